This is an optimization exercise on Yosys and OpenROAD, whose aim is small area, a short achievable clock period and few clock cycles, not a production implementation.
At most, simulation tests tie the RTL to the original design; equivalence was not proved.
Order is by start time. A run may have started before the one above it ended, and the first run may already hold edits.
The series may have gaps, and a smaller design here may also do less where the tests do not look.
The RTL of run 1 was laid out without a check of its function.
Power is estimated from default activity; no workload was simulated.

--- design/flow/run.sh ---
#!/bin/bash
# synth_recipe.tcl (not shown) runs the flow's synth.tcl, then flattens the netlist and writes it again
# the make line also repeats each setting of config.mk as NAME=value (left out here)
make -C /OpenROAD-flow-scripts/flow DESIGN_CONFIG=/design/flow/config.mk WORK_HOME=/design/flow/orfs CLKGATE_MAP_FILE= SYNTH_SCRIPT=/design/flow/synth_recipe.tcl finish
--- design/flow/config.mk ---
export PLATFORM = sky130hd
export DESIGN_NAME = rle_line_enc
export DESIGN_NICKNAME = rle_line_enc
export VERILOG_FILES = /design/flow/design.v
export SDC_FILE = /design/flow/constraint.sdc
export NUM_CORES = 4
export LEC_CHECK = 0
export CAP_MARGIN = 20
export CORE_MARGIN = 2
export CORE_UTILIZATION = 30
export PLACE_DENSITY = 0.55
export SLEW_MARGIN = 20
--- design/flow/constraint.sdc ---
create_clock -name core_clock -period 11.0 [get_ports {clk}]
set_input_delay 2.2000 -clock core_clock [delete_from_list [all_inputs] [get_ports {clk}]]
set_output_delay 2.2000 -clock core_clock [all_outputs]
set_load 0.01 [all_outputs]
--- design/flow/design.v ---
module rle_line_enc (
    input  wire        clk,
    input  wire        rst,
    input  wire        cfg_valid,
    output wire        cfg_ready,
    input  wire [15:0] cfg_width,     
    input  wire        cfg_b16,       
    input  wire        s_valid,
    output wire        s_ready,
    input  wire [15:0] s_data,
    output wire        m_valid,
    input  wire        m_ready,
    output wire [15:0] m_data,
    output wire        m_last,
    output wire [17:0] m_len
);
    localparam [2:0] S_IDLE   = 3'd0,
                     S_FILL   = 3'd1,
                     S_DECIDE = 3'd2,
                     S_SCAN   = 3'd3,
                     S_CTRL   = 3'd4,
                     S_DATA   = 3'd5;
    reg [2:0]  state;
    reg        b16;
    reg [15:0] in_left;     
    reg [15:0] x_left;      
    reg [17:0] len;         
    reg [15:0] win [0:127];
    reg [6:0]  head;
    reg [7:0]  cnt;         
    reg        rep;         
    reg [6:0]  n;           
    reg [6:0]  e;           
    wire [6:0] max_n = (x_left < 16'd127) ? x_left[6:0] : 7'd127;
    reg  [6:0] ia;
    always @(*) begin
        case (state)
            S_SCAN:  ia = rep ? (n - 7'd1) : n;
            S_DATA:  ia = e;
            default: ia = 7'd0;
        endcase
    end
    wire [15:0] pa = win[head + ia];
    wire [15:0] pb = win[head + ia + 7'd1];
    wire        same = (pa == pb);
    wire [17:0] bsize = b16 ? 18'd2 : 18'd1;
    wire win_full = (cnt == 8'd128) || (in_left == 16'd0);
    assign cfg_ready = (state == S_IDLE);
    assign s_ready   = (state == S_FILL) && (cnt != 8'd128) && (in_left != 16'd0);
    assign m_valid = (state == S_CTRL) || (state == S_DATA);
    assign m_data  = (state == S_CTRL) ? {8'h00, rep ? 1'b0 : 1'b1, n} : pa;
    wire   pkt_end = (state == S_DATA) && (rep || (e == n - 7'd1));
    assign m_last  = pkt_end && ({9'd0, n} == x_left);
    assign m_len   = len + bsize;
    always @(posedge clk) begin
        if (s_valid && s_ready)
            win[head + cnt[6:0]] <= b16 ? s_data : {8'h00, s_data[7:0]};
    end
    always @(posedge clk) begin
        if (rst) begin
            state   <= S_IDLE;
            b16     <= 1'b0;
            in_left <= 16'd0;
            x_left  <= 16'd0;
            len     <= 18'd0;
            head    <= 7'd0;
            cnt     <= 8'd0;
            rep     <= 1'b0;
            n       <= 7'd1;
            e       <= 7'd0;
        end else begin
            case (state)
                S_IDLE: begin
                    if (cfg_valid) begin
                        b16     <= cfg_b16;
                        in_left <= cfg_width;
                        x_left  <= cfg_width;
                        len     <= 18'd0;
                        head    <= 7'd0;
                        cnt     <= 8'd0;
                        state   <= S_FILL;
                    end
                end
                S_FILL: begin
                    if (s_valid && s_ready) begin
                        cnt     <= cnt + 8'd1;
                        in_left <= in_left - 16'd1;
                    end
                    if (win_full)
                        state <= S_DECIDE;
                end
                S_DECIDE: begin
                    rep   <= (x_left >= 16'd2) && same;
                    n     <= 7'd1;
                    state <= S_SCAN;
                end
                S_SCAN: begin
                    if (rep) begin
                        if (n < max_n && same)
                            n <= n + 7'd1;
                        else
                            state <= S_CTRL;
                    end else begin
                        if (n < max_n && !(({9'd0, n} + 16'd1 < x_left) && same))
                            n <= n + 7'd1;
                        else
                            state <= S_CTRL;
                    end
                end
                S_CTRL: begin
                    if (m_ready) begin
                        len   <= len + bsize;
                        e     <= 7'd0;
                        state <= S_DATA;
                    end
                end
                S_DATA: begin
                    if (m_ready) begin
                        len <= len + bsize;
                        if (pkt_end) begin
                            head   <= head + n;
                            cnt    <= cnt - {1'b0, n};
                            x_left <= x_left - {9'd0, n};
                            state  <= ({9'd0, n} == x_left) ? S_IDLE : S_FILL;
                        end else begin
                            e <= e + 7'd1;
                        end
                    end
                end
                default: state <= S_IDLE;
            endcase
        end
    end
endmodule
==> impl_table.tex, run 1 <==
\begin{tabular}{lr}
\hline
Metric & Value \\
\hline
\multicolumn{2}{l}{\textbf{Routing}} \\
Number of search-and-repair iterations in the first detailed-routing pass & 6 \\
DRC & 0 \\
Routed len/inst & 33.8 um \\
Aggregate routed wire length & 352000 um \\
Total number of vias & 61500 \\
Starting DRC count in detailed routing & 8738 \\
Vias per std cell & 5.91 \\
Antenna Violating Nets Remaining & 0 \\
\multicolumn{2}{l}{\textbf{Layout}} \\
Sequential cell area & 63200 um2 \\
Multi-input logic area & 38600 um2 \\
Fill cell instance count of the final layout & 31800 \\
Post-synthesis to final-layout area growth & 14.5\% \\
Fraction of final layout cells sized beyond drive strength 1 & 33.3\% \\
Final \#Nets & 5762 \\
\multicolumn{2}{l}{\textbf{Setup path}} \\
Kind of end point of the critical path & output pin \\
Endpoint of the lowest-slack register-to-register path & n[0] \\
Worst reg-to-reg path cell count & 23 \\
Largest fanout on the critical path & 50 \\
Data required time at the worst endpoint & 8.80 ns \\
Reg-to-reg setup timing slack & 1.45 ns \\
Startpoint type of the worst setup path & flip-flop \\
Worst reg2reg path startpoint & state[2] \\
Kind of critical path & reg2out \\
Data arrival time of the worst path & 8.20 ns \\
\multicolumn{2}{l}{\textbf{Synth}} \\
Fraction of post-synthesis cell area in the top cell type by area & 59.6\% \\
Post-synthesis cell count & 5519 \\
Most common library cells after synthesis & 2048 x sky130\_fd\_sc\_hd\_\_edfxtp\_1, 1161 x sky130\_fd\_sc\_hd\_\_mux4\_2, 343 x sky130\_fd\_sc\_hd\_\_nor2\_1 \\
Number of distinct standard cells referenced by the synthesized netlist & 98 \\
Post-synthesis sequential area ratio & 61.3\% \\
Post-synthesis instance area & 103000 um2 \\
Ys flop type & sky130\_fd\_sc\_hd\_\_edfxtp\_1 \\
Most frequent cell after synthesis & sky130\_fd\_sc\_hd\_\_edfxtp\_1 \\
Number of enable flip-flop cells after synthesis & 2048 \\
Post-synthesis sequential element count & 2132 \\
Number of nets in the synthesized netlist & 5616 \\
Syn Area/Cell & 18.7 um2 \\
Top cells by area, synth & sky130\_fd\_sc\_hd\_\_edfxtp\_1 60\%, sky130\_fd\_sc\_hd\_\_mux4\_2 25\%, sky130\_fd\_sc\_hd\_\_mux2i\_1 2.1\% \\
Leading area contributor after synthesis & sky130\_fd\_sc\_hd\_\_edfxtp\_1 \\
Fraction of synthesis flops using an asynchronous set or reset pin & 0\% \\
Number of warnings reported in the yosys synthesis log & 1 \\
\multicolumn{2}{l}{\textbf{Timing}} \\
Final Slew Violations & 0 \\
Fin Clk Skew & 0.0586 ns \\
Final total negative setup slack & 0 ns \\
Period minus WS final & 10.40 ns \\
Unrepaired setup endpoints after global routing & false \\
Ratio of final minimum period to clock period & 94.6\% \\
Maximum clock rate & 96.1 MHz \\
Relative slew slack & 16.8\% \\
Total of endpoints with negative setup slack in the final report & 0 \\
Number of hold violations in the final report & 0 \\
Measured slew at the worst slew-check pin & 1.25 ns \\
\multicolumn{2}{l}{\textbf{Min path}} \\
Hold Path Origin & len[16] \\
Worst Hold Path Cells & 2 \\
Min-Delay Path Class & reg2reg \\
Hold path endpoint & len[16] \\
\multicolumn{2}{l}{\textbf{Floorplanning}} \\
I/O pin count & 76 \\
Area of the placeable core & 342000 um2 \\
Starting utilization of the core area & 30.1\% \\
Die extent in x & 590 um \\
Total Die Area & 348000 um2 \\
Y dimension of the die & 590 um \\
Total number of placement rows & 215 \\
\multicolumn{2}{l}{\textbf{Status}} \\
Outcome & complete, no violations \\
\multicolumn{2}{l}{\textbf{CTS}} \\
Source-to-sink clock delay at the later pin of the worst-skew pair & 0.92 ns \\
Num CTS Buffers & 224 \\
Post-CTS Setup Bufs & 0 \\
Clock tree root buffer cell & sky130\_fd\_sc\_hd\_\_clkbuf\_16 \\
Worst-path clk slew & 0.07 ns \\
H-tree depth & 4 \\
Count of hold buffers inserted by post-cts repair & 0 \\
Number of buffers on the longest clock path & 3 \\
CTS-repair resized insts & 0 \\
Number of sinks on the clock net & 2132 \\
TritonCTS clock tree & built \\
\multicolumn{2}{l}{\textbf{Placed design}} \\
Final weighted congestion in routability-driven placement & 0.914 \\
HPWL reported at the end of detailed placement & 224000 um \\
Total of buffers placed on input and output ports & 75 \\
\multicolumn{2}{l}{\textbf{Power and ir drop}} \\
Final Total Pwr & 19.0 mW \\
Maximum resistive drop on vdd & 0.000175 V \\
Cell leakage power & 36.0 nW \\
PwrDens & 161 nW/um2 \\
\multicolumn{2}{l}{\textbf{Job}} \\
Total of max-cap violations & 0 \\
\multicolumn{2}{l}{\textbf{Global routing}} \\
Global-route total usage across every layer & 19.8\% \\
Via count of the first global-routing pass & 60100 \\
Antenna violations before repair & 13 \\
Global-route wire length before repair & 486000 um \\
Final global-route overflow total & 0 \\
Maximum number of pins on one net before global-route repair & 97 \\
\hline
\end{tabular}
power breakdown:
group	switching (mW)	internal [mW]
Clock	3.29	4.35
Combinational	1.35	0.972
Sequential	0.0577	8.99
cell usage in the layout, fill, tap and decap left out, types with 18 or more instances in the layout:
cell	count
sky130_fd_sc_hd__a21o_1	21
sky130_fd_sc_hd__clkinv_1	40
sky130_fd_sc_hd__nand3_1	93
sky130_fd_sc_hd__and3_1	39
sky130_fd_sc_hd__clkbuf_1	48
sky130_fd_sc_hd__ha_1	51
sky130_fd_sc_hd__mux4_2	1161
sky130_fd_sc_hd__nor2b_1	18
sky130_fd_sc_hd__nor2_4	69
sky130_fd_sc_hd__clkinv_2	35
sky130_fd_sc_hd__inv_1	33
sky130_fd_sc_hd__a22oi_1	33
sky130_fd_sc_hd__buf_4	214
sky130_fd_sc_hd__nor3_1	32
sky130_fd_sc_hd__xnor2_1	43
sky130_fd_sc_hd__dfxtp_1	84
sky130_fd_sc_hd__o21ai_0	63
sky130_fd_sc_hd__buf_12	39
sky130_fd_sc_hd__mux2i_1	219
sky130_fd_sc_hd__a31oi_1	39
sky130_fd_sc_hd__edfxtp_1	2048
sky130_fd_sc_hd__clkdlybuf4s50_1	66
sky130_fd_sc_hd__clkbuf_16	226
sky130_fd_sc_hd__bufinv_16	24
sky130_fd_sc_hd__nor4_1	23
sky130_fd_sc_hd__nor2_1	213
sky130_fd_sc_hd__nand2b_1	18
sky130_fd_sc_hd__nand4_1	18
sky130_fd_sc_hd__a21oi_1	74
sky130_fd_sc_hd__nand2_1	287
sky130_fd_sc_hd__xor2_1	27
sky130_fd_sc_hd__a211oi_1	48
sky130_fd_sc_hd__nor2_2	62
worst max-delay path by stage:
stage	startpoint	to	slack [ns]	depth (start not counted)
after floorplan	state[2]	n[0]	2.50	36
after global placement	state[2]	n[0]	1.68	24
after detailed placement	state[2]	m_data[8]	1.64	18
after CTS	state[2]	m_data[8]	0.61	18
after global routing	state[2]	m_data[8]	0.38	18
final	state[2]	m_data[8]	0.60	18
critical path, stage by stage (launching register included):
cell,delay [ns]
sky130_fd_sc_hd__dfxtp_1,0.53
sky130_fd_sc_hd__nor2b_1,0.40
sky130_fd_sc_hd__and2_1,0.19
sky130_fd_sc_hd__buf_4,0.29
sky130_fd_sc_hd__nand2_1,0.09
sky130_fd_sc_hd__o21ai_0,0.18
sky130_fd_sc_hd__ha_4,0.22
sky130_fd_sc_hd__inv_1,0.06
sky130_fd_sc_hd__fa_4,1.32
sky130_fd_sc_hd__buf_12,0.41
sky130_fd_sc_hd__buf_4,0.27
sky130_fd_sc_hd__mux4_2,0.21
sky130_fd_sc_hd__mux4_2,0.27
sky130_fd_sc_hd__and3_1,0.24
sky130_fd_sc_hd__a211oi_1,0.07
sky130_fd_sc_hd__a211oi_1,0.86
sky130_fd_sc_hd__nor2_1,0.13
sky130_fd_sc_hd__nor2_1,0.59
sky130_fd_sc_hd__clkdlybuf4s50_1,0.72
stage by stage:
step           worst slack, ns  utilization (%)  instance area, um2  hold slack (ns)  cells
4_1_cts                  0.611             34.5              118000            0.471  10400
5_1_grt                  0.378             34.5              118000            0.505  10400
3_5_place_dp              1.64             32.3              111000            0.463   9993
2_1_floorplan             2.50                -              103000            0.445   5519
3_3_place_gp              1.68             32.3              111000            0.458   9989
6_report                 0.596             34.5              118000            0.472  10400
area by class of cell:
class	count	share of cell area (%)
flip-flops and latches	2132	53.5
multi-input cells	2948	32.7
clock buffers	276	4.96
well taps	4557	4.83
repair buffers	325	2.69
clock inverters	138	1.24
inverters	34	0.108
diodes	7	0.0148
layer usage:
metal | part of all wire [%] | wire (um) | GRT usage (%)
met1 | 39 | 137000 | 26.1
met2 | 47 | 164000 | 31.3
met3 | 10 | 35200 | 4.71
met4 | 4.5 | 15900 | 8.29
met5 | 0.0051 | 18 | 0
cell families (layout without fill, tap and decap cells):
logic type | Yosys count | after routing | synth area share (%)
XOR/XNOR | 79 | 79 | 0.692
buffers and inverters | 439 | 773 | 2.22
flip-flops | 2132 | 2132 | 61.3
AND/OR/NAND/NOR | 949 | 949 | 4.16
adder cells (fa/ha/maj) | 59 | 59 | 0.760
other | 0 | 7 | 0
multiplexers | 1392 | 1392 | 27.6
AO/OA/AOI/OAI | 469 | 469 | 3.28
sequential cells by signal (all words and copies together) (netlist names), 3 cells and up:
name,flops
cnt,8
e,7
head,7
in_left,16
len,18
n,7
state,3
win,2048
x_left,16
==> inputs of run 2 (changes only) <==
==> design/flow/design.v (replaced) <==
module rle_line_enc (
    input  wire        clk,
    input  wire        rst,
    input  wire        cfg_valid,
    output wire        cfg_ready,
    input  wire [15:0] cfg_width,     
    input  wire        cfg_b16,       
    input  wire        s_valid,
    output wire        s_ready,
    input  wire [15:0] s_data,
    output wire        m_valid,
    input  wire        m_ready,
    output wire [15:0] m_data,
    output wire        m_last,
    output wire [17:0] m_len
);
    localparam integer N = 130;           
    localparam integer K = 16;            
    reg [15:0] in_left;                   
    reg        il_zero, il_one;           
    reg        pend;                      
    reg        b16_cur, b16_old;
    wire have_job = !il_zero || pend;
    assign cfg_ready = !pend && (il_zero || il_one);
    wire cfg_hs = cfg_valid && cfg_ready;
    reg        iv, ilast, ib16;           
    reg [15:0] idata;
    reg        av, alast, ab16;           
    reg [15:0] adata;
    reg        eqr;                       
    wire       fire;
    wire       advance = !av || fire;
    assign s_ready = have_job && (!iv || advance);
    wire       acc = s_valid && s_ready;
    wire        new_b16  = pend ? b16_old : b16_cur;
    wire        new_last = pend || il_one;
    wire [15:0] new_data = new_b16 ? s_data : {8'h00, s_data[7:0]};
    localparam [1:0] P_NONE = 2'd0, P_REP = 2'd1, P_LIT = 2'd2;
    reg [1:0] pst;
    reg [6:0] pcnt;
    wire       eq   = eqr && !alast;
    wire [6:0] cnt1 = pcnt + 7'd1;
    wire       c127 = (cnt1 == 7'd127);
    wire p_none = (pst == P_NONE);
    wire p_rep  = (pst == P_REP);
    wire p_lit  = (pst == P_LIT);
    wire rep_last = p_rep && !(eq && !c127);
    wire slots2   = (p_none && !eq) || rep_last;        
    wire slots1   = p_lit && !eq;                       
    wire close    = p_lit && (eq || c127 || alast);     
    wire [6:0] close_len = eq ? pcnt : cnt1;
    wire lit_open = p_none && !eq && !alast;            
    wire [15:0] hdr_word = p_none ? {1'b1, !alast, alast, ab16, 4'b0000, 1'b1, 7'd1}
                                  : {1'b1, 1'b0,   alast, ab16, 4'b0000, 1'b0, cnt1};
    reg [7:0] np;                         
    reg [2:0] fh;                         
    reg [4:0] hp;                         
    wire np_ge3 = (np >= 8'd3);
    wire np_2   = (np == 8'd2);
    wire np_1   = (np == 8'd1);
    wire ok2    = np_ge3 ? (fh[2] && fh[1]) : (np_2 && fh[1] && fh[0]);
    wire ok1    = (np_1 && fh[0]) || (np_2 && fh[1]) || (np == 8'd3 && fh[2]);
    reg [7:0] fq0, fq1, fq2, fq3;         
    reg [1:0] fwp, frp;
    reg [2:0] fcnt;
    wire      ffull  = fcnt[2];
    wire      fempty = (fcnt == 3'd0);
    wire patch_ok = (hp != K[4:0]);
    wire fifo_ok  = !(close && !patch_ok && ffull);
    wire wr_ok    = slots2 ? ok2 : (slots1 ? ok1 : 1'b1);
    assign fire = av && (alast || iv) && wr_ok && fifo_ok;
    wire do2   = fire && slots2;
    wire do1   = fire && slots1;
    wire dpush = fire && close && !patch_ok;
    wire dpat  = fire && close && patch_ok;
    wire selA3 = do2 && np_ge3;
    wire selA2 = do2 && !np_ge3;
    wire selB2 = (do2 && np_ge3) || (do1 && np == 8'd2);
    wire selB1 = (do2 && !np_ge3) || (do1 && np_1);
    wire selB3 = do1 && (np == 8'd3);
    reg  [16*N-1:0] ring;
    wire [15:0] S = ring[16*N-1 -: 16];
    reg [6:0]  rcnt;                      
    reg        rlastpkt, rb16;
    reg [7:0]  skip;                      
    reg        flushing;                  
    reg        ov, olast;
    reg [15:0] od;
    reg [17:0] olen;
    assign m_valid = ov;
    assign m_data  = od;
    assign m_last  = olast;
    assign m_len   = olen;
    wire [7:0] fhead = (frp == 2'd0) ? fq0 : (frp == 2'd1) ? fq1 : (frp == 2'd2) ? fq2 : fq3;
    wire in_skip = (skip != 8'd0);
    wire hdr_mode = (rcnt == 7'd0);
    wire can_out = !ov || m_ready;
    wire hdr_ok  = S[15] && (!S[14] || !fempty);
    wire consume = !in_skip && can_out && (!hdr_mode || hdr_ok);
    wire miss    = !in_skip && !consume && (!hdr_mode || S[15]);
    wire skip_free = ({1'b0, np} + {1'b0, skip} < N);
    wire freeS   = flushing || consume || (in_skip ? skip_free : (hdr_mode && !S[15]));
    wire pop     = consume && hdr_mode && S[14];
    wire [7:0] h_ctrl = S[14] ? {1'b1, fhead[6:0]} : S[7:0];
    wire       h_last = S[14] ? fhead[7] : S[13];
    wire       e_b16  = hdr_mode ? S[12] : rb16;
    integer k;
    reg [16*N-1:0] ring_n;
    always @(*) begin
        ring_n = {ring[16*N-17:0], 16'h0000};
        ring_n[15:0] = {S[15] && !freeS && !rst, S[14:0]};
        for (k = 1; k <= K; k = k + 1) begin
            if (dpat && hp == k - 1) begin
                ring_n[16*k + 14] = 1'b0;
                ring_n[16*k + 13] = alast;
                ring_n[16*k +: 7] = close_len;
            end
        end
        if (selB1) ring_n[16*1 +: 16] = adata;
        if (selA2) ring_n[16*2 +: 16] = hdr_word;
        if (selB2) ring_n[16*2 +: 16] = adata;
        if (selA3) ring_n[16*3 +: 16] = hdr_word;
        if (selB3) ring_n[16*3 +: 16] = adata;
    end
    always @(posedge clk) ring <= ring_n;
    always @(posedge clk) begin
        if (rst) begin
            in_left  <= 16'd0;
            il_zero  <= 1'b1;
            il_one   <= 1'b0;
            pend     <= 1'b0;
            b16_cur  <= 1'b0;
            b16_old  <= 1'b0;
            iv       <= 1'b0;
            av       <= 1'b0;
            pst      <= P_NONE;
            pcnt     <= 7'd0;
            np       <= 8'd1;
            fh       <= 3'b111;
            hp       <= K[4:0];
            fwp      <= 2'd0;
            frp      <= 2'd0;
            fcnt     <= 3'd0;
            rcnt     <= 7'd0;
            skip     <= N - 1;
            flushing <= 1'b1;
            ov       <= 1'b0;
            olast    <= 1'b1;
        end else begin
            if (cfg_hs) begin
                b16_cur <= cfg_b16;
                in_left <= cfg_width;
                il_zero <= (cfg_width == 16'd0);
                il_one  <= (cfg_width == 16'd1);
                if (il_one && !acc) begin
                    pend    <= 1'b1;
                    b16_old <= b16_cur;
                end
            end else if (acc && !pend) begin
                in_left <= in_left - 16'd1;
                il_zero <= (in_left == 16'd1);
                il_one  <= (in_left == 16'd2);
            end
            if (acc && pend)
                pend <= 1'b0;
            if (advance) begin
                av    <= iv;
                adata <= idata;
                alast <= ilast;
                ab16  <= ib16;
                iv    <= acc;
                eqr   <= (new_data == idata);
            end else if (acc) begin
                iv    <= 1'b1;
                eqr   <= (new_data == adata);
            end
            if (acc) begin
                idata <= new_data;
                ilast <= new_last;
                ib16  <= new_b16;
            end
            if (fire) begin
                case (pst)
                    P_NONE: begin
                        if (eq) begin
                            pst <= P_REP; pcnt <= 7'd1;
                        end else if (!alast) begin
                            pst <= P_LIT; pcnt <= 7'd1;
                        end
                    end
                    P_REP: begin
                        if (rep_last) pst <= P_NONE;
                        else          pcnt <= cnt1;
                    end
                    default: begin
                        if (eq) begin
                            pst <= P_REP; pcnt <= 7'd1;
                        end else if (c127 || alast) begin
                            pst <= P_NONE;
                        end else begin
                            pcnt <= cnt1;
                        end
                    end
                endcase
            end
            if (do2)
                np <= np_ge3 ? 8'd2 : 8'd1;
            else if (!do1)
                np <= (np == N - 1) ? 8'd0 : np + 8'd1;
            fh <= {fh[1:0], freeS};
            if (fire && lit_open)
                hp <= np_ge3 ? 5'd3 : 5'd2;
            else if (hp != K[4:0])
                hp <= hp + 5'd1;
            if (dpush) begin
                case (fwp)
                    2'd0: fq0 <= {alast, close_len};
                    2'd1: fq1 <= {alast, close_len};
                    2'd2: fq2 <= {alast, close_len};
                    default: fq3 <= {alast, close_len};
                endcase
                fwp <= fwp + 2'd1;
            end
            if (pop)
                frp <= frp + 2'd1;
            fcnt <= fcnt + {2'b00, dpush} - {2'b00, pop};
            if (skip != 8'd0) begin
                skip <= skip - 8'd1;
                if (skip == 8'd1) flushing <= 1'b0;
            end else if (miss) begin
                skip <= N - 1;
            end
            if (consume) begin
                ov    <= 1'b1;
                olen  <= (olast ? 18'd0 : olen) + (e_b16 ? 18'd2 : 18'd1);
                if (hdr_mode) begin
                    od       <= {8'h00, h_ctrl};
                    olast    <= 1'b0;
                    rb16     <= S[12];
                    rlastpkt <= h_last;
                    rcnt     <= h_ctrl[7] ? h_ctrl[6:0] : 7'd1;
                end else begin
                    od    <= S;
                    olast <= rlastpkt && (rcnt == 7'd1);
                    rcnt  <= rcnt - 7'd1;
                end
            end else if (m_ready) begin
                ov <= 1'b0;
            end
        end
    end
endmodule
==> run 2 against run 1 <==
  * Register-to-register slack gained 5.2 ns
  * Synthesized area decreased by 48%
  * Combinational power decreased by 91%
  * Count of clock-buffer cells in the layout rose by 26
  * Final cell count decreased by 41%
  * Flip-flop and latch count is 126 higher
  * Non-clock buffer count down 240
  * Hold slack worse by 0.17 ns
  * Clock skew shrank 0.017 ns
  * Die area shrank 48%
  * Global-route usage down 11 points
  * Design area is 46% lower
==> impl_table.tex, run 2 <==
\begin{tabular}{lr}
\hline
Metric & Value \\
\hline
\multicolumn{2}{l}{\textbf{Floorplanning}} \\
Starting utilization of the core area & 30.3\% \\
Y dimension of the die & 426 um \\
Area of the placeable core & 177000 um2 \\
Total number of placement rows & 154 \\
Total Die Area & 182000 um2 \\
I/O pin count & 76 \\
Die extent in x & 426 um \\
\multicolumn{2}{l}{\textbf{Setup path}} \\
Delay contributed by the slowest stage of the critical path & 0.76 ns \\
Cell with the biggest individual delay on the critical path & sky130\_fd\_sc\_hd\_\_edfxtp\_1 \\
Data required time at the worst endpoint & 8.80 ns \\
WP buf/inv & 2 \\
Startpoint type of the worst setup path & flip-flop \\
Largest fanout on the critical path & 26 \\
Data arrival time of the worst path & 3.84 ns \\
Kind of end point of the critical path & output pin \\
Kind of critical path & reg2out \\
CP delay by family, top & buffers and inverters \\
Critical path cell sequence & nor2\_2 > clkinv\_1 > nand2\_1 > a21oi\_2 > o211ai\_1 > and2\_1 > clkdlybuf4s50\_1 \\
Reg-to-reg setup timing slack & 6.64 ns \\
\multicolumn{2}{l}{\textbf{Routing}} \\
Starting DRC count in detailed routing & 1223 \\
DRC & 0 \\
Aggregate routed wire length & 76500 um \\
Routed len/inst & 12.4 um \\
Number of search-and-repair iterations in the first detailed-routing pass & 5 \\
Vias per std cell & 3.84 \\
Antenna Violating Nets Remaining & 0 \\
Total number of vias & 23800 \\
\multicolumn{2}{l}{\textbf{Synth}} \\
Number of enable flip-flop cells after synthesis & 105 \\
Most frequent cell after synthesis & sky130\_fd\_sc\_hd\_\_dfxtp\_1 \\
Post-synthesis cell count & 3461 \\
Post-synthesis sequential element count & 2258 \\
Top cells by area, synth & sky130\_fd\_sc\_hd\_\_dfxtp\_1 81\%, sky130\_fd\_sc\_hd\_\_edfxtp\_1 5.9\%, sky130\_fd\_sc\_hd\_\_nand2\_1 1.3\% \\
Post-synthesis instance area & 53500 um2 \\
Post-synthesis sequential area ratio & 86.5\% \\
Number of distinct standard cells referenced by the synthesized netlist & 83 \\
Most common library cells after synthesis & 2153 x sky130\_fd\_sc\_hd\_\_dfxtp\_1, 190 x sky130\_fd\_sc\_hd\_\_nand2\_1, 156 x sky130\_fd\_sc\_hd\_\_nor2\_1 \\
Fraction of synthesis flops using an asynchronous set or reset pin & 0\% \\
Leading area contributor after synthesis & sky130\_fd\_sc\_hd\_\_dfxtp\_1 \\
Number of nets in the synthesized netlist & 3538 \\
Ys flop type & sky130\_fd\_sc\_hd\_\_dfxtp\_1 \\
Syn Area/Cell & 15.4 um2 \\
Number of warnings reported in the yosys synthesis log & 1 \\
Fraction of post-synthesis cell area in the top cell type by area & 80.6\% \\
\multicolumn{2}{l}{\textbf{CTS}} \\
Worst-path clk slew & 0.06 ns \\
CTS-repair resized insts & 0 \\
TritonCTS clock tree & built \\
Post-CTS Setup Bufs & 0 \\
H-tree depth & 4 \\
Number of buffers on the longest clock path & 3 \\
Num CTS Buffers & 205 \\
Number of sinks on the clock net & 2258 \\
Source-to-sink clock delay at the later pin of the worst-skew pair & 0.79 ns \\
Count of hold buffers inserted by post-cts repair & 0 \\
Clock tree root buffer cell & sky130\_fd\_sc\_hd\_\_clkbuf\_16 \\
\multicolumn{2}{l}{\textbf{Timing}} \\
Fin Clk Skew & 0.0420 ns \\
Unrepaired setup endpoints after global routing & false \\
Total of endpoints with negative setup slack in the final report & 0 \\
Maximum clock rate & 166 MHz \\
Final total negative setup slack & 0 ns \\
Final hold slack & 0.298 ns \\
Final Slew Violations & 0 \\
Measured slew at the worst slew-check pin & 1.07 ns \\
Number of hold violations in the final report & 0 \\
Period minus WS final & 6.04 ns \\
Relative slew slack & 28.3\% \\
Ratio of final minimum period to clock period & 54.9\% \\
\multicolumn{2}{l}{\textbf{Global routing}} \\
Met3 usage in global routing & 2.36\% \\
Met2 Usage GRT & 12.1\% \\
Global-route total usage across every layer & 8.46\% \\
Via count of the first global-routing pass & 23400 \\
Met1 routing resource usage after global routing & 11.9\% \\
Global-route wire length before repair & 124000 um \\
Maximum number of pins on one net before global-route repair & 76 \\
Busiest grt layer & met2 \\
Final global-route overflow total & 0 \\
Antenna violations before repair & 1 \\
\multicolumn{2}{l}{\textbf{Power and ir drop}} \\
Cell leakage power & 24.8 nW \\
Relative contribution of sequential cells to total power & 53.7\% \\
Maximum resistive drop on vdd & 0.000137 V \\
Switching power share of the total & 19.8\% \\
PwrDens & 245 nW/um2 \\
Switching power summed over all nets & 3.12 mW \\
Combinational share of power & 1.4\% \\
Internal power & 12.6 mW \\
Proportion of power drawn by the clock network & 44.9\% \\
\multicolumn{2}{l}{\textbf{Placed design}} \\
HPWL reported at the end of detailed placement & 44100 um \\
Post-placement cell count & 5808 \\
Total of buffers placed on input and output ports & 75 \\
Final weighted congestion in routability-driven placement & 0.810 \\
\multicolumn{2}{l}{\textbf{Layout}} \\
Finished Core Util & 36.2\% \\
Post-Layout Cell Count & 6189 \\
Fraction of final layout cells sized beyond drive strength 1 & 10.9\% \\
Final \#Nets & 3753 \\
Number of flip-flops in the largest register & 2080 \\
Post-synthesis to final-layout area growth & 19.6\% \\
Commonest non-fill, non-tap cell in the layout & sky130\_fd\_sc\_hd\_\_dfxtp\_1 \\
Commonest cells after routing, fill and taps aside & 2153 x sky130\_fd\_sc\_hd\_\_dfxtp\_1, 212 x sky130\_fd\_sc\_hd\_\_clkbuf\_16, 189 x sky130\_fd\_sc\_hd\_\_nand2\_1 \\
Ant. Diodes & 0 \\
\multicolumn{2}{l}{\textbf{Status}} \\
Outcome & complete, no violations \\
\multicolumn{2}{l}{\textbf{Job}} \\
Total of max-cap violations & 0 \\
\multicolumn{2}{l}{\textbf{Min path}} \\
Min-Delay Path Class & reg2reg \\
\hline
\end{tabular}
## run 2: cell count changes in the layout (fill, tap and decap cells not counted), sizes merged, moves of 48 or more
cell / delta
nand3: -58
nor2: -187
mux4: -1161
buf: -248
o21ai: +48
mux2i: -184
nand2: -98
edfxtp: -1943
dfxtp: +2069
## run 2: metrics by stage
step	power (mW)	instance area (um2)	setup WS [ns]
6_report	15.7	64000	4.96
4_1_cts	15.9	63900	4.84
3_3_place_gp	8.82	56900	5.73
3_5_place_dp	8.82	56900	5.72
2_1_floorplan	8.74	53500	6.38
5_1_grt	16.3	64000	4.62
## run 2: worst reg2reg max path, delay by kind of cell, from the launching register on
family	cells	cell delay, ns
xor gates and xnor gates	2	0.32
and+or+nand+nor	5	1.45
buffers and inverters	4	0.72
adders and majority gates	3	0.90
AOI/OAI and AO/OA	1	0.08
DFF	1	0.76
## run 2: per-layer routing
layer / part of all wire, % / wire length [um]
met1: 51 / 39300
met4: 2.6 / 1960
met2: 41 / 31300
met3: 5.2 / 4000
met5: 0 / 0
## run 2: area by class of cell
cell class | instances | area [um2]
clock inverter | 78 | 942
fill | 16500 | 113000
multi-input combinational | 1071 | 6730
timing repair buffer | 85 | 841
inverter | 55 | 211
tap | 2340 | 2930
clock buffer | 302 | 6050
sequential | 2258 | 46300
## run 2: power by group through the flow
stage	registers, mW	logic [mW]	clock network (mW)
2_1_floorplan	8.58	0.157	0
3_3_place_gp	8.61	0.213	0
5_1_grt	8.44	0.241	7.63
3_5_place_dp	8.61	0.214	0
4_1_cts	8.43	0.217	7.31
6_report	8.42	0.216	7.05
## run 2: logic make-up (layout without fill, tap and decap cells)
| family | after synthesis | count (layout) | synth area share [%] |
|---|---|---|---|
| AOI/OAI and AO/OA | 320 | 320 | 3.75 |
| xor gates and xnor gates | 73 | 73 | 1.20 |
| adders and majority gates | 39 | 39 | 0.955 |
| buffers and inverters | 132 | 520 | 0.988 |
| DFF | 2258 | 2258 | 86.5 |
| muxes | 78 | 78 | 1.58 |
| and+or+nand+nor | 561 | 561 | 5.02 |
## run 2: final timing paths
path	cells past startpoint	end	startpoint
max	7	s_ready	alast
min	0	ring[1859]	ring[1843]
max reg2reg	15	fcnt[2]	alast
min reg2reg	0	ring[1859]	ring[1843]
Testbench counts for the RTL of run 2, summed over its fixed seeds: cycles 73,525.
==> inputs of run 3 (changes only) <==
--- a/design/flow/config.mk
+++ b/design/flow/config.mk
@@ -10,2 +10,4 @@
 export CORE_UTILIZATION = 30
+export CTS_CLUSTER_DIAMETER = 100
+export CTS_CLUSTER_SIZE = 30
 export PLACE_DENSITY = 0.55
==> run 3 against run 2 <==
  * Setup slack better by 0.033 ns
  * Largest power group unchanged
  * Flip-flop and latch count unchanged
  * Final cell count down 4.4%
  * Count of clock-buffer cells in the layout down 204
  * Utilization down 2.6 points
  * Combinational power about the same
  * Clock skew up 0.0064 ns
  * Fmax up 0.56%
  * Highest routed layer unchanged
  * Clock power down 46%
  * Synthesized area unchanged
  * Critical path type unchanged
  * Power down 21%
  * Still clean on timing, DRC and antenna
  * Critical endpoint unchanged
==> impl_table.tex, run 3 <==
\begin{tabular}{lr}
\hline
Metric & Value \\
\hline
\multicolumn{2}{l}{\textbf{Setup path}} \\
Cell with the biggest individual delay on the critical path & sky130\_fd\_sc\_hd\_\_edfxtp\_1 \\
Delay contributed by the slowest stage of the critical path & 0.78 ns \\
Largest fanout on the critical path & 26 \\
Data required time at the worst endpoint & 8.80 ns \\
Data arrival time of the worst path & 3.81 ns \\
Kind of critical path & reg2out \\
Kind of end point of the critical path & output pin \\
Critical path cell sequence & nor2\_2 > clkinv\_1 > nand2\_1 > a21oi\_2 > o211ai\_1 > and2\_1 > clkdlybuf4s50\_1 \\
Startpoint type of the worst setup path & flip-flop \\
\multicolumn{2}{l}{\textbf{Timing}} \\
Total of endpoints with negative setup slack in the final report & 0 \\
Period minus WS final & 6.01 ns \\
Relative slew slack & 27.1\% \\
Maximum clock rate & 167 MHz \\
Fin Clk Skew & 0.0484 ns \\
Unrepaired setup endpoints after global routing & false \\
Number of hold violations in the final report & 0 \\
Final hold slack & 0.291 ns \\
Measured slew at the worst slew-check pin & 1.09 ns \\
Final Slew Violations & 0 \\
Ratio of final minimum period to clock period & 54.6\% \\
Final total negative setup slack & 0 ns \\
\multicolumn{2}{l}{\textbf{Synth}} \\
Fraction of synthesis flops using an asynchronous set or reset pin & 0\% \\
Post-synthesis sequential element count & 2258 \\
Number of warnings reported in the yosys synthesis log & 1 \\
Number of nets in the synthesized netlist & 3538 \\
Syn Area/Cell & 15.4 um2 \\
Post-synthesis instance area & 53500 um2 \\
Most common library cells after synthesis & 2153 x sky130\_fd\_sc\_hd\_\_dfxtp\_1, 190 x sky130\_fd\_sc\_hd\_\_nand2\_1, 156 x sky130\_fd\_sc\_hd\_\_nor2\_1 \\
Fraction of post-synthesis cell area in the top cell type by area & 80.6\% \\
Post-synthesis sequential area ratio & 86.5\% \\
Top cells by area, synth & sky130\_fd\_sc\_hd\_\_dfxtp\_1 81\%, sky130\_fd\_sc\_hd\_\_edfxtp\_1 5.9\%, sky130\_fd\_sc\_hd\_\_nand2\_1 1.3\% \\
Most frequent cell after synthesis & sky130\_fd\_sc\_hd\_\_dfxtp\_1 \\
Post-synthesis cell count & 3461 \\
Leading area contributor after synthesis & sky130\_fd\_sc\_hd\_\_dfxtp\_1 \\
Number of distinct standard cells referenced by the synthesized netlist & 83 \\
Ys flop type & sky130\_fd\_sc\_hd\_\_dfxtp\_1 \\
Number of enable flip-flop cells after synthesis & 105 \\
\multicolumn{2}{l}{\textbf{CTS}} \\
Clock tree root buffer cell & sky130\_fd\_sc\_hd\_\_clkbuf\_16 \\
CTS-repair resized insts & 0 \\
Post-CTS Setup Bufs & 0 \\
Num CTS Buffers & 87 \\
Source-to-sink clock delay at the later pin of the worst-skew pair & 0.71 ns \\
TritonCTS clock tree & built \\
Count of hold buffers inserted by post-cts repair & 0 \\
H-tree depth & 3 \\
Number of sinks on the clock net & 2258 \\
Number of buffers on the longest clock path & 3 \\
Worst-path clk slew & 0.12 ns \\
\multicolumn{2}{l}{\textbf{Job}} \\
Total of max-cap violations & 0 \\
\multicolumn{2}{l}{\textbf{Layout}} \\
Commonest non-fill, non-tap cell in the layout & sky130\_fd\_sc\_hd\_\_dfxtp\_1 \\
Finished Core Util & 33.6\% \\
Final Cell Area & 59400 um2 \\
Final \#Nets & 3635 \\
Post-synthesis to final-layout area growth & 11.1\% \\
Fill cell instance count of the final layout & 16800 \\
Number of flip-flops in the largest register & 2080 \\
Commonest cells after routing, fill and taps aside & 2153 x sky130\_fd\_sc\_hd\_\_dfxtp\_1, 189 x sky130\_fd\_sc\_hd\_\_nand2\_1, 154 x sky130\_fd\_sc\_hd\_\_nor2\_1 \\
Fraction of final layout cells sized beyond drive strength 1 & 5.28\% \\
\multicolumn{2}{l}{\textbf{Floorplanning}} \\
I/O pin count & 76 \\
Y dimension of the die & 426 um \\
Area of the placeable core & 177000 um2 \\
Die extent in x & 426 um \\
Starting utilization of the core area & 30.3\% \\
Total number of placement rows & 154 \\
Total Die Area & 182000 um2 \\
\multicolumn{2}{l}{\textbf{Global routing}} \\
Global-route total usage across every layer & 8.07\% \\
Global-route wire length before repair & 119000 um \\
Via count of the first global-routing pass & 21900 \\
Final global-route overflow total & 0 \\
Antenna violations before repair & 0 \\
Maximum number of pins on one net before global-route repair & 76 \\
\multicolumn{2}{l}{\textbf{Routing}} \\
Routed len/inst & 12.5 um \\
Starting DRC count in detailed routing & 1424 \\
Total number of vias & 22900 \\
Number of search-and-repair iterations in the first detailed-routing pass & 5 \\
Vias per std cell & 3.86 \\
DRC & 0 \\
Aggregate routed wire length & 73700 um \\
Antenna Violating Nets Remaining & 0 \\
\multicolumn{2}{l}{\textbf{Placed design}} \\
Post-DP Area & 56900 um2 \\
Total of buffers placed on input and output ports & 75 \\
HPWL reported at the end of detailed placement & 44100 um \\
Final weighted congestion in routability-driven placement & 0.810 \\
\multicolumn{2}{l}{\textbf{Status}} \\
Outcome & complete, no violations \\
\multicolumn{2}{l}{\textbf{Power and ir drop}} \\
Cell leakage power & 22.5 nW \\
Maximum resistive drop on vdd & 0.000107 V \\
PwrDens & 210 nW/um2 \\
\multicolumn{2}{l}{\textbf{Min path}} \\
Min-Delay Path Class & reg2reg \\
\hline
\end{tabular}
[run 3: through the flow]
step	worst slack (ns)	total power, mW	cells
final	4.99	12.4	5919
after global routing	4.64	13.0	5918
after CTS	4.86	12.7	5917
after detailed placement	5.72	8.82	5808
after global placement	5.73	8.82	5808
after floorplan	6.38	8.74	3461
[run 3: worst paths after layout]
check | from | endpoint | slack [ns] | cells past startpoint
setup / recovery | alast | s_ready | 4.99 | 7
hold / removal | ring[1843] | ring[1859] | 0.29 | 0
setup reg to reg | alast | fcnt[2] | 6.62 | 15
hold reg to reg | ring[1843] | ring[1859] | 0.29 | 0
[run 3: cell type report]
cell class / instances / area, um2 / area share (%)
clock buffer: 98 / 2260 / 3.81
antenna: 1 / 2.50 / 0.00421
inverter: 55 / 211 / 0.356
timing repair buffer: 85 / 841 / 1.42
sequential: 2258 / 46300 / 77.9
clock inverter: 11 / 181 / 0.305
multi-input combinational: 1071 / 6730 / 11.3
tap: 2340 / 2930 / 4.93
[run 3: critical path: cells and delay by family, from the launching register on]
family | cells | cell delay [ns]
compound gates | 2 | 0.46
buf+inv | 2 | 0.92
flops | 1 | 0.78
simple gates | 3 | 0.91
[run 3: cells by family (layout without fill, tap and decap cells)]
family          Yosys count  in the layout  share of synthesized area (%)
fa+ha+maj                39             39                          0.955
other cells               0              1                              0
mux                      78             78                           1.58
buf+inv                 132            249                          0.988
flops                  2258           2258                           86.5
xor+xnor                 73             73                           1.20
simple gates            561            561                           5.02
compound gates          320            320                           3.75
[run 3: metal layers]
layer / track usage, % / vias up / share of wire, %
li1: - / 11400 / -
met1: 11.8 / 11000 / 52
met2: 11.8 / 326 / 41
met3: 1.86 / 134 / 4.3
met4: 2.58 / 0 / 2.6
met5: 0 / - / 0
[run 3: power breakdown]
part | switching [mW] | total (mW) | internal (mW)
sequential | 0.0581 | 8.42 | 8.36
clock | 2.31 | 3.82 | 1.51
combinational | 0.124 | 0.216 | 0.0918
total | 2.49 | 12.4 | 9.96
==> inputs of run 4 (changes only) <==
==> design/flow/design.v (replaced) <==
module rle_line_enc (
    input  wire        clk,
    input  wire        rst,
    input  wire        cfg_valid,
    output wire        cfg_ready,
    input  wire [15:0] cfg_width,     
    input  wire        cfg_b16,       
    input  wire        s_valid,
    output wire        s_ready,
    input  wire [15:0] s_data,
    output wire        m_valid,
    input  wire        m_ready,
    output wire [15:0] m_data,
    output wire        m_last,
    output wire [17:0] m_len
);
    localparam integer N = 129;           
    localparam integer K = 16;            
    reg [15:0] in_left;                   
    reg        il_zero, il_one, il_two;   
    reg        pend;                      
    reg        b16_cur, b16_old;
    reg        cfg_rdy;                   
    assign cfg_ready = cfg_rdy;
    wire cfg_hs = cfg_valid && cfg_rdy;
    reg        s_rdy;                     
    reg        jlast, jb16;               
    reg [15:0] jdata;
    reg        iv, ilast, ib16;           
    reg [15:0] idata;
    reg        av, alast, ab16;           
    reg [15:0] adata;
    reg        eqr;                       
    assign s_ready = s_rdy;
    wire acc = s_valid && s_rdy;
    wire        fire;
    wire        advance = !av || fire;
    wire        i_free  = !iv || advance;
    wire        new_b16  = pend ? b16_old : b16_cur;
    wire        new_last = pend || il_one;
    wire [15:0] new_data = new_b16 ? s_data : {8'h00, s_data[7:0]};
    wire        jv    = !s_rdy;
    wire        xv    = jv || acc;
    wire [15:0] xdata = jv ? jdata : new_data;
    wire        xlast = jv ? jlast : new_last;
    wire        xb16  = jv ? jb16  : new_b16;
    wire        eq_ix = (idata == xdata);
    wire        eq_ax = (adata == xdata);
    localparam [1:0] P_NONE = 2'd0, P_REP = 2'd1, P_LIT = 2'd2;
    reg [1:0] pst;
    reg [6:0] pcnt;
    reg       c126;                       
    wire       eq   = eqr && !alast;
    wire [6:0] cnt1 = pcnt + 7'd1;
    wire p_none = (pst == P_NONE);
    wire p_rep  = (pst == P_REP);
    wire p_lit  = (pst == P_LIT);
    wire lit_start = p_none && !eq;                     
    wire rep_last  = p_rep && !(eq && !c126);           
    wire slots1    = p_lit && !eq;                      
    wire close     = p_lit && (eq || c126 || alast);    
    wire [6:0] close_len = eq ? pcnt : cnt1;
    wire lit_open  = lit_start && !alast;               
    wire [15:0] hdr_word = p_none ? {1'b1, !alast, alast, ab16, 4'b0000, 1'b1, 7'd1}
                                  : {1'b1, 1'b0,   alast, ab16, 4'b0000, 1'b0, cnt1};
    reg [7:0] np;                         
    reg       np1, np2, np3, npge2, npge3;
    reg [2:0] fh;                         
    reg [4:0] hp;                         
    reg       hp_far;                     
    wire okL = npge2 && fh[1] && fh[0];
    wire okR = npge3 ? (fh[2] && fh[1]) : (np2 && fh[1] && fh[0]);
    wire ok1 = (np1 && fh[0]) || (np2 && fh[1]) || (np3 && fh[2]);
    reg [7:0] fq0, fq1, fq2, fq3;         
    reg [1:0] fwp, frp;
    reg [2:0] fcnt;
    reg       ffull, fempty;
    wire fifo_ok = !(close && hp_far && ffull);
    wire wr_ok   = (!lit_start || okL) && (!rep_last || okR) && (!slots1 || ok1);
    assign fire = av && (alast || iv) && wr_ok && fifo_ok;
    wire doL   = fire && lit_start;
    wire doR   = fire && rep_last;
    wire do1   = fire && slots1;
    wire dpush = fire && close && hp_far;
    wire dpat  = fire && close && !hp_far;
    wire selB1 = doL || (doR && !npge3) || (do1 && np1);
    wire selA2 = doL || (doR && !npge3);
    wire selB2 = (doR && npge3) || (do1 && np2);
    wire selA3 = doR && npge3;
    wire selB3 = do1 && np3;
    reg  [16*N-1:0] ring;
    wire [15:0] S = ring[16*N-1 -: 16];
    reg [6:0]  rcnt;                      
    reg        hdr_mode, rcnt1;           
    reg        rlastpkt, rb16;
    reg [7:0]  skip;                      
    reg        in_skip;                   
    reg        flushing;                  
    reg        ov, olast;
    reg [15:0] od;
    reg [17:0] olen;
    assign m_valid = ov;
    assign m_data  = od;
    assign m_last  = olast;
    assign m_len   = olen;
    wire [7:0] fhead = (frp == 2'd0) ? fq0 : (frp == 2'd1) ? fq1 : (frp == 2'd2) ? fq2 : fq3;
    wire can_out = !ov || m_ready;
    wire hdr_ok  = S[15] && (!S[14] || !fempty);
    wire consume = !in_skip && can_out && (!hdr_mode || hdr_ok);
    wire miss    = !in_skip && !consume && (!hdr_mode || S[15]);
    wire skip_free = ({1'b0, np} + {1'b0, skip} < N);
    wire freeS   = flushing || consume || (in_skip ? skip_free : (hdr_mode && !S[15]));
    wire pop     = consume && hdr_mode && S[14];
    wire [7:0] h_ctrl = S[14] ? {1'b1, fhead[6:0]} : S[7:0];
    wire       h_last = S[14] ? fhead[7] : S[13];
    wire       e_b16  = hdr_mode ? S[12] : rb16;
    wire [6:0] h_cnt  = h_ctrl[7] ? h_ctrl[6:0] : 7'd1;
    integer k;
    reg [16*N-1:0] ring_n;
    always @(*) begin
        ring_n = {ring[16*N-17:0], 16'h0000};
        ring_n[15:0] = {S[15] && !freeS && !rst, S[14:0]};
        for (k = 1; k <= K; k = k + 1) begin
            if (dpat && hp == k - 1) begin
                ring_n[16*k + 14] = 1'b0;
                ring_n[16*k + 13] = alast;
                ring_n[16*k +: 7] = close_len;
            end
        end
        if (selB1) ring_n[16*1 +: 16] = adata;
        if (selA2) ring_n[16*2 +: 16] = hdr_word;
        if (selB2) ring_n[16*2 +: 16] = adata;
        if (selA3) ring_n[16*3 +: 16] = hdr_word;
        if (selB3) ring_n[16*3 +: 16] = adata;
    end
    always @(posedge clk) ring <= ring_n;
    reg  [7:0] np_n;
    reg  [2:0] fcnt_n;
    reg  [7:0] skip_n;
    reg  [6:0] rcnt_n;
    reg  [6:0] pcnt_n;
    always @(*) begin
        if (doL)
            np_n = 8'd1;
        else if (doR)
            np_n = npge3 ? 8'd2 : 8'd1;
        else if (do1)
            np_n = np;
        else
            np_n = (np == N - 1) ? 8'd0 : np + 8'd1;
        fcnt_n = fcnt + {2'b00, dpush} - {2'b00, pop};
        if (in_skip)   skip_n = skip - 8'd1;
        else if (miss) skip_n = N - 1;
        else           skip_n = 8'd0;
        rcnt_n = rcnt;
        if (consume) rcnt_n = hdr_mode ? h_cnt : rcnt - 7'd1;
        pcnt_n = pcnt;
        if (fire) begin
            if (p_none || (p_lit && eq)) pcnt_n = 7'd1;
            else                         pcnt_n = cnt1;
        end
    end
    always @(posedge clk) begin
        if (rst) begin
            in_left  <= 16'd0;
            il_zero  <= 1'b1;
            il_one   <= 1'b0;
            il_two   <= 1'b0;
            pend     <= 1'b0;
            b16_cur  <= 1'b0;
            b16_old  <= 1'b0;
            cfg_rdy  <= 1'b1;
            s_rdy    <= 1'b1;
            iv       <= 1'b0;
            av       <= 1'b0;
            pst      <= P_NONE;
            pcnt     <= 7'd0;
            c126     <= 1'b0;
            np       <= 8'd1;
            np1      <= 1'b1;
            np2      <= 1'b0;
            np3      <= 1'b0;
            npge2    <= 1'b0;
            npge3    <= 1'b0;
            fh       <= 3'b111;
            hp       <= K[4:0];
            hp_far   <= 1'b1;
            fwp      <= 2'd0;
            frp      <= 2'd0;
            fcnt     <= 3'd0;
            ffull    <= 1'b0;
            fempty   <= 1'b1;
            rcnt     <= 7'd0;
            hdr_mode <= 1'b1;
            rcnt1    <= 1'b0;
            skip     <= N - 1;
            in_skip  <= 1'b1;
            flushing <= 1'b1;
            ov       <= 1'b0;
            olast    <= 1'b1;
        end else begin
            if (cfg_hs) begin
                b16_cur <= cfg_b16;
                in_left <= cfg_width;
                il_zero <= (cfg_width == 16'd0);
                il_one  <= (cfg_width == 16'd1);
                il_two  <= (cfg_width == 16'd2);
                if (il_one && !acc) begin
                    pend    <= 1'b1;
                    b16_old <= b16_cur;
                end
                cfg_rdy <= !(il_one && !acc) && (cfg_width == 16'd1);
            end else begin
                if (acc && !pend) begin
                    in_left <= in_left - 16'd1;
                    il_zero <= il_one;
                    il_one  <= il_two;
                    il_two  <= (in_left == 16'd3);
                end
                cfg_rdy <= !(pend && !acc) &&
                           ((acc && !pend) ? (il_one || il_two) : (il_one || il_zero));
            end
            if (acc && pend)
                pend <= 1'b0;
            if (i_free) begin
                iv    <= xv;
                idata <= xdata;
                ilast <= xlast;
                ib16  <= xb16;
                eqr   <= advance ? eq_ix : eq_ax;
                s_rdy <= 1'b1;
            end else if (acc) begin
                jdata <= new_data;
                jlast <= new_last;
                jb16  <= new_b16;
                s_rdy <= 1'b0;
            end
            if (advance) begin
                av    <= iv;
                adata <= idata;
                alast <= ilast;
                ab16  <= ib16;
            end
            if (fire) begin
                case (pst)
                    P_NONE:  pst <= eq ? P_REP : (alast ? P_NONE : P_LIT);
                    P_REP:   if (rep_last) pst <= P_NONE;
                    default: pst <= eq ? P_REP : ((c126 || alast) ? P_NONE : P_LIT);
                endcase
            end
            pcnt <= pcnt_n;
            c126 <= (pcnt_n == 7'd126);
            np    <= np_n;
            np1   <= (np_n == 8'd1);
            np2   <= (np_n == 8'd2);
            np3   <= (np_n == 8'd3);
            npge2 <= (np_n >= 8'd2);
            npge3 <= (np_n >= 8'd3);
            fh    <= {fh[1:0], freeS};
            if (fire && lit_open) begin
                hp     <= 5'd2;
                hp_far <= 1'b0;
            end else if (!hp_far) begin
                hp     <= hp + 5'd1;
                hp_far <= (hp == K - 1);
            end
            if (dpush) begin
                case (fwp)
                    2'd0: fq0 <= {alast, close_len};
                    2'd1: fq1 <= {alast, close_len};
                    2'd2: fq2 <= {alast, close_len};
                    default: fq3 <= {alast, close_len};
                endcase
                fwp <= fwp + 2'd1;
            end
            if (pop)
                frp <= frp + 2'd1;
            fcnt   <= fcnt_n;
            ffull  <= (fcnt_n == 3'd4);
            fempty <= (fcnt_n == 3'd0);
            skip    <= skip_n;
            in_skip <= (skip_n != 8'd0);
            if (skip == 8'd1) flushing <= 1'b0;
            rcnt     <= rcnt_n;
            hdr_mode <= (rcnt_n == 7'd0);
            rcnt1    <= (rcnt_n == 7'd1);
            if (consume) begin
                ov    <= 1'b1;
                olen  <= (olast ? 18'd0 : olen) + (e_b16 ? 18'd2 : 18'd1);
                if (hdr_mode) begin
                    od       <= {8'h00, h_ctrl};
                    olast    <= 1'b0;
                    rb16     <= S[12];
                    rlastpkt <= h_last;
                end else begin
                    od    <= S;
                    olast <= rlastpkt && rcnt1;
                end
            end else if (m_ready) begin
                ov <= 1'b0;
            end
        end
    end
endmodule
--- a/design/flow/config.mk
+++ b/design/flow/config.mk
@@ -9,6 +9,6 @@
 export CORE_MARGIN = 2
-export CORE_UTILIZATION = 30
+export CORE_UTILIZATION = 45
 export CTS_CLUSTER_DIAMETER = 100
 export CTS_CLUSTER_SIZE = 30
-export PLACE_DENSITY = 0.55
+export PLACE_DENSITY = 0.65
 export SLEW_MARGIN = 20
==> run 4 against run 3 <==
  * Still clean on timing, DRC and antenna
  * Design area shrank 0.78%
  * Clock power shrank 1%
  * Final cell count shrank 12%
  * Register-to-register slack lost 0.38 ns
  * Flip-flop and latch count grew 17
  * Hold slack gained 0.018 ns
  * Sequential power grew 1%
  * Sequential share of layout area grew 1.5 points
  * Synthesized area grew 0.94%
  * Via count shrank 1.3%
  * Wire length shrank 5.6%
  * Critical path depth is the same
  * Largest cell class unchanged
  * Largest power group unchanged
==> impl_table.tex, run 4 <==
\begin{tabular}{lr}
\hline
Metric & Value \\
\hline
\multicolumn{2}{l}{\textbf{Synth}} \\
Most frequent cell after synthesis & sky130\_fd\_sc\_hd\_\_dfxtp\_1 \\
Main combinational cell family by area after synthesis & simple AND/OR/NAND/NOR gates \\
Number of nets in the synthesized netlist & 3550 \\
Syn Area/Cell & 15.5 um2 \\
Multiplexer area fraction after synthesis & 1.76\% \\
Number of distinct standard cells referenced by the synthesized netlist & 73 \\
Fraction of post-synthesis cell area in the top cell type by area & 79.8\% \\
Number of enable flip-flop cells after synthesis & 123 \\
Post-synthesis instance area & 54000 um2 \\
XOR/XNOR share of the synthesized area & 1.17\% \\
Fraction of synthesis flops using an asynchronous set or reset pin & 0\% \\
Most common library cells after synthesis & 2152 x sky130\_fd\_sc\_hd\_\_dfxtp\_1, 219 x sky130\_fd\_sc\_hd\_\_nand2\_1, 145 x sky130\_fd\_sc\_hd\_\_o21ai\_0 \\
Leading area contributor after synthesis & sky130\_fd\_sc\_hd\_\_dfxtp\_1 \\
Post-synthesis sequential area ratio & 86.7\% \\
Top cells by area, synth & sky130\_fd\_sc\_hd\_\_dfxtp\_1 80\%, sky130\_fd\_sc\_hd\_\_edfxtp\_1 6.8\%, sky130\_fd\_sc\_hd\_\_nand2\_1 1.5\% \\
Number of warnings reported in the yosys synthesis log & 1 \\
Ys flop type & sky130\_fd\_sc\_hd\_\_dfxtp\_1 \\
Compound-cell area share of the yosys netlist & 3.42\% \\
Post-synthesis cell count & 3477 \\
Adder and majority gate portion of the synthesized area & 0.853\% \\
Post-synthesis sequential element count & 2275 \\
Simple-Gate Fraction of Synth Area & 5.15\% \\
\multicolumn{2}{l}{\textbf{Timing}} \\
Final total negative setup slack & 0 ns \\
Number of hold violations in the final report & 0 \\
Relative slew slack & 36.4\% \\
Fin Clk Skew & 0.0355 ns \\
Unrepaired setup endpoints after global routing & false \\
Maximum clock rate & 210 MHz \\
Ratio of final minimum period to clock period & 43.3\% \\
Total of endpoints with negative setup slack in the final report & 0 \\
Measured slew at the worst slew-check pin & 0.952 ns \\
Final Slew Violations & 0 \\
Period minus WS final & 4.76 ns \\
\multicolumn{2}{l}{\textbf{Job}} \\
Total of max-cap violations & 0 \\
\multicolumn{2}{l}{\textbf{Floorplanning}} \\
Starting utilization of the core area & 45.2\% \\
Total Die Area & 123000 um2 \\
Die extent in x & 350 um \\
Total number of placement rows & 127 \\
Y dimension of the die & 350 um \\
I/O pin count & 76 \\
Area of the placeable core & 119000 um2 \\
\multicolumn{2}{l}{\textbf{Global routing}} \\
Global-route total usage across every layer & 11.4\% \\
Via count of the first global-routing pass & 21800 \\
Antenna violations before repair & 4 \\
Met2 Usage GRT & 16.4\% \\
Met1 routing resource usage after global routing & 16.9\% \\
Maximum number of pins on one net before global-route repair & 63 \\
Final global-route overflow total & 0 \\
Met3 usage in global routing & 2.78\% \\
Global-route wire length before repair & 114000 um \\
Busiest grt layer & met1 \\
\multicolumn{2}{l}{\textbf{Status}} \\
Outcome & complete, no violations \\
\multicolumn{2}{l}{\textbf{Layout}} \\
Ant. Diodes & 0 \\
Number of flip-flops in the largest register & 2064 \\
Fraction of final layout cells sized beyond drive strength 1 & 5.31\% \\
Commonest cells after routing, fill and taps aside & 2152 x sky130\_fd\_sc\_hd\_\_dfxtp\_1, 218 x sky130\_fd\_sc\_hd\_\_nand2\_1, 145 x sky130\_fd\_sc\_hd\_\_o21ai\_0 \\
Commonest non-fill, non-tap cell in the layout & sky130\_fd\_sc\_hd\_\_dfxtp\_1 \\
Post-synthesis to final-layout area growth & 9.23\% \\
Final \#Nets & 3648 \\
\multicolumn{2}{l}{\textbf{Setup path}} \\
Kind of end point of the critical path & flip-flop \\
Kind of critical path & reg2reg \\
Startpoint type of the worst setup path & flip-flop \\
Data arrival time of the worst path & 5.34 ns \\
Largest fanout on the critical path & 25 \\
Data required time at the worst endpoint & 11.57 ns \\
\multicolumn{2}{l}{\textbf{Routing}} \\
Number of search-and-repair iterations in the first detailed-routing pass & 5 \\
Vias per std cell & 4.33 \\
DRC & 0 \\
Total number of vias & 22600 \\
Antenna Violating Nets Remaining & 0 \\
Aggregate routed wire length & 69600 um \\
Starting DRC count in detailed routing & 1406 \\
Routed len/inst & 13.4 um \\
\multicolumn{2}{l}{\textbf{Power and ir drop}} \\
Switching power share of the total & 19.7\% \\
PwrDens & 213 nW/um2 \\
Proportion of power drawn by the clock network & 30.1\% \\
Internal power & 10.1 mW \\
Final Total Pwr & 12.5 mW \\
Relative contribution of sequential cells to total power & 68.1\% \\
Maximum resistive drop on vdd & 0.000143 V \\
Combinational share of power & 1.8\% \\
Switching power summed over all nets & 2.47 mW \\
Cell leakage power & 22.9 nW \\
\multicolumn{2}{l}{\textbf{CTS}} \\
Number of buffers on the longest clock path & 3 \\
H-tree depth & 3 \\
Num CTS Buffers & 87 \\
CTS-repair resized insts & 0 \\
Number of sinks on the clock net & 2275 \\
TritonCTS clock tree & built \\
Count of hold buffers inserted by post-cts repair & 0 \\
Source-to-sink clock delay at the later pin of the worst-skew pair & 0.70 ns \\
Worst-path clk slew & 0.11 ns \\
Clock tree root buffer cell & sky130\_fd\_sc\_hd\_\_clkbuf\_16 \\
Post-CTS Setup Bufs & 0 \\
\multicolumn{2}{l}{\textbf{Min path}} \\
Min-Delay Path Class & reg2reg \\
\multicolumn{2}{l}{\textbf{Placed design}} \\
Total of buffers placed on input and output ports & 75 \\
Final weighted congestion in routability-driven placement & 0.850 \\
HPWL reported at the end of detailed placement & 41900 um \\
\hline
\end{tabular}
[run 4: area by class of cell]
cell class | count | area [um2]
Tap cell | 1612 | 2020
Timing Repair Buffer | 89 | 851
Clock buffer | 97 | 2270
Multi-Input combinational cell | 1073 | 6680
Sequential cell | 2275 | 46800
Clock inverter | 12 | 168
Fill cell | 10100 | 60600
Inverter | 49 | 184
[run 4: stage by stage]
step                      instances  worst slack (ns)  util, %  area (um2)  hold WS (ns)
after global placement         5098              6.20     47.3       56500         0.310
after global routing           5207              6.06     49.3       58900         0.320
after floorplan                3477              6.31        -       54000         0.310
after CTS                      5207              6.27     49.3       58900         0.307
after detailed placement       5098              6.17     47.3       56500         0.312
final                          5207              6.24     49.3       58900         0.308
[run 4: worst paths after layout]
path / start / slack (ns) / depth (start not counted) / end
min reg2reg: ring[1413] / 0.31 / 0 / ring[1429]
min: ring[1413] / 0.31 / 0 / ring[1429]
max reg2reg: alast / 6.24 / 7 / ring[28]
max: alast / 6.24 / 7 / ring[28]
[run 4: cell families after synthesis]
group | after synthesis
DFF | 2275
and+or+nand+nor | 569
AOI/OAI and AO/OA | 308
buffers and inverters | 129
muxes | 89
xor gates and xnor gates | 72
adders and majority gates | 35
[run 4: power by group through the flow]
stage                     sequential [mW]  clock (mW)  combinational [mW]
after floorplan                      8.69           0               0.173
after global placement               8.72           0               0.225
after detailed placement             8.72           0               0.228
after CTS                            8.54        3.94               0.230
after global routing                 8.56        4.22               0.257
final                                8.53        3.78               0.228
[run 4: critical path, stage by stage, from the launching register on]
cell	delay [ns]
sky130_fd_sc_hd__edfxtp_1	0.78
sky130_fd_sc_hd__nand2b_1	0.43
sky130_fd_sc_hd__o211a_1	0.29
sky130_fd_sc_hd__a211o_1	0.40
sky130_fd_sc_hd__nor2_1	0.76
sky130_fd_sc_hd__nand2_1	0.69
sky130_fd_sc_hd__nand2_1	0.88
sky130_fd_sc_hd__mux2_2	0.41
[run 4: metal layers]
layer / up-vias / share of wire, %
met4: 0 / 2.2
li1: 11400 / -
met2: 327 / 40
met1: 10700 / 53
met3: 96 / 5.0
met5: - / 0
Testbench counts for the RTL of run 4, summed over its fixed seeds: cycles 73,519.
==> inputs of run 5 (changes only) <==
--- a/design/flow/design.v
+++ b/design/flow/design.v
@@ -74,5 +74,5 @@
     reg [7:0] fq0, fq1, fq2, fq3;         
-    reg [1:0] fwp, frp;
-    reg [2:0] fcnt;
-    reg       ffull, fempty;
+    reg [2:0] fwp, frp;                   
+    wire      fempty = (fwp == frp);
+    wire      ffull  = (fwp == {~frp[2], frp[1:0]});
     wire fifo_ok = !(close && hp_far && ffull);
@@ -93,3 +93,3 @@
     reg [6:0]  rcnt;                      
-    reg        hdr_mode, rcnt1;           
+    reg        hdr_mode, rcnt1, rcnt2;    
     reg        rlastpkt, rb16;
@@ -105,3 +105,3 @@
     assign m_len   = olen;
-    wire [7:0] fhead = (frp == 2'd0) ? fq0 : (frp == 2'd1) ? fq1 : (frp == 2'd2) ? fq2 : fq3;
+    wire [7:0] fhead = (frp[1:0] == 2'd0) ? fq0 : (frp[1:0] == 2'd1) ? fq1 : (frp[1:0] == 2'd2) ? fq2 : fq3;
     wire can_out = !ov || m_ready;
@@ -117,2 +117,5 @@
     wire [6:0] h_cnt  = h_ctrl[7] ? h_ctrl[6:0] : 7'd1;
+    wire [15:0] od_n    = hdr_mode ? {8'h00, h_ctrl} : S;
+    wire [17:0] olen_n  = (olast ? 18'd0 : olen) + (e_b16 ? 18'd2 : 18'd1);
+    wire        olast_n = !hdr_mode && rlastpkt && rcnt1;
     integer k;
@@ -137,3 +140,2 @@
     reg  [7:0] np_n;
-    reg  [2:0] fcnt_n;
     reg  [7:0] skip_n;
@@ -150,3 +152,2 @@
             np_n = (np == N - 1) ? 8'd0 : np + 8'd1;
-        fcnt_n = fcnt + {2'b00, dpush} - {2'b00, pop};
         if (in_skip)   skip_n = skip - 8'd1;
@@ -187,7 +188,4 @@
             hp_far   <= 1'b1;
-            fwp      <= 2'd0;
-            frp      <= 2'd0;
-            fcnt     <= 3'd0;
-            ffull    <= 1'b0;
-            fempty   <= 1'b1;
+            fwp      <= 3'd0;
+            frp      <= 3'd0;
             rcnt     <= 7'd0;
@@ -195,2 +193,3 @@
             rcnt1    <= 1'b0;
+            rcnt2    <= 1'b0;
             skip     <= N - 1;
@@ -267,3 +266,3 @@
             if (dpush) begin
-                case (fwp)
+                case (fwp[1:0])
                     2'd0: fq0 <= {alast, close_len};
@@ -273,9 +272,6 @@
                 endcase
-                fwp <= fwp + 2'd1;
+                fwp <= fwp + 3'd1;
             end
             if (pop)
-                frp <= frp + 2'd1;
-            fcnt   <= fcnt_n;
-            ffull  <= (fcnt_n == 3'd4);
-            fempty <= (fcnt_n == 3'd0);
+                frp <= frp + 3'd1;
             skip    <= skip_n;
@@ -284,18 +280,16 @@
             rcnt     <= rcnt_n;
-            hdr_mode <= (rcnt_n == 7'd0);
-            rcnt1    <= (rcnt_n == 7'd1);
             if (consume) begin
-                ov    <= 1'b1;
-                olen  <= (olast ? 18'd0 : olen) + (e_b16 ? 18'd2 : 18'd1);
-                if (hdr_mode) begin
-                    od       <= {8'h00, h_ctrl};
-                    olast    <= 1'b0;
-                    rb16     <= S[12];
-                    rlastpkt <= h_last;
-                end else begin
-                    od    <= S;
-                    olast <= rlastpkt && rcnt1;
-                end
-            end else if (m_ready) begin
-                ov <= 1'b0;
+                hdr_mode <= !hdr_mode && rcnt1;
+                rcnt1    <= hdr_mode ? (h_cnt == 7'd1) : rcnt2;
+                rcnt2    <= hdr_mode ? (h_cnt == 7'd2) : (rcnt == 7'd3);
+            end
+            ov <= consume || (ov && !m_ready);
+            if (consume) begin
+                od    <= od_n;
+                olen  <= olen_n;
+                olast <= olast_n;
+            end
+            if (consume && hdr_mode) begin
+                rb16     <= S[12];
+                rlastpkt <= h_last;
             end
==> design/flow/flow/run.sh (new file) <==
#!/bin/bash
# The standard layout (standard synthesis, floorplan, placement, CTS, routing),
# with the resizer's setup repair aiming for extra slack beyond the clock period.
# make's full output goes to flow_make.log; each ORFS step keeps its own log
# under orfs/logs/.
set -euo pipefail
bash standard.sh SETUP_SLACK_MARGIN=7.5 finish > flow_make.log 2>&1
==> design/flow/standard.sh (new file) <==
#!/bin/bash
# synth_recipe.tcl (not shown) runs the flow's synth.tcl, then flattens the netlist and writes it again
# the make line also repeats each setting of config.mk as NAME=value (left out here)
make -C /OpenROAD-flow-scripts/flow DESIGN_CONFIG=/design/flow/config.mk WORK_HOME=/design/flow/orfs CLKGATE_MAP_FILE= SYNTH_SCRIPT=/design/flow/synth_recipe.tcl "${@:-finish}"
removed: design/flow/run.sh
==> run 5 against run 4 <==
  * Still clean
  * Critical path depth down 6
  * First-iteration DRC count shrank 6.2%
  * Clock power up 1%
  * Critical path type is now reg2out
  * Largest power group unchanged
  * Highest routed layer unchanged
==> impl_table.tex, run 5 <==
\begin{tabular}{lr}
\hline
Metric & Value \\
\hline
\multicolumn{2}{l}{\textbf{Floorplanning}} \\
I/O pin count & 76 \\
Starting utilization of the core area & 45.4\% \\
Area of the placeable core & 118000 um2 \\
Total Die Area & 122000 um2 \\
Die extent in x & 350 um \\
Total number of placement rows & 126 \\
Y dimension of the die & 350 um \\
\multicolumn{2}{l}{\textbf{Power and ir drop}} \\
PwrDens & 213 nW/um2 \\
Combinational share of power & 1.8\% \\
Switching power share of the total & 19.7\% \\
Cell leakage power & 22.8 nW \\
Switching power summed over all nets & 2.48 mW \\
Proportion of power drawn by the clock network & 30.3\% \\
Maximum resistive drop on vdd & 0.000135 V \\
Internal power & 10.1 mW \\
Relative contribution of sequential cells to total power & 67.8\% \\
\multicolumn{2}{l}{\textbf{Timing}} \\
Number of hold violations in the final report & 0 \\
Fin Clk Skew & 0.0302 ns \\
Maximum clock rate & 276 MHz \\
Measured slew at the worst slew-check pin & 0.956 ns \\
Unrepaired setup endpoints after global routing & true \\
Period minus WS final & 3.62 ns \\
Ratio of final minimum period to clock period & 32.9\% \\
Final Slew Violations & 0 \\
Setup ws final & 7.38 ns \\
Relative slew slack & 36.3\% \\
Total of endpoints with negative setup slack in the final report & 0 \\
Final total negative setup slack & 0 ns \\
\multicolumn{2}{l}{\textbf{Layout}} \\
Number of flip-flops in the largest register & 2064 \\
Fraction of final layout cells sized beyond drive strength 1 & 8.02\% \\
Commonest cells after routing, fill and taps aside & 2146 x sky130\_fd\_sc\_hd\_\_dfxtp\_1, 223 x sky130\_fd\_sc\_hd\_\_nand2\_1, 151 x sky130\_fd\_sc\_hd\_\_o21ai\_0 \\
Post-synthesis to final-layout area growth & 9.87\% \\
Final Cell Area & 59000 um2 \\
Commonest non-fill, non-tap cell in the layout & sky130\_fd\_sc\_hd\_\_dfxtp\_1 \\
Fill cell instance count of the final layout & 9823 \\
Final \#Nets & 3667 \\
Sequential cell area & 46700 um2 \\
Finished Core Util & 49.9\% \\
Multi-input logic area & 6710 um2 \\
\multicolumn{2}{l}{\textbf{Job}} \\
Total of max-cap violations & 0 \\
\multicolumn{2}{l}{\textbf{CTS}} \\
Number of sinks on the clock net & 2273 \\
Worst-path clk slew & 0.11 ns \\
Source-to-sink clock delay at the later pin of the worst-skew pair & 0.69 ns \\
Number of buffers on the longest clock path & 3 \\
Num CTS Buffers & 88 \\
Count of hold buffers inserted by post-cts repair & 0 \\
TritonCTS clock tree & built \\
Clock tree root buffer cell & sky130\_fd\_sc\_hd\_\_clkbuf\_16 \\
H-tree depth & 3 \\
\multicolumn{2}{l}{\textbf{Synth}} \\
Post-synthesis sequential element count & 2273 \\
Post-synthesis cell count & 3454 \\
Post-synthesis instance area & 53700 um2 \\
Number of distinct standard cells referenced by the synthesized netlist & 77 \\
Syn Area/Cell & 15.6 um2 \\
Adder and majority gate portion of the synthesized area & 0.843\% \\
Leading area contributor after synthesis & sky130\_fd\_sc\_hd\_\_dfxtp\_1 \\
Top cells by area, synth & sky130\_fd\_sc\_hd\_\_dfxtp\_1 80\%, sky130\_fd\_sc\_hd\_\_edfxtp\_1 6.9\%, sky130\_fd\_sc\_hd\_\_nand2\_1 1.6\% \\
Most common library cells after synthesis & 2150 x sky130\_fd\_sc\_hd\_\_dfxtp\_1, 227 x sky130\_fd\_sc\_hd\_\_nand2\_1, 154 x sky130\_fd\_sc\_hd\_\_o21ai\_0 \\
Main combinational cell family by area after synthesis & simple AND/OR/NAND/NOR gates \\
Simple-Gate Fraction of Synth Area & 4.76\% \\
Most frequent cell after synthesis & sky130\_fd\_sc\_hd\_\_dfxtp\_1 \\
XOR/XNOR share of the synthesized area & 1.16\% \\
Fraction of synthesis flops using an asynchronous set or reset pin & 0\% \\
Number of nets in the synthesized netlist & 3527 \\
Ys flop type & sky130\_fd\_sc\_hd\_\_dfxtp\_1 \\
Number of warnings reported in the yosys synthesis log & 1 \\
Multiplexer area fraction after synthesis & 1.87\% \\
Fraction of post-synthesis cell area in the top cell type by area & 80.1\% \\
Number of enable flip-flop cells after synthesis & 123 \\
Compound-cell area share of the yosys netlist & 3.54\% \\
Post-synthesis sequential area ratio & 87.0\% \\
\multicolumn{2}{l}{\textbf{Global routing}} \\
Antenna violations before repair & 3 \\
Via count of the first global-routing pass & 21500 \\
Final global-route overflow total & 0 \\
Global-route total usage across every layer & 11.5\% \\
Global-route wire length before repair & 113000 um \\
Maximum number of pins on one net before global-route repair & 54 \\
\multicolumn{2}{l}{\textbf{Placed design}} \\
Total of buffers placed on input and output ports & 75 \\
HPWL reported at the end of detailed placement & 42200 um \\
Post-DP Area & 56200 um2 \\
Place WS & 6.25 ns \\
Final weighted congestion in routability-driven placement & 0.854 \\
\multicolumn{2}{l}{\textbf{Setup path}} \\
Startpoint type of the worst setup path & flip-flop \\
WP buf/inv & 1 \\
Critical path cell sequence & buf\_2 \\
Data required time at the worst endpoint & 8.80 ns \\
Kind of critical path & reg2out \\
Data arrival time of the worst path & 1.42 ns \\
CP delay by family, top & flip-flops \\
Cell with the biggest individual delay on the critical path & sky130\_fd\_sc\_hd\_\_edfxtp\_1 \\
Largest fanout on the critical path & 1 \\
Kind of end point of the critical path & output pin \\
Delay contributed by the slowest stage of the critical path & 0.54 ns \\
\multicolumn{2}{l}{\textbf{Routing}} \\
Antenna Violating Nets Remaining & 0 \\
Number of search-and-repair iterations in the first detailed-routing pass & 5 \\
Total number of vias & 22600 \\
Aggregate routed wire length & 70400 um \\
DRC & 0 \\
Routed len/inst & 13.7 um \\
Starting DRC count in detailed routing & 1319 \\
Vias per std cell & 4.39 \\
\multicolumn{2}{l}{\textbf{Min path}} \\
Min-Delay Path Class & reg2reg \\
\multicolumn{2}{l}{\textbf{Status}} \\
Outcome & complete, no violations \\
\hline
\end{tabular}
==> run 5: changes by cell type after synthesis, moves of 5 or more <==
cell / before / now
sky130_fd_sc_hd__nand2_1: 219 / 227
sky130_fd_sc_hd__nand4b_2: 6 / 0
sky130_fd_sc_hd__inv_1: 49 / 42
sky130_fd_sc_hd__nand2b_1: 16 / 11
sky130_fd_sc_hd__a31oi_1: 16 / 7
sky130_fd_sc_hd__mux2_2: 45 / 50
sky130_fd_sc_hd__and2_1: 40 / 32
sky130_fd_sc_hd__o21ai_0: 145 / 154
sky130_fd_sc_hd__a21oi_1: 53 / 62
==> run 5: timing repair <==
item,in CTS,in global routing
pin swaps,6,4
cloned,0,2
setup endpoints to repair,271,176
gates resized for setup,172,17
setup buffers,29,12
==> run 5: cell type report <==
| type | count | area share, % |
|---|---|---|
| sequential | 2273 | 79.2 |
| multi-input combinational | 1065 | 11.4 |
| clock buffer | 100 | 3.88 |
| tap | 1536 | 3.26 |
| timing repair buffer | 124 | 1.68 |
| clock inverter | 13 | 0.369 |
| inverter | 42 | 0.267 |
| antenna | 1 | 0.00424 |
==> run 5: stage by stage <==
step                hold WS [ns]  instances  total power [mW]
global placement           0.310       4997              8.94
finish                     0.309       5154              12.6
CTS                        0.308       5139              12.7
floorplan                  0.310       3454              8.86
detailed placement         0.312       4997              8.95
global route               0.308       5153              13.1
==> run 5: power by group through the flow <==
| stage | combinational (mW) | clock, mW | sequential [mW] |
|---|---|---|---|
| 6_report | 0.231 | 3.82 | 8.54 |
| 5_1_grt | 0.260 | 4.26 | 8.56 |
| 4_1_cts | 0.225 | 3.98 | 8.54 |
| 3_5_place_dp | 0.217 | 0 | 8.73 |
| 3_3_place_gp | 0.214 | 0 | 8.73 |
| 2_1_floorplan | 0.164 | 0 | 8.70 |
==> run 5: path summary, 6_finish.rpt <==
path                                start   endpoint  slack [ns]  cells past startpoint
worst min-delay path            ring[527]  ring[543]        0.31                      0
worst min register to register  ring[527]  ring[543]        0.31                      0
worst max register to register      alast   ring[49]        7.81                      7
worst max-delay path                od[6]  m_data[6]        7.38                      1
==> run 5: cells by family after synthesis <==
kind of cell	Yosys count
flops	2273
simple gates	546
compound gates	317
buf+inv	118
mux	94
xor+xnor	71
fa+ha+maj	35
==> run 5: layer usage <==
| metal | GRT usage [%] | up-vias | routed length [um] |
|---|---|---|---|
| met5 | 0 | - | 0 |
| li1 | - | 11500 | - |
| met3 | 2.76 | 110 | 3770 |
| met2 | 16.7 | 362 | 28600 |
| met1 | 17.1 | 10700 | 36500 |
| met4 | 3.23 | 0 | 1490 |
Testbench counts for the RTL of run 5, summed over its fixed seeds: cycles 73,519.
==> inputs of run 6 (changes only) <==
--- a/design/flow/design.v
+++ b/design/flow/design.v
@@ -23,5 +23,7 @@
     reg        cfg_rdy;                   
+    reg        cfg_busy;                  
     assign cfg_ready = cfg_rdy;
-    wire cfg_hs = cfg_valid && cfg_rdy;
+    wire cfg_hs = cfg_valid && !cfg_busy;
     reg        s_rdy;                     
+    reg        jv;                        
     reg        jlast, jb16;               
@@ -34,3 +36,3 @@
     assign s_ready = s_rdy;
-    wire acc = s_valid && s_rdy;
+    wire acc = s_valid && !jv;
     wire        fire;
@@ -41,3 +43,2 @@
     wire [15:0] new_data = new_b16 ? s_data : {8'h00, s_data[7:0]};
-    wire        jv    = !s_rdy;
     wire        xv    = jv || acc;
@@ -98,5 +99,9 @@
     reg        flushing;                  
-    reg        ov, olast;
+    reg        ov, olast;                 
+    reg        oe;                        
     reg [15:0] od;
     reg [17:0] olen;
+    reg        hlast;                     
+    reg [15:0] hd;                        
+    reg [17:0] hlen;                      
     assign m_valid = ov;
@@ -106,3 +111,3 @@
     wire [7:0] fhead = (frp[1:0] == 2'd0) ? fq0 : (frp[1:0] == 2'd1) ? fq1 : (frp[1:0] == 2'd2) ? fq2 : fq3;
-    wire can_out = !ov || m_ready;
+    wire can_out = oe || m_ready;
     wire hdr_ok  = S[15] && (!S[14] || !fempty);
@@ -118,3 +123,3 @@
     wire [15:0] od_n    = hdr_mode ? {8'h00, h_ctrl} : S;
-    wire [17:0] olen_n  = (olast ? 18'd0 : olen) + (e_b16 ? 18'd2 : 18'd1);
+    wire [17:0] olen_n  = (hlast ? 18'd0 : hlen) + (e_b16 ? 18'd2 : 18'd1);
     wire        olast_n = !hdr_mode && rlastpkt && rcnt1;
@@ -139,2 +144,36 @@
     always @(posedge clk) ring <= ring_n;
+    always @(posedge clk) begin
+        if (i_free) begin
+            idata <= xdata;
+            ilast <= xlast;
+            ib16  <= xb16;
+            eqr   <= advance ? eq_ix : eq_ax;
+        end else if (acc) begin
+            jdata <= new_data;
+            jlast <= new_last;
+            jb16  <= new_b16;
+        end
+        if (advance) begin
+            adata <= idata;
+            alast <= ilast;
+            ab16  <= ib16;
+        end
+        if (dpush) begin
+            case (fwp[1:0])
+                2'd0: fq0 <= {alast, close_len};
+                2'd1: fq1 <= {alast, close_len};
+                2'd2: fq2 <= {alast, close_len};
+                default: fq3 <= {alast, close_len};
+            endcase
+        end
+        if (consume && hdr_mode) begin
+            rb16     <= S[12];
+            rlastpkt <= h_last;
+        end
+    end
+    always @(posedge clk) begin
+        od    <= can_out ? od_n    : hd;
+        olen  <= can_out ? olen_n  : hlen;
+        olast <= can_out ? olast_n : hlast;
+    end
     reg  [7:0] np_n;
@@ -173,3 +212,5 @@
             cfg_rdy  <= 1'b1;
+            cfg_busy <= 1'b0;
             s_rdy    <= 1'b1;
+            jv       <= 1'b0;
             iv       <= 1'b0;
@@ -198,3 +239,4 @@
             ov       <= 1'b0;
-            olast    <= 1'b1;
+            oe       <= 1'b1;
+            hlast    <= 1'b1;
         end else begin
@@ -210,3 +252,4 @@
                 end
-                cfg_rdy <= !(il_one && !acc) && (cfg_width == 16'd1);
+                cfg_rdy  <= !(il_one && !acc) && (cfg_width == 16'd1);
+                cfg_busy <= !(!(il_one && !acc) && (cfg_width == 16'd1));
             end else begin
@@ -218,4 +261,6 @@
                 end
-                cfg_rdy <= !(pend && !acc) &&
-                           ((acc && !pend) ? (il_one || il_two) : (il_one || il_zero));
+                cfg_rdy  <= !(pend && !acc) &&
+                            ((acc && !pend) ? (il_one || il_two) : (il_one || il_zero));
+                cfg_busy <= !(!(pend && !acc) &&
+                              ((acc && !pend) ? (il_one || il_two) : (il_one || il_zero)));
             end
@@ -223,21 +268,13 @@
                 pend <= 1'b0;
-            if (i_free) begin
+            if (i_free)
                 iv    <= xv;
-                idata <= xdata;
-                ilast <= xlast;
-                ib16  <= xb16;
-                eqr   <= advance ? eq_ix : eq_ax;
+            if (i_free) begin
                 s_rdy <= 1'b1;
+                jv    <= 1'b0;
             end else if (acc) begin
-                jdata <= new_data;
-                jlast <= new_last;
-                jb16  <= new_b16;
                 s_rdy <= 1'b0;
+                jv    <= 1'b1;
             end
-            if (advance) begin
+            if (advance)
                 av    <= iv;
-                adata <= idata;
-                alast <= ilast;
-                ab16  <= ib16;
-            end
             if (fire) begin
@@ -265,11 +302,4 @@
             end
-            if (dpush) begin
-                case (fwp[1:0])
-                    2'd0: fq0 <= {alast, close_len};
-                    2'd1: fq1 <= {alast, close_len};
-                    2'd2: fq2 <= {alast, close_len};
-                    default: fq3 <= {alast, close_len};
-                endcase
+            if (dpush)
                 fwp <= fwp + 3'd1;
-            end
             if (pop)
@@ -285,11 +315,8 @@
             end
-            ov <= consume || (ov && !m_ready);
+            ov <= consume || (!oe && !m_ready);
+            oe <= !(consume || (!oe && !m_ready));
             if (consume) begin
-                od    <= od_n;
-                olen  <= olen_n;
-                olast <= olast_n;
-            end
-            if (consume && hdr_mode) begin
-                rb16     <= S[12];
-                rlastpkt <= h_last;
+                hd    <= od_n;
+                hlen  <= olen_n;
+                hlast <= olast_n;
             end
--- a/design/flow/flow/run.sh
+++ b/design/flow/flow/run.sh
@@ -6,2 +6,2 @@
 set -euo pipefail
-bash standard.sh SETUP_SLACK_MARGIN=7.5 finish > flow_make.log 2>&1
+bash standard.sh SETUP_SLACK_MARGIN=7.8 finish > flow_make.log 2>&1
==> run 6 against run 5 <==
  * Critical endpoint is now in_left[9]
  * Global-route usage is 0.058 points lower
  * First-iteration DRC count is 13% higher
  * Synthesized cell count is 1.7% higher
  * Clock skew is 0.0074 ns higher
  * Combinational power is 11% higher
  * Utilization is 0.11 points higher
  * Sequential share of layout area is 1.1 points lower
  * Largest power group unchanged
  * Register-to-register slack better by 0.02 ns
==> impl_table.tex, run 6 <==
\begin{tabular}{lr}
\hline
Metric & Value \\
\hline
\multicolumn{2}{l}{\textbf{Synth}} \\
Top cells by area, synth & sky130\_fd\_sc\_hd\_\_dfxtp\_1 79\%, sky130\_fd\_sc\_hd\_\_edfxtp\_1 6.7\%, sky130\_fd\_sc\_hd\_\_mux2\_2 2.9\% \\
Number of nets in the synthesized netlist & 3584 \\
Simple-Gate Fraction of Synth Area & 4.85\% \\
XOR/XNOR share of the synthesized area & 1.24\% \\
Post-synthesis sequential element count & 2311 \\
Compound-cell area share of the yosys netlist & 2.52\% \\
Number of distinct standard cells referenced by the synthesized netlist & 65 \\
Syn Area/Cell & 15.7 um2 \\
Adder and majority gate portion of the synthesized area & 0.821\% \\
Post-synthesis cell count & 3511 \\
Post-synthesis instance area & 55200 um2 \\
Most common library cells after synthesis & 2188 x sky130\_fd\_sc\_hd\_\_dfxtp\_1, 207 x sky130\_fd\_sc\_hd\_\_nand2\_1, 140 x sky130\_fd\_sc\_hd\_\_mux2\_2, 140 x sky130\_fd\_sc\_hd\_\_nor2\_1, 123 x sky130\_fd\_sc\_hd\_\_edfxtp\_1 \\
Number of enable flip-flop cells after synthesis & 123 \\
Leading area contributor after synthesis & sky130\_fd\_sc\_hd\_\_dfxtp\_1 \\
Number of warnings reported in the yosys synthesis log & 1 \\
Fraction of post-synthesis cell area in the top cell type by area & 79.4\% \\
Ys flop type & sky130\_fd\_sc\_hd\_\_dfxtp\_1 \\
Multiplexer area fraction after synthesis & 3.73\% \\
Fraction of synthesis flops using an asynchronous set or reset pin & 0\% \\
Main combinational cell family by area after synthesis & simple AND/OR/NAND/NOR gates \\
Most frequent cell after synthesis & sky130\_fd\_sc\_hd\_\_dfxtp\_1 \\
Post-synthesis sequential area ratio & 86.1\% \\
\multicolumn{2}{l}{\textbf{Global routing}} \\
Final global-route overflow total & 0 \\
Maximum number of pins on one net before global-route repair & 43 \\
Antenna violations before repair & 3 \\
Global-route wire length before repair & 117000 um \\
Via count of the first global-routing pass & 22400 \\
Global-route total usage across every layer & 11.4\% \\
\multicolumn{2}{l}{\textbf{Floorplanning}} \\
Y dimension of the die & 354 um \\
Area of the placeable core & 122000 um2 \\
Starting utilization of the core area & 45.3\% \\
Total Die Area & 125000 um2 \\
Die extent in x & 354 um \\
I/O pin count & 76 \\
Total number of placement rows & 128 \\
\multicolumn{2}{l}{\textbf{Status}} \\
Outcome & complete, no violations \\
\multicolumn{2}{l}{\textbf{Setup path}} \\
Delay contributed by the slowest stage of the critical path & 0.48 ns \\
Worst setup path endpoint & in\_left[9] \\
Largest fanout on the critical path & 5 \\
Critical path cell sequence & buf\_8 > nand2b\_4 > or2\_4 > or4\_4 > or3\_4 > or4\_4 > or3\_1 > a311oi\_1 \\
Kind of critical path & in2reg \\
Most prevalent standard cell on the critical path & sky130\_fd\_sc\_hd\_\_or4\_4 \\
Kind of end point of the critical path & flip-flop \\
WP buf/inv & 1 \\
Cell count along the critical path & 8 \\
Startpoint type of the worst setup path & primary input \\
Data required time at the worst endpoint & 11.63 ns \\
Worst reg2reg path startpoint & alast \\
Endpoint of the lowest-slack register-to-register path & ring[18] \\
Reg-to-reg setup timing slack & 7.83 ns \\
Worst reg-to-reg path cell count & 8 \\
CP delay by family, top & simple AND/OR/NAND/NOR gates \\
Origin of the worst setup path & s\_valid \\
Data arrival time of the worst path & 4.39 ns \\
Cell with the biggest individual delay on the critical path & sky130\_fd\_sc\_hd\_\_or4\_4 \\
\multicolumn{2}{l}{\textbf{Timing}} \\
Final total negative setup slack & 0 ns \\
Final Slew Violations & 0 \\
Fin Clk Skew & 0.0376 ns \\
Maximum clock rate & 266 MHz \\
Unrepaired setup endpoints after global routing & true \\
Ratio of final minimum period to clock period & 34.2\% \\
Number of hold violations in the final report & 0 \\
Relative slew slack & 29.2\% \\
Total of endpoints with negative setup slack in the final report & 0 \\
Measured slew at the worst slew-check pin & 1.06 ns \\
Final hold slack & 0.306 ns \\
Period minus WS final & 3.76 ns \\
\multicolumn{2}{l}{\textbf{Power and ir drop}} \\
Switching power summed over all nets & 2.52 mW \\
PwrDens & 209 nW/um2 \\
Switching power share of the total & 19.8\% \\
Relative contribution of sequential cells to total power & 67.9\% \\
Proportion of power drawn by the clock network & 30.0\% \\
Maximum resistive drop on vdd & 0.000130 V \\
Combinational share of power & 2.0\% \\
Internal power & 10.2 mW \\
Final Total Pwr & 12.7 mW \\
Cell leakage power & 24.0 nW \\
\multicolumn{2}{l}{\textbf{Layout}} \\
Commonest non-fill, non-tap cell in the layout & sky130\_fd\_sc\_hd\_\_dfxtp\_1 \\
Fraction of final layout cells sized beyond drive strength 1 & 11.5\% \\
Fill cell instance count of the final layout & 10200 \\
Post-synthesis to final-layout area growth & 10.4\% \\
Final Cell Area & 60900 um2 \\
Ant. Diodes & 0 \\
Number of flip-flops in the largest register & 2064 \\
Commonest cells after routing, fill and taps aside & 2159 x sky130\_fd\_sc\_hd\_\_dfxtp\_1, 204 x sky130\_fd\_sc\_hd\_\_nand2\_1, 139 x sky130\_fd\_sc\_hd\_\_mux2\_2 \\
Final \#Nets & 3728 \\
\multicolumn{2}{l}{\textbf{CTS}} \\
Clock tree root buffer cell & sky130\_fd\_sc\_hd\_\_clkbuf\_16 \\
Source-to-sink clock delay at the later pin of the worst-skew pair & 0.71 ns \\
Num CTS Buffers & 87 \\
Worst-path clk slew & 0.10 ns \\
Count of hold buffers inserted by post-cts repair & 0 \\
TritonCTS clock tree & built \\
Number of sinks on the clock net & 2311 \\
H-tree depth & 3 \\
Number of buffers on the longest clock path & 3 \\
\multicolumn{2}{l}{\textbf{Routing}} \\
Number of search-and-repair iterations in the first detailed-routing pass & 6 \\
Antenna Violating Nets Remaining & 0 \\
Vias per std cell & 4.41 \\
DRC & 0 \\
Total number of vias & 23400 \\
Routed len/inst & 13.6 um \\
Starting DRC count in detailed routing & 1497 \\
Aggregate routed wire length & 72300 um \\
\multicolumn{2}{l}{\textbf{Placed design}} \\
Final weighted congestion in routability-driven placement & 0.818 \\
HPWL reported at the end of detailed placement & 42200 um \\
Total of buffers placed on input and output ports & 75 \\
Post-DP Area & 57900 um2 \\
\multicolumn{2}{l}{\textbf{Job}} \\
Total of max-cap violations & 0 \\
\multicolumn{2}{l}{\textbf{Min path}} \\
Min-Delay Path Class & reg2reg \\
\hline
\end{tabular}
==> run 6: cell types whose count changed after synthesis, moves of 6 or more <==
| cell | delta |
|---|---|
| sky130_fd_sc_hd__o211ai_1 | -8 |
| sky130_fd_sc_hd__and2_1 | -7 |
| sky130_fd_sc_hd__nor3_1 | +9 |
| sky130_fd_sc_hd__or3_1 | -8 |
| sky130_fd_sc_hd__a21oi_1 | +6 |
| sky130_fd_sc_hd__nor2b_1 | +9 |
| sky130_fd_sc_hd__dfxtp_1 | +38 |
| sky130_fd_sc_hd__inv_1 | -7 |
| sky130_fd_sc_hd__nand2_1 | -20 |
| sky130_fd_sc_hd__xor2_1 | +11 |
| sky130_fd_sc_hd__mux2_2 | +90 |
| sky130_fd_sc_hd__o21ai_0 | -94 |
| sky130_fd_sc_hd__nor2_1 | +23 |
==> run 6: power groups by stage <==
stage | clock network [mW] | logic (mW) | registers (mW)
after CTS | 3.99 | 0.252 | 8.64
after floorplan | 0 | 0.183 | 8.80
final | 3.82 | 0.257 | 8.64
after global routing | 4.28 | 0.286 | 8.66
after detailed placement | 0 | 0.234 | 8.84
after global placement | 0 | 0.228 | 8.84
==> run 6: routing by layer <==
metal / vias up / wire [um] / GRT usage [%] / share of wire (%)
li1: 11700 / - / - / -
met1: 11300 / 37800 / 17.3 / 52
met2: 332 / 29200 / 16.3 / 40
met3: 140 / 3290 / 2.41 / 4.5
met4: 0 / 2090 / 3.64 / 2.9
met5: - / 0 / 0 / 0
==> run 6: worst min-delay path by stage <==
stage | cells past startpoint | from | endpoint
4_1_cts | 0 | ring[1653] | ring[1669]
6_report | 0 | ring[1657] | ring[1673]
3_5_place_dp | 0 | ring[1475] | ring[1491]
3_3_place_gp | 0 | ring[1495] | ring[1511]
5_1_grt | 0 | ring[1653] | ring[1669]
2_1_floorplan | 0 | ring[984] | ring[1000]
==> run 6: logic make-up after synthesis <==
| kind of cell | count (synthesis) |
|---|---|
| AOI/OAI and AO/OA | 223 |
| xor gates and xnor gates | 78 |
| adders and majority gates | 35 |
| buffers and inverters | 109 |
| DFF | 2311 |
| muxes | 188 |
| and+or+nand+nor | 567 |
==> run 6: through the flow <==
step / std cells / setup slack (ns) / util [%]
3_3_place_gp: 5154 / 5.94 / 47.5
5_1_grt: 5304 / 7.22 / 50.0
4_1_cts: 5294 / 7.15 / 49.8
6_report: 5304 / 7.24 / 50.0
2_1_floorplan: 3511 / 6.56 / -
3_5_place_dp: 5154 / 5.96 / 47.5
==> run 6: worst reg2reg max path, cell delays in order (launching register included) <==
cell                       delay (ns)
sky130_fd_sc_hd__edfxtp_1        0.50
sky130_fd_sc_hd__nand2b_2        0.32
sky130_fd_sc_hd__o21a_1          0.27
sky130_fd_sc_hd__a21oi_1         0.35
sky130_fd_sc_hd__nand4_1         0.35
sky130_fd_sc_hd__nor3_1          0.28
sky130_fd_sc_hd__nand2_1         0.34
sky130_fd_sc_hd__mux2i_1         0.51
sky130_fd_sc_hd__o21ai_0         0.14
==> run 6: layout make-up <==
type                            count  area (um2)  area share [%]
Multi-Input combinational cell   1093        7560            12.4
Clock buffer                      104        2280            3.75
Timing Repair Buffer              127        1260            2.07
Clock inverter                      9         116           0.191
Sequential cell                  2311       47500            78.0
Tap cell                         1625        2030            3.34
Inverter                           35         131           0.216
==> run 6: timing repair <==
action,in CTS,in global routing
pin swaps,18,22
resized for setup,232,40
endpoints found under the hold margin,0,0
setup buffers,24,9
gates cloned,3,1
setup endpoints to repair,361,202
Testbench counts for the RTL of run 6, summed over its fixed seeds: cycles 73,519.
==> inputs of run 7 (changes only) <==
--- a/design/flow/design.v
+++ b/design/flow/design.v
@@ -18,4 +18,8 @@
     localparam integer K = 16;            
-    reg [15:0] in_left;                   
-    reg        il_zero, il_one, il_two;   
+    reg [15:0] in_left;
+    reg        dec;
+    reg        il_zero, il_one, il_two, il_three;    
+    wire       e_zero = dec ? il_one   : il_zero;
+    wire       e_one  = dec ? il_two   : il_one;
+    wire       e_two  = dec ? il_three : il_two;
     reg        pend;                      
@@ -41,3 +45,3 @@
     wire        new_b16  = pend ? b16_old : b16_cur;
-    wire        new_last = pend || il_one;
+    wire        new_last = pend || e_one;
     wire [15:0] new_data = new_b16 ? s_data : {8'h00, s_data[7:0]};
@@ -205,2 +209,3 @@
             in_left  <= 16'd0;
+            dec      <= 1'b0;
             il_zero  <= 1'b1;
@@ -208,2 +213,3 @@
             il_two   <= 1'b0;
+            il_three <= 1'b0;
             pend     <= 1'b0;
@@ -243,8 +249,10 @@
             if (cfg_hs) begin
-                b16_cur <= cfg_b16;
-                in_left <= cfg_width;
-                il_zero <= (cfg_width == 16'd0);
-                il_one  <= (cfg_width == 16'd1);
-                il_two  <= (cfg_width == 16'd2);
-                if (il_one && !acc) begin
+                b16_cur  <= cfg_b16;
+                in_left  <= cfg_width;
+                dec      <= 1'b0;
+                il_zero  <= (cfg_width == 16'd0);
+                il_one   <= (cfg_width == 16'd1);
+                il_two   <= (cfg_width == 16'd2);
+                il_three <= (cfg_width == 16'd3);
+                if (e_one && !acc) begin
                     pend    <= 1'b1;
@@ -252,15 +260,17 @@
                 end
-                cfg_rdy  <= !(il_one && !acc) && (cfg_width == 16'd1);
-                cfg_busy <= !(!(il_one && !acc) && (cfg_width == 16'd1));
+                cfg_rdy  <= !(e_one && !acc) && (cfg_width == 16'd1);
+                cfg_busy <= !(!(e_one && !acc) && (cfg_width == 16'd1));
             end else begin
-                if (acc && !pend) begin
-                    in_left <= in_left - 16'd1;
-                    il_zero <= il_one;
-                    il_one  <= il_two;
-                    il_two  <= (in_left == 16'd3);
+                if (dec) begin
+                    in_left  <= in_left - 16'd1;
+                    il_zero  <= il_one;
+                    il_one   <= il_two;
+                    il_two   <= il_three;
+                    il_three <= (in_left == 16'd4);
                 end
+                dec <= acc && !pend;
                 cfg_rdy  <= !(pend && !acc) &&
-                            ((acc && !pend) ? (il_one || il_two) : (il_one || il_zero));
+                            ((acc && !pend) ? (e_one || e_two) : (e_one || e_zero));
                 cfg_busy <= !(!(pend && !acc) &&
-                              ((acc && !pend) ? (il_one || il_two) : (il_one || il_zero)));
+                              ((acc && !pend) ? (e_one || e_two) : (e_one || e_zero)));
             end
==> run 7 against run 6 <==
  * Via count grew 0.17%
  * Synthesized cell count up 0.97%
  * Still clean
  * Power grew 0.59%
  * Wire length is 1.5% higher
  * Setup slack gained 0.35 ns
  * Critical path type is now reg2out
  * Non-clock buffer count fell by 31
  * Register-to-register slack improved by 0.15 ns
  * Fmax grew 10%
  * Clock skew down 0.0011 ns
  * Utilization down 0.087 points
  * Die area increased by 0.39%
  * Critical path depth is 7 lower
==> impl_table.tex, run 7 <==
\begin{tabular}{lr}
\hline
Metric & Value \\
\hline
\multicolumn{2}{l}{\textbf{Status}} \\
Outcome & complete, no violations \\
\multicolumn{2}{l}{\textbf{Synth}} \\
Top cells by area, synth & sky130\_fd\_sc\_hd\_\_dfxtp\_1 79\%, sky130\_fd\_sc\_hd\_\_edfxtp\_1 6.7\%, sky130\_fd\_sc\_hd\_\_mux2\_2 2.8\% \\
Fraction of post-synthesis cell area in the top cell type by area & 79.1\% \\
Syn Area/Cell & 15.6 um2 \\
Most frequent cell after synthesis & sky130\_fd\_sc\_hd\_\_dfxtp\_1 \\
Number of warnings reported in the yosys synthesis log & 1 \\
Post-synthesis cell count & 3545 \\
Number of enable flip-flop cells after synthesis & 123 \\
Number of nets in the synthesized netlist & 3618 \\
Post-synthesis sequential element count & 2313 \\
Most common library cells after synthesis & 2190 x sky130\_fd\_sc\_hd\_\_dfxtp\_1, 204 x sky130\_fd\_sc\_hd\_\_nand2\_1, 160 x sky130\_fd\_sc\_hd\_\_nor2\_1 \\
Leading area contributor after synthesis & sky130\_fd\_sc\_hd\_\_dfxtp\_1 \\
Fraction of synthesis flops using an asynchronous set or reset pin & 0\% \\
Number of distinct standard cells referenced by the synthesized netlist & 71 \\
Post-synthesis sequential area ratio & 85.8\% \\
Ys flop type & sky130\_fd\_sc\_hd\_\_dfxtp\_1 \\
Post-synthesis instance area & 55400 um2 \\
\multicolumn{2}{l}{\textbf{Setup path}} \\
WP buf/inv & 1 \\
Data arrival time of the worst path & 1.21 ns \\
Cell with the biggest individual delay on the critical path & sky130\_fd\_sc\_hd\_\_dfxtp\_4 \\
Startpoint type of the worst setup path & flip-flop \\
Kind of critical path & reg2out \\
Data required time at the worst endpoint & 8.80 ns \\
Delay contributed by the slowest stage of the critical path & 0.38 ns \\
CP delay by family, top & flip-flops \\
Kind of end point of the critical path & output pin \\
Largest fanout on the critical path & 1 \\
Critical path cell sequence & buf\_6 \\
\multicolumn{2}{l}{\textbf{Routing}} \\
Number of search-and-repair iterations in the first detailed-routing pass & 4 \\
Vias per std cell & 4.42 \\
DRC & 0 \\
Starting DRC count in detailed routing & 1543 \\
Routed len/inst & 13.8 um \\
Total number of vias & 23400 \\
Antenna Violating Nets Remaining & 0 \\
Aggregate routed wire length & 73400 um \\
\multicolumn{2}{l}{\textbf{Layout}} \\
Ant. Diodes & 0 \\
Fraction of final layout cells sized beyond drive strength 1 & 10.9\% \\
Post-synthesis to final-layout area growth & 10.1\% \\
Final Cell Area & 61000 um2 \\
Fill cell instance count of the final layout & 10300 \\
Commonest non-fill, non-tap cell in the layout & sky130\_fd\_sc\_hd\_\_dfxtp\_1 \\
Final \#Nets & 3732 \\
Commonest cells after routing, fill and taps aside & 2162 x sky130\_fd\_sc\_hd\_\_dfxtp\_1, 200 x sky130\_fd\_sc\_hd\_\_nand2\_1, 153 x sky130\_fd\_sc\_hd\_\_nor2\_1 \\
Number of flip-flops in the largest register & 2064 \\
Multi-input logic area & 7750 um2 \\
Sequential cell area & 47600 um2 \\
\multicolumn{2}{l}{\textbf{Min path}} \\
Min-Delay Path Class & reg2reg \\
\multicolumn{2}{l}{\textbf{Floorplanning}} \\
Y dimension of the die & 355 um \\
I/O pin count & 76 \\
Starting utilization of the core area & 45.4\% \\
Total Die Area & 126000 um2 \\
Die extent in x & 355 um \\
Area of the placeable core & 122000 um2 \\
Total number of placement rows & 128 \\
\multicolumn{2}{l}{\textbf{Global routing}} \\
Global-route total usage across every layer & 11.7\% \\
Global-route wire length before repair & 120000 um \\
Maximum number of pins on one net before global-route repair & 74 \\
Via count of the first global-routing pass & 22600 \\
Final global-route overflow total & 0 \\
Antenna violations before repair & 1 \\
\multicolumn{2}{l}{\textbf{Power and ir drop}} \\
Maximum resistive drop on vdd & 0.000166 V \\
Cell leakage power & 23.9 nW \\
PwrDens & 210 nW/um2 \\
\multicolumn{2}{l}{\textbf{Timing}} \\
Total of endpoints with negative setup slack in the final report & 0 \\
Final total negative setup slack & 0 ns \\
Fin Clk Skew & 0.0365 ns \\
Period minus WS final & 3.41 ns \\
Number of hold violations in the final report & 0 \\
Relative slew slack & 26.8\% \\
Final Slew Violations & 0 \\
Unrepaired setup endpoints after global routing & true \\
Ratio of final minimum period to clock period & 31.0\% \\
Measured slew at the worst slew-check pin & 1.10 ns \\
Maximum clock rate & 293 MHz \\
Setup ws final & 7.59 ns \\
\multicolumn{2}{l}{\textbf{CTS}} \\
Clock tree root buffer cell & sky130\_fd\_sc\_hd\_\_clkbuf\_16 \\
TritonCTS clock tree & built \\
Num CTS Buffers & 88 \\
H-tree depth & 3 \\
Count of hold buffers inserted by post-cts repair & 0 \\
Number of sinks on the clock net & 2313 \\
Number of buffers on the longest clock path & 3 \\
Source-to-sink clock delay at the later pin of the worst-skew pair & 0.72 ns \\
Worst-path clk slew & 0.11 ns \\
\multicolumn{2}{l}{\textbf{Placed design}} \\
HPWL reported at the end of detailed placement & 42800 um \\
Place WS & 6.18 ns \\
Final weighted congestion in routability-driven placement & 0.815 \\
Post-DP Area & 58000 um2 \\
Total of buffers placed on input and output ports & 75 \\
\multicolumn{2}{l}{\textbf{Job}} \\
Total of max-cap violations & 0 \\
\hline
\end{tabular}
[run 7: cell types whose count changed in the layout (fill, tap and decap cells not counted), sizes merged, moves of 7 or more]
cell / delta
nand4: -7
dlymetal6s2s: +7
a22oi: +10
nor2: +20
and2: +8
buf: -31
xor2: -10
[run 7: layout make-up]
class,instances,share of cell area [%]
clock buffer,103,3.74
sequential,2313,78.0
multi-input combinational,1118,12.7
clock inverter,12,0.314
timing repair buffer,96,1.60
tap,1625,3.33
inverter,42,0.259
[run 7: logic make-up (layout without fill, tap and decap cells)]
logic type | after synthesis | in the layout | share of synthesized area (%)
flip-flops | 2313 | 2313 | 85.8
AND/OR/NAND/NOR | 587 | 589 | 4.93
AO/OA/AOI/OAI | 230 | 230 | 2.63
multiplexers | 197 | 197 | 3.89
buffers and inverters | 116 | 253 | 0.861
XOR/XNOR | 67 | 67 | 1.06
adder cells (fa/ha/maj) | 35 | 35 | 0.818
[run 7: timing repair]
item | in CTS | in global routing
cloned | 3 | 0
pin swaps | 8 | 9
resized for setup | 221 | 62
setup buffers | 12 | 1
endpoints found under the hold margin | 0 | 0
endpoints found under the setup margin | 358 | 208
[run 7: layer usage]
metal	global-route usage [%]	share of wire, %	wire length [um]	vias to the layer above
met5	0	0	0	-
met4	3.49	2.5	1840	0
met3	2.87	5.6	4140	125
met2	16.8	41	29900	378
met1	17.4	51	37500	11200
li1	-	-	-	11700
[run 7: path summary, 6_finish.rpt]
check	endpoint	start	cells after the start	slack, ns
max	m_data[14]	od[14]	1	7.59
min	ring[1711]	ring[1695]	0	0.31
min reg2reg	ring[1711]	ring[1695]	0	0.31
max reg2reg	ring[194]	alast	8	7.98
[run 7: power by group]
group	internal [mW]	total, mW	leakage (nW)	switching [mW]
Sequential	8.59	8.66	18.9	0.0732
Clock	1.52	3.86	1.20	2.35
Combinational	0.127	0.270	3.84	0.143
[run 7: metrics by stage]
step / util [%] / total power [mW] / instances / hold WS [ns]
final: 50.0 / 12.8 / 5309 / 0.315
after global routing: 50.0 / 13.3 / 5309 / 0.312
after CTS: 49.8 / 13.0 / 5308 / 0.311
after detailed placement: 47.5 / 9.11 / 5178 / 0.312
after global placement: 47.5 / 9.10 / 5178 / 0.310
after floorplan: - / 9.01 / 3545 / 0.310
Testbench counts for the RTL of run 7, summed over its fixed seeds: cycles 73,519.
==> inputs of run 8 (changes only) <==
--- a/design/flow/config.mk
+++ b/design/flow/config.mk
@@ -9,6 +9,6 @@
 export CORE_MARGIN = 2
-export CORE_UTILIZATION = 45
+export CORE_UTILIZATION = 55
 export CTS_CLUSTER_DIAMETER = 100
-export CTS_CLUSTER_SIZE = 30
-export PLACE_DENSITY = 0.65
+export CTS_CLUSTER_SIZE = 33
+export PLACE_DENSITY = 0.72
 export SLEW_MARGIN = 20
==> run 8 against run 7 <==
  * Synthesized area unchanged
  * Clock skew rose by 0.0074 ns
  * Sequential share of layout area up 0.81 points
  * Non-clock buffer count increased by 7
  * Global-route usage increased by 2.4 points
  * Flip-flop and latch count is the same
  * Die area down 18%
  * Critical path type unchanged
  * Largest power group unchanged
==> impl_table.tex, run 8 <==
\begin{tabular}{lr}
\hline
Metric & Value \\
\hline
\multicolumn{2}{l}{\textbf{Floorplanning}} \\
I/O pin count & 76 \\
Area of the placeable core & 100000 um2 \\
Total Die Area & 103000 um2 \\
Starting utilization of the core area & 55.4\% \\
Total number of placement rows & 116 \\
Y dimension of the die & 321 um \\
Die extent in x & 321 um \\
\multicolumn{2}{l}{\textbf{Layout}} \\
Fill cell instance count of the final layout & 7426 \\
Number of flip-flops in the largest register & 2064 \\
Fraction of final layout cells sized beyond drive strength 1 & 10.9\% \\
Final \#Nets & 3731 \\
Final Cell Area & 60300 um2 \\
Ant. Diodes & 0 \\
Commonest non-fill, non-tap cell in the layout & sky130\_fd\_sc\_hd\_\_dfxtp\_1 \\
Finished Core Util & 60.3\% \\
Commonest cells after routing, fill and taps aside & 2159 x sky130\_fd\_sc\_hd\_\_dfxtp\_1, 197 x sky130\_fd\_sc\_hd\_\_nand2\_1, 152 x sky130\_fd\_sc\_hd\_\_nor2\_1 \\
Post-synthesis to final-layout area growth & 8.91\% \\
\multicolumn{2}{l}{\textbf{Global routing}} \\
Global-route total usage across every layer & 14.1\% \\
Final global-route overflow total & 0 \\
Via count of the first global-routing pass & 22600 \\
Global-route wire length before repair & 117000 um \\
Antenna violations before repair & 2 \\
Maximum number of pins on one net before global-route repair & 74 \\
\multicolumn{2}{l}{\textbf{Power and ir drop}} \\
Maximum resistive drop on vdd & 0.000183 V \\
PwrDens & 209 nW/um2 \\
Cell leakage power & 23.8 nW \\
\multicolumn{2}{l}{\textbf{CTS}} \\
Worst-path clk slew & 0.12 ns \\
Count of hold buffers inserted by post-cts repair & 0 \\
H-tree depth & 3 \\
Num CTS Buffers & 80 \\
Clock tree root buffer cell & sky130\_fd\_sc\_hd\_\_clkbuf\_16 \\
Number of buffers on the longest clock path & 3 \\
Number of sinks on the clock net & 2313 \\
Source-to-sink clock delay at the later pin of the worst-skew pair & 0.70 ns \\
TritonCTS clock tree & built \\
\multicolumn{2}{l}{\textbf{Routing}} \\
Starting DRC count in detailed routing & 1625 \\
Routed len/inst & 14.7 um \\
Vias per std cell & 4.71 \\
Total number of vias & 23400 \\
DRC & 0 \\
Antenna Violating Nets Remaining & 0 \\
Number of search-and-repair iterations in the first detailed-routing pass & 6 \\
Aggregate routed wire length & 72900 um \\
\multicolumn{2}{l}{\textbf{Synth}} \\
Post-synthesis instance area & 55400 um2 \\
Fraction of post-synthesis cell area in the top cell type by area & 79.1\% \\
Number of nets in the synthesized netlist & 3618 \\
Most common library cells after synthesis & 2190 x sky130\_fd\_sc\_hd\_\_dfxtp\_1, 204 x sky130\_fd\_sc\_hd\_\_nand2\_1, 160 x sky130\_fd\_sc\_hd\_\_nor2\_1 \\
Fraction of synthesis flops using an asynchronous set or reset pin & 0\% \\
Number of distinct standard cells referenced by the synthesized netlist & 71 \\
Syn Area/Cell & 15.6 um2 \\
Post-synthesis cell count & 3545 \\
Number of enable flip-flop cells after synthesis & 123 \\
Leading area contributor after synthesis & sky130\_fd\_sc\_hd\_\_dfxtp\_1 \\
Most frequent cell after synthesis & sky130\_fd\_sc\_hd\_\_dfxtp\_1 \\
Ys flop type & sky130\_fd\_sc\_hd\_\_dfxtp\_1 \\
Top cells by area, synth & sky130\_fd\_sc\_hd\_\_dfxtp\_1 79\%, sky130\_fd\_sc\_hd\_\_edfxtp\_1 6.7\%, sky130\_fd\_sc\_hd\_\_mux2\_2 2.8\% \\
Post-synthesis sequential element count & 2313 \\
Post-synthesis sequential area ratio & 85.8\% \\
Number of warnings reported in the yosys synthesis log & 1 \\
\multicolumn{2}{l}{\textbf{Timing}} \\
Relative slew slack & 34.4\% \\
Final total negative setup slack & 0 ns \\
Unrepaired setup endpoints after global routing & true \\
Final hold slack & 0.316 ns \\
Measured slew at the worst slew-check pin & 0.984 ns \\
Period minus WS final & 3.37 ns \\
Final Slew Violations & 0 \\
Total of endpoints with negative setup slack in the final report & 0 \\
Maximum clock rate & 296 MHz \\
Fin Clk Skew & 0.0439 ns \\
Ratio of final minimum period to clock period & 30.7\% \\
Number of hold violations in the final report & 0 \\
\multicolumn{2}{l}{\textbf{Setup path}} \\
Startpoint type of the worst setup path & flip-flop \\
WP buf/inv & 1 \\
Critical path cell sequence & buf\_6 \\
Delay contributed by the slowest stage of the critical path & 0.38 ns \\
Data required time at the worst endpoint & 8.80 ns \\
CP delay by family, top & flip-flops \\
Kind of critical path & reg2out \\
Largest fanout on the critical path & 1 \\
Cell with the biggest individual delay on the critical path & sky130\_fd\_sc\_hd\_\_dfxtp\_2 \\
Data arrival time of the worst path & 1.17 ns \\
Kind of end point of the critical path & output pin \\
\multicolumn{2}{l}{\textbf{Min path}} \\
Min-Delay Path Class & reg2reg \\
\multicolumn{2}{l}{\textbf{Status}} \\
Outcome & complete, no violations \\
\multicolumn{2}{l}{\textbf{Placed design}} \\
Final weighted congestion in routability-driven placement & 0.878 \\
Post-DP Area & 57600 um2 \\
HPWL reported at the end of detailed placement & 42700 um \\
Total of buffers placed on input and output ports & 75 \\
\multicolumn{2}{l}{\textbf{Job}} \\
Total of max-cap violations & 0 \\
\hline
\end{tabular}
## run 8: cell counts after synthesis
No cell type changed its count.
## run 8: cell families after synthesis
kind of cell	count (synthesis)	synth area share [%]
DFF	2313	85.8
muxes	197	3.89
adders and majority gates	35	0.818
buffers and inverters	116	0.861
xor gates and xnor gates	67	1.06
AOI/OAI and AO/OA	230	2.63
and+or+nand+nor	587	4.93
## run 8: final timing paths
check                   from         end  slack [ns]  cells past startpoint
hold reg to reg   ring[1839]  ring[1855]        0.32                      0
hold / removal    ring[1839]  ring[1855]        0.32                      0
setup / recovery       od[0]   m_data[0]        7.63                      1
setup reg to reg       alast   ring[100]        7.97                      8
## run 8: timing repair
action,CTS,global route
setup endpoints to repair,356,192
gates resized for setup,236,56
setup buffers,18,2
pin swaps,9,12
cloned,3,0
## run 8: layout make-up
type / instances / area, um2 / share of cell area (%)
inverters: 42 / 158 / 0.261
clock inverters: 9 / 151 / 0.251
well taps: 1298 / 1620 / 2.69
repair buffers: 103 / 1050 / 1.75
flip-flops and latches: 2313 / 47600 / 78.9
multi-input cells: 1118 / 7720 / 12.8
clock buffers: 90 / 2050 / 3.40
## run 8: layer usage
layer / GRT usage, % / vias to the layer above / routed length (um)
li1: - / 11700 / -
met1: 21.0 / 11200 / 37400
met2: 21.0 / 364 / 30600
met3: 2.76 / 127 / 3150
met4: 4.13 / 0 / 1730
met5: 0 / - / 0
## run 8: per-stage QoR
stage | cells | power (mW) | worst slack [ns]
after floorplan | 3545 | 9.01 | 7.31
after global routing | 4973 | 13.1 | 7.55
final | 4973 | 12.6 | 7.63
after detailed placement | 4851 | 9.11 | 6.23
after global placement | 4851 | 9.09 | 6.27
after CTS | 4971 | 12.7 | 7.55
## run 8: report_power, final
part | switching [mW] | leakage, nW | internal, mW | total [mW]
clock | 2.28 | 1.07 | 1.37 | 3.65
combinational | 0.143 | 3.91 | 0.127 | 0.269
sequential | 0.0735 | 18.8 | 8.59 | 8.67
==> inputs of run 9 (changes only) <==
==> design/flow/run.sh (new file) <==
#!/bin/bash
# synth_recipe.tcl (not shown) runs the flow's synth.tcl, then flattens the netlist and writes it again
# the make line also repeats each setting of config.mk as NAME=value (left out here)
make -C /OpenROAD-flow-scripts/flow DESIGN_CONFIG=/design/flow/config.mk WORK_HOME=/design/flow/orfs CLKGATE_MAP_FILE= SYNTH_SCRIPT=/design/flow/synth_recipe.tcl finish
--- a/design/flow/config.mk
+++ b/design/flow/config.mk
@@ -9,6 +9,7 @@
 export CORE_MARGIN = 2
-export CORE_UTILIZATION = 55
+export CORE_UTILIZATION = 45
 export CTS_CLUSTER_DIAMETER = 100
-export CTS_CLUSTER_SIZE = 33
-export PLACE_DENSITY = 0.72
+export CTS_CLUSTER_SIZE = 30
+export PLACE_DENSITY = 0.65
+export SETUP_SLACK_MARGIN = 5
 export SLEW_MARGIN = 20
removed: design/flow/flow/run.sh
removed: design/flow/standard.sh
==> run 9 against run 8 <==
  * Non-clock buffer count decreased by 13
  * Hold slack got worse by 0.012 ns
  * Design area increased by 0.26%
  * Critical path type is now reg2reg
==> impl_table.tex, run 9 <==
\begin{tabular}{lr}
\hline
Metric & Value \\
\hline
\multicolumn{2}{l}{\textbf{Status}} \\
Outcome & complete, no violations \\
\multicolumn{2}{l}{\textbf{Setup path}} \\
Reg-to-reg setup timing slack & 6.96 ns \\
Critical path cell sequence & or3\_1 > nand3\_1 > o311a\_1 > a21oi\_2 > buf\_4 > nand2\_1 > nor2\_1 > buf\_4 \\
Kind of critical path & reg2reg \\
Startpoint type of the worst setup path & flip-flop \\
Most prevalent standard cell on the critical path & sky130\_fd\_sc\_hd\_\_buf\_4 \\
Origin of the worst setup path & alast \\
Largest fanout on the critical path & 29 \\
Worst reg-to-reg path cell count & 8 \\
Cell with the biggest individual delay on the critical path & sky130\_fd\_sc\_hd\_\_edfxtp\_1 \\
Data arrival time of the worst path & 4.41 ns \\
CP delay by family, top & simple AND/OR/NAND/NOR gates \\
Worst setup path endpoint & jdata[1] \\
Worst reg2reg path startpoint & alast \\
Delay contributed by the slowest stage of the critical path & 1.00 ns \\
WP buf/inv & 2 \\
Endpoint of the lowest-slack register-to-register path & jdata[1] \\
Data required time at the worst endpoint & 11.37 ns \\
Kind of end point of the critical path & flip-flop \\
Cell count along the critical path & 8 \\
\multicolumn{2}{l}{\textbf{Timing}} \\
Ratio of final minimum period to clock period & 36.7\% \\
Final hold slack & 0.305 ns \\
Fin Clk Skew & 0.0405 ns \\
Final Slew Violations & 0 \\
Number of hold violations in the final report & 0 \\
Measured slew at the worst slew-check pin & 1.01 ns \\
Period minus WS final & 4.04 ns \\
Final total negative setup slack & 0 ns \\
Maximum clock rate & 247 MHz \\
Setup ws final & 6.96 ns \\
Total of endpoints with negative setup slack in the final report & 0 \\
Unrepaired setup endpoints after global routing & false \\
Relative slew slack & 32.5\% \\
\multicolumn{2}{l}{\textbf{Power and ir drop}} \\
Proportion of power drawn by the clock network & 30.2\% \\
Relative contribution of sequential cells to total power & 67.9\% \\
Switching power summed over all nets & 2.54 mW \\
Switching power share of the total & 19.9\% \\
Final Total Pwr & 12.8 mW \\
PwrDens & 211 nW/um2 \\
Cell leakage power & 23.6 nW \\
Maximum resistive drop on vdd & 0.000154 V \\
Internal power & 10.2 mW \\
Combinational share of power & 1.9\% \\
\multicolumn{2}{l}{\textbf{CTS}} \\
Number of buffers on the longest clock path & 3 \\
Number of sinks on the clock net & 2313 \\
Worst-path clk slew & 0.12 ns \\
TritonCTS clock tree & built \\
CTS-repair resized insts & 0 \\
Clock tree root buffer cell & sky130\_fd\_sc\_hd\_\_clkbuf\_16 \\
Num CTS Buffers & 88 \\
Source-to-sink clock delay at the later pin of the worst-skew pair & 0.73 ns \\
Post-CTS Setup Bufs & 0 \\
Count of hold buffers inserted by post-cts repair & 0 \\
H-tree depth & 3 \\
\multicolumn{2}{l}{\textbf{Layout}} \\
Number of flip-flops in the largest register & 2064 \\
Fraction of final layout cells sized beyond drive strength 1 & 7.67\% \\
Final \#Nets & 3724 \\
Commonest non-fill, non-tap cell in the layout & sky130\_fd\_sc\_hd\_\_dfxtp\_1 \\
Final Cell Area & 60500 um2 \\
Multi-input logic area & 7420 um2 \\
Fill cell instance count of the final layout & 10300 \\
Commonest cells after routing, fill and taps aside & 2190 x sky130\_fd\_sc\_hd\_\_dfxtp\_1, 204 x sky130\_fd\_sc\_hd\_\_nand2\_1, 158 x sky130\_fd\_sc\_hd\_\_nor2\_1 \\
Ant. Diodes & 0 \\
Sequential cell area & 47500 um2 \\
Post-synthesis to final-layout area growth & 9.20\% \\
\multicolumn{2}{l}{\textbf{Floorplanning}} \\
Starting utilization of the core area & 45.4\% \\
Y dimension of the die & 355 um \\
Die extent in x & 355 um \\
I/O pin count & 76 \\
Total Die Area & 126000 um2 \\
Area of the placeable core & 122000 um2 \\
Total number of placement rows & 128 \\
\multicolumn{2}{l}{\textbf{Placed design}} \\
Total of buffers placed on input and output ports & 75 \\
Post-DP Area & 58000 um2 \\
Final weighted congestion in routability-driven placement & 0.840 \\
HPWL reported at the end of detailed placement & 42900 um \\
Place WS & 6.07 ns \\
\multicolumn{2}{l}{\textbf{Job}} \\
Total of max-cap violations & 0 \\
\multicolumn{2}{l}{\textbf{Synth}} \\
Post-synthesis sequential element count & 2313 \\
Most common library cells after synthesis & 2190 x sky130\_fd\_sc\_hd\_\_dfxtp\_1, 204 x sky130\_fd\_sc\_hd\_\_nand2\_1, 160 x sky130\_fd\_sc\_hd\_\_nor2\_1 \\
Post-synthesis sequential area ratio & 85.8\% \\
Most frequent cell after synthesis & sky130\_fd\_sc\_hd\_\_dfxtp\_1 \\
Top cells by area, synth & sky130\_fd\_sc\_hd\_\_dfxtp\_1 79\%, sky130\_fd\_sc\_hd\_\_edfxtp\_1 6.7\%, sky130\_fd\_sc\_hd\_\_mux2\_2 2.8\% \\
Post-synthesis cell count & 3545 \\
Syn Area/Cell & 15.6 um2 \\
Number of enable flip-flop cells after synthesis & 123 \\
Post-synthesis instance area & 55400 um2 \\
Leading area contributor after synthesis & sky130\_fd\_sc\_hd\_\_dfxtp\_1 \\
Number of distinct standard cells referenced by the synthesized netlist & 71 \\
Number of warnings reported in the yosys synthesis log & 1 \\
Fraction of post-synthesis cell area in the top cell type by area & 79.1\% \\
Number of nets in the synthesized netlist & 3618 \\
Ys flop type & sky130\_fd\_sc\_hd\_\_dfxtp\_1 \\
Fraction of synthesis flops using an asynchronous set or reset pin & 0\% \\
\multicolumn{2}{l}{\textbf{Global routing}} \\
Global-route total usage across every layer & 11.4\% \\
Global-route wire length before repair & 117000 um \\
Antenna violations before repair & 1 \\
Final global-route overflow total & 0 \\
Maximum number of pins on one net before global-route repair & 73 \\
Via count of the first global-routing pass & 22400 \\
\multicolumn{2}{l}{\textbf{Routing}} \\
Starting DRC count in detailed routing & 1454 \\
Vias per std cell & 4.38 \\
Total number of vias & 23200 \\
Number of search-and-repair iterations in the first detailed-routing pass & 5 \\
Routed len/inst & 13.6 um \\
DRC & 0 \\
Antenna Violating Nets Remaining & 0 \\
Aggregate routed wire length & 72000 um \\
\multicolumn{2}{l}{\textbf{Min path}} \\
Min-Delay Path Class & reg2reg \\
Worst Hold Path Cells & 0 \\
Hold Path Origin & ring[139] \\
\hline
\end{tabular}
-- run 9: cell counts after synthesis --
Identical to the previous run, type by type.
-- run 9: layout make-up --
| cell class | count | share of cell area (%) |
|---|---|---|
| Timing Repair Buffer | 90 | 1.45 |
| Multi-Input combinational cell | 1116 | 12.3 |
| Inverter | 42 | 0.261 |
| Tap cell | 1625 | 3.36 |
| Clock buffer | 103 | 3.75 |
| Sequential cell | 2313 | 78.6 |
| Clock inverter | 12 | 0.321 |
-- run 9: worst min path at each step --
| stage | end | slack, ns |
|---|---|---|
| floorplan | ring[1000] | 0.31 |
| global route | ring[155] | 0.30 |
| global placement | ring[2063] | 0.31 |
| finish | ring[155] | 0.30 |
| CTS | ring[812] | 0.31 |
| detailed placement | ring[1294] | 0.31 |
-- run 9: cell families after synthesis --
| family | after synthesis | share of synthesized area [%] |
|---|---|---|
| buffers and inverters | 116 | 0.861 |
| DFF | 2313 | 85.8 |
| and+or+nand+nor | 587 | 4.93 |
| xor gates and xnor gates | 67 | 1.06 |
| muxes | 197 | 3.89 |
| AOI/OAI and AO/OA | 230 | 2.63 |
| adders and majority gates | 35 | 0.818 |
-- run 9: power groups by stage --
stage / Combinational [mW] / Clock, mW / Sequential (mW)
floorplan: 0.187 / 0 / 8.83
global placement: 0.242 / 0 / 8.86
detailed placement: 0.246 / 0 / 8.86
CTS: 0.248 / 4.03 / 8.67
global route: 0.277 / 4.31 / 8.69
finish: 0.246 / 3.85 / 8.66
-- run 9: through the flow --
stage          instances  utilization [%]
2_1_floorplan       3545                -
3_3_place_gp        5185             47.5
3_5_place_dp        5185             47.5
4_1_cts             5300             49.5
5_1_grt             5301             49.6
6_report            5301             49.6
-- run 9: per-layer routing --
metal / share of wire, % / GRT usage, %
met1: 52 / 17.1
met2: 40 / 16.1
met3: 5.5 / 2.91
met4: 2.6 / 3.75
met5: 0 / 0

[port drivers added, routing unchanged]
The results above use ideal ports. As a check the final layouts listed here were re-extracted and re-timed, cells and wires unchanged. Step 1 assumes that a clkbuf_16 drives the clock port and a buf_2 every other input. Step 2 times the ports against the registers' clock, not the clock port: input delays grow and output delays shrink by t, the midpoint of the rising clock arrivals with the driver on. Three values: no drivers, after step 1, after step 2; two values: the first two.
| run | t (ns) | setup WS [ns] | worst slew at a driven data input, ns |
|---|---|---|---|
| run 1 | 0.995 | 0.596 / 0.491 / 1.455 | 0.14 |
| run 2 | 0.847 | 4.961 / 4.890 / 5.737 | 0.05 |
| run 3 | 0.762 | 4.994 / 4.924 / 5.685 | 0.05 |
| run 4 | 0.742 | 6.236 / 6.236 / 6.139 | 0.04 |
| run 5 | 0.736 | 7.382 / 7.316 / 6.748 | 0.13 |
| run 6 | 0.760 | 7.242 / 7.254 / 6.495 | 0.05 |
| run 7 | 0.766 | 7.592 / 7.522 / 7.101 | 0.05 |
| run 8 | 0.735 | 7.627 / 7.566 / 7.091 | 0.08 |
| run 9 | 0.770 | 6.959 / 6.959 / 6.373 | 0.04 |
After both steps setup and hold are still met in every run listed. The setup slack of run 6, which loses most, moves by +0.012 ns with the drivers and by -0.747 ns with both steps.
